Context: an optimization exercise on an open-source flow, tuned for small area. The choices shown serve that exercise and are no tape-out recipe.
RTL that was checked went through simulation tests only; none was proved equivalent to the original.
Runs are listed by start time; runs that overlapped did not see each other's results, and the first one shown may already differ from the original design.
Not every run is shown, and edits may drop behaviour that the tests do not exercise.
No functional check of the RTL was part of run 5.
No activity file was given, so power comes from the tool's default toggle rates.

==> design/flow/design.v <==
module wh8_core (
    input  wire       clk,
    input  wire       rst,
    input  wire       disp_valid,
    output wire       disp_ready,
    input  wire [1:0] disp_seg,
    input  wire [7:0] disp_pc,
    input  wire [7:0] disp_acc,
    input  wire [7:0] disp_x,
    input  wire [7:0] disp_y,
    input  wire       disp_z,
    input  wire [7:0] disp_ir,
    input  wire [7:0] disp_quantum,
    output wire       mem_req,
    output wire       mem_we,
    output wire [9:0] mem_addr,
    output wire [7:0] mem_wdata,
    input  wire       mem_ack,
    input  wire [7:0] mem_rdata,
    output wire       ret_valid,
    output wire       done_valid,
    output wire [2:0] done_cause,
    output wire [7:0] r_pc,
    output wire [7:0] r_acc,
    output wire [7:0] r_x,
    output wire [7:0] r_y,
    output wire       r_z,
    output wire [7:0] r_ir,
    output reg        con_valid,
    output reg  [7:0] con_data
);
    localparam [7:0] OP_BRK   = 8'h00;
    localparam [7:0] OP_ADC   = 8'h6D;
    localparam [7:0] OP_STA   = 8'h8D;
    localparam [7:0] OP_LDY_I = 8'hA0;
    localparam [7:0] OP_LDX_I = 8'hA2;
    localparam [7:0] OP_LDA_I = 8'hA9;
    localparam [7:0] OP_LDY_A = 8'hAC;
    localparam [7:0] OP_LDA_A = 8'hAD;
    localparam [7:0] OP_LDX_A = 8'hAE;
    localparam [7:0] OP_BNE   = 8'hD0;
    localparam [7:0] OP_NOP   = 8'hEA;
    localparam [7:0] OP_CPX   = 8'hEC;
    localparam [7:0] OP_INC   = 8'hEE;
    localparam [7:0] OP_SYS   = 8'hFF;
    localparam [2:0] C_QUANTUM = 3'd0;
    localparam [2:0] C_BRK     = 3'd1;
    localparam [2:0] C_ILLEGAL = 3'd3;
    localparam [2:0] C_OPSEG   = 3'd5;
    localparam [2:0] C_SYSARG  = 3'd6;
    localparam [2:0] C_STRSEG  = 3'd7;
    localparam [3:0] S_IDLE   = 4'd0;
    localparam [3:0] S_FETCH  = 4'd1;
    localparam [3:0] S_DECODE = 4'd2;
    localparam [3:0] S_ARG1   = 4'd3;
    localparam [3:0] S_ARG2   = 4'd4;
    localparam [3:0] S_EXEC   = 4'd5;
    localparam [3:0] S_READ   = 4'd6;
    localparam [3:0] S_EXEC2  = 4'd7;
    localparam [3:0] S_WRITE  = 4'd8;
    localparam [3:0] S_SYSDEC = 4'd9;
    localparam [3:0] S_SYSSTR = 4'd10;
    localparam [3:0] S_RET    = 4'd11;
    localparam [3:0] S_DONE   = 4'd12;
    reg [3:0] state;
    reg [7:0] pc, acc, x, y, ir;
    reg       z;
    reg [1:0] seg;
    reg [7:0] quantum;
    reg [7:0] qcount;
    reg [7:0] op;
    reg [7:0] lo, hi;
    reg [7:0] data;
    reg [8:0] sptr;       
    reg [1:0] digit;      
    reg [2:0] cause;
    reg       legal;
    reg [1:0] nargs;
    always @(*) begin
        legal = 1'b1;
        nargs = 2'd0;
        case (op)
            OP_BRK, OP_NOP, OP_SYS:                     nargs = 2'd0;
            OP_LDY_I, OP_LDX_I, OP_LDA_I, OP_BNE:       nargs = 2'd1;
            OP_ADC, OP_STA, OP_LDY_A, OP_LDA_A,
            OP_LDX_A, OP_CPX, OP_INC:                   nargs = 2'd2;
            default:                                    legal = 1'b0;
        endcase
    end
    wire [7:0] y_hund = y / 8'd100;
    wire [7:0] y_tens = (y / 8'd10) % 8'd10;
    wire [7:0] y_ones = y % 8'd10;
    reg  [7:0] dec_digit;
    always @(*) begin
        case (digit)
            2'd2:    dec_digit = y_hund;
            2'd1:    dec_digit = y_tens;
            default: dec_digit = y_ones;
        endcase
    end
    assign mem_req = (state == S_FETCH) || (state == S_ARG1) || (state == S_ARG2) ||
                     (state == S_READ)  || (state == S_WRITE) ||
                     (state == S_SYSSTR && !sptr[8]);
    assign mem_we  = (state == S_WRITE);
    assign mem_addr = (state == S_READ || state == S_WRITE) ? {seg, lo} :
                      (state == S_SYSSTR)                   ? {seg, sptr[7:0]} :
                                                              {seg, pc};
    assign mem_wdata = (op == OP_STA) ? acc : data + 8'd1;
    assign disp_ready = (state == S_IDLE);
    assign ret_valid  = (state == S_RET);
    assign done_valid = (state == S_DONE);
    assign done_cause = cause;
    assign r_pc  = pc;
    assign r_acc = acc;
    assign r_x   = x;
    assign r_y   = y;
    assign r_z   = z;
    assign r_ir  = ir;
    wire xfer = mem_req && mem_ack;
    always @(posedge clk) begin
        if (rst) begin
            state     <= S_IDLE;
            pc        <= 8'd0;
            acc       <= 8'd0;
            x         <= 8'd0;
            y         <= 8'd0;
            z         <= 1'b0;
            ir        <= 8'd0;
            seg       <= 2'd0;
            quantum   <= 8'd0;
            qcount    <= 8'd0;
            op        <= 8'd0;
            lo        <= 8'd0;
            hi        <= 8'd0;
            data      <= 8'd0;
            sptr      <= 9'd0;
            digit     <= 2'd0;
            cause     <= 3'd0;
            con_valid <= 1'b0;
            con_data  <= 8'd0;
        end else begin
            con_valid <= 1'b0;
            case (state)
                S_IDLE: begin
                    if (disp_valid) begin
                        seg     <= disp_seg;
                        pc      <= disp_pc;
                        acc     <= disp_acc;
                        x       <= disp_x;
                        y       <= disp_y;
                        z       <= disp_z;
                        ir      <= disp_ir;
                        quantum <= disp_quantum;
                        qcount  <= 8'd0;
                        state   <= S_FETCH;
                    end
                end
                S_FETCH: begin
                    if (xfer) begin
                        op    <= mem_rdata;
                        state <= S_DECODE;
                    end
                end
                S_DECODE: begin
                    if (!legal) begin
                        cause <= C_ILLEGAL;
                        pc <= 8'd0; acc <= 8'd0; x <= 8'd0; y <= 8'd0; z <= 1'b0; ir <= 8'd0;
                        state <= S_DONE;
                    end else begin
                        ir <= op;
                        if (nargs != 2'd0) begin
                            pc    <= pc + 8'd1;
                            state <= S_ARG1;
                        end else begin
                            state <= S_EXEC;
                        end
                    end
                end
                S_ARG1: begin
                    if (xfer) begin
                        lo <= mem_rdata;
                        if (nargs == 2'd2) begin
                            pc    <= pc + 8'd1;
                            state <= S_ARG2;
                        end else begin
                            state <= S_EXEC;
                        end
                    end
                end
                S_ARG2: begin
                    if (xfer) begin
                        hi    <= mem_rdata;
                        state <= S_EXEC;
                    end
                end
                S_EXEC: begin
                    case (op)
                        OP_LDA_I: begin acc <= lo; pc <= pc + 8'd1; state <= S_RET; end
                        OP_LDX_I: begin x   <= lo; pc <= pc + 8'd1; state <= S_RET; end
                        OP_LDY_I: begin y   <= lo; pc <= pc + 8'd1; state <= S_RET; end
                        OP_NOP:   begin pc <= pc + 8'd1; state <= S_RET; end
                        OP_BNE: begin
                            if (!z) pc <= pc + lo + 8'd1;
                            else    pc <= pc + 8'd1;
                            state <= S_RET;
                        end
                        OP_BRK: begin
                            cause <= C_BRK;
                            pc <= 8'd0; acc <= 8'd0; x <= 8'd0; y <= 8'd0; z <= 1'b0; ir <= 8'd0;
                            state <= S_DONE;
                        end
                        OP_SYS: begin
                            if (x == 8'd1) begin
                                if (y >= 8'd100)     digit <= 2'd2;
                                else if (y >= 8'd10) digit <= 2'd1;
                                else                 digit <= 2'd0;
                                state <= S_SYSDEC;
                            end else if (x == 8'd2) begin
                                sptr  <= {1'b0, y};
                                state <= S_SYSSTR;
                            end else begin
                                cause <= C_SYSARG;
                                pc <= 8'd0; acc <= 8'd0; x <= 8'd0; y <= 8'd0; z <= 1'b0; ir <= 8'd0;
                                state <= S_DONE;
                            end
                        end
                        default: begin
                            if (hi != 8'd0) begin
                                cause <= C_OPSEG;
                                pc <= 8'd0; acc <= 8'd0; x <= 8'd0; y <= 8'd0; z <= 1'b0; ir <= 8'd0;
                                state <= S_DONE;
                            end else if (op == OP_STA) begin
                                state <= S_WRITE;
                            end else begin
                                state <= S_READ;
                            end
                        end
                    endcase
                end
                S_READ: begin
                    if (xfer) begin
                        data  <= mem_rdata;
                        state <= S_EXEC2;
                    end
                end
                S_EXEC2: begin
                    case (op)
                        OP_LDA_A: begin acc <= data;       pc <= pc + 8'd1; state <= S_RET; end
                        OP_LDX_A: begin x   <= data;       pc <= pc + 8'd1; state <= S_RET; end
                        OP_LDY_A: begin y   <= data;       pc <= pc + 8'd1; state <= S_RET; end
                        OP_ADC:   begin acc <= acc + data; pc <= pc + 8'd1; state <= S_RET; end
                        OP_CPX:   begin z   <= (data == x); pc <= pc + 8'd1; state <= S_RET; end
                        default:  state <= S_WRITE;    
                    endcase
                end
                S_WRITE: begin
                    if (xfer) begin
                        pc    <= pc + 8'd1;
                        state <= S_RET;
                    end
                end
                S_SYSDEC: begin
                    con_valid <= 1'b1;
                    con_data  <= 8'h30 + dec_digit;
                    if (digit == 2'd0) begin
                        pc    <= pc + 8'd1;
                        state <= S_RET;
                    end else begin
                        digit <= digit - 2'd1;
                    end
                end
                S_SYSSTR: begin
                    if (sptr[8]) begin
                        cause <= C_STRSEG;
                        pc <= 8'd0; acc <= 8'd0; x <= 8'd0; y <= 8'd0; z <= 1'b0; ir <= 8'd0;
                        state <= S_DONE;
                    end else if (xfer) begin
                        if (mem_rdata == 8'd0) begin
                            pc    <= pc + 8'd1;
                            state <= S_RET;
                        end else begin
                            con_valid <= 1'b1;
                            con_data  <= mem_rdata;
                            sptr      <= sptr + 9'd1;
                        end
                    end
                end
                S_RET: begin
                    qcount <= qcount + 8'd1;
                    if (quantum != 8'd0 && qcount + 8'd1 == quantum) begin
                        cause <= C_QUANTUM;
                        state <= S_DONE;
                    end else begin
                        state <= S_FETCH;
                    end
                end
                S_DONE: begin
                    state <= S_IDLE;
                end
                default: state <= S_IDLE;
            endcase
        end
    end
endmodule
==> design/flow/run.sh <==
#!/bin/bash
# synth_recipe.tcl (not shown) runs the flow's synth.tcl, then flattens the netlist and writes it again
# the make line also repeats each setting of config.mk as NAME=value (left out here)
make -C /OpenROAD-flow-scripts/flow DESIGN_CONFIG=/design/flow/config.mk WORK_HOME=/design/flow/orfs CLKGATE_MAP_FILE= SYNTH_SCRIPT=/design/flow/synth_recipe.tcl finish
==> design/flow/config.mk <==
export PLATFORM = sky130hd
export DESIGN_NAME = wh8_core
export DESIGN_NICKNAME = wh8_core
export VERILOG_FILES = /design/flow/design.v
export SDC_FILE = /design/flow/constraint.sdc
export NUM_CORES = 4
export LEC_CHECK = 0
export CAP_MARGIN = 20
export CORE_MARGIN = 2
export CORE_UTILIZATION = 40
export SLEW_MARGIN = 20
==> design/flow/constraint.sdc <==
create_clock -name core_clock -period 10.0 [get_ports {clk}]
set_input_delay 2.0000 -clock core_clock [delete_from_list [all_inputs] [get_ports {clk}]]
set_output_delay 2.0000 -clock core_clock [all_outputs]
set_load 0.01 [all_outputs]
==> results of run 1 <==
## cell type report
type	instances	area, sq um	share of cell area
multi-input cells	965	6180	0.558
flip-flops and latches	118	2360	0.213
repair buffers	154	1500	0.135
clock buffers	18	439	0.0397
well taps	285	357	0.0322
inverters	34	130	0.0118
clock inverters	13	100	0.00904
## stage by stage
step	instance area, sq um	hold slack [ps]	setup WS [ps]
2_1_floorplan	9040	448	5490
3_3_place_gp	10500	444	5160
5_1_grt	11100	473	4560
6_report	11100	454	4720
4_1_cts	11100	455	4790
3_5_place_dp	10500	447	5090
## metal layers
layer	global-route usage	wire, um
met5	0	0
met4	0.0974	981
met3	0.0392	1860
met2	0.390	13700
met1	0.356	13900
## worst max-delay path, stage by stage (launching register included)
cell             delay (ps)
dfxtp_1                 770
clkinv_1                400
nand3_1                 430
buf_4                   370
mux2i_1                 110
o21ai_0                 200
clkdlybuf4s50_1         580
## final timing paths
path	from	end	slack [ps]	cells after the start
hold / removal	seg[1]	seg[1]	450	2
hold reg to reg	seg[1]	seg[1]	450	2
setup / recovery	state[0]	mem_addr[2]	4720	6
setup reg to reg	digit[1]	con_data[6]	4990	22
## kinds of logic (layout without fill, tap and decap cells)
family,count (synthesis),in the layout,synth area share
and+or+nand+nor,490,490,0.266
AOI/OAI and AO/OA,326,326,0.246
DFF,118,118,0.261
buffers and inverters,114,219,0.0559
muxes,64,64,0.0722
xor gates and xnor gates,56,56,0.0567
adders and majority gates,29,29,0.0417
## sequential cells by signal, summed over array words and instances, names as in the netlist, 2 cells and up
name      cells
lo            8
quantum       8
acc           8
y             8
sptr          9
seg           2
op            8
x             8
hi            8
digit         2
data          8
qcount        8
ir            8
cause         3
state         4
con_data      8
pc            8
## power groups by stage
stage	clock (mW)	sequential [mW]	combinational, mW
CTS	0.573	0.739	2.00
floorplan	0	0.708	1.44
finish	0.565	0.741	2.02
global placement	0	0.750	1.99
detailed placement	0	0.746	1.99
global route	0.594	0.758	2.24
## placed cells by master (no fill, tap or decap), types with 10 or more instances in the layout
cell,instances
a221oi_1,12
a311oi_1,12
ha_1,26
a21boi_0,10
nand2_1,111
nor4_1,16
nand2b_1,19
buf_4,17
nor3_1,34
clkdlybuf4s50_1,137
nand3_1,41
o21ai_0,59
a31oi_1,10
nor2_1,158
or3_1,11
xnor2_1,28
nor2b_1,25
clkbuf_16,17
xor2_1,26
a22oi_1,12
a32oi_1,12
dfxtp_1,118
inv_1,31
a21oi_1,90
mux2i_1,57
and3_1,14
o211ai_1,16
==> summary.txt, run 1 <==
Outcome
  – Outcome: timing/DRC/antenna clean

Floorplan
  – Initial core utilization: 0.403
  – Io pins: between 100 and 150
  – Total core area: 22400 sq um
  – # rows: 55
  – Die height: 154 um
  – Die width: around 150 um
  – Die Area: about 24000 sq um

Power and ir drop
  – Flop pwr share: 0.223
  – VDD IR-drop max: 0.127 mV
  – Internal power: 1.77 mW
  – Power density over cell area: 301 nW/um^2
  – Comb power frac: 0.607
  – Leak: ~4.3 nW
  – Switching Fraction: 0.467
  – Pwr Total: around 3.3 mW
  – Clock power share: 0.170
  – P_sw: around 1.6 mW

Logic synthesis
  – EDFF count, synth: 0
  – Synthesis Warnings: 1
  – Asr flop ratio synth: 0
  – Largest cells by area after synthesis: dfxtp_1 (26%), nor2_1 (6.6%), mux2i_1 (6.3%), a21oi_1 (5.0%), nand2_1 (4.6%)
  – Sequential share of the synthesized area: 0.261
  – Area share of the largest cell type after synthesis: 0.261
  – Post-synthesis register bit count: 118
  – Syn Nets: 1288
  – Primary FF master, synth: dfxtp_1
  – Post-synth top area cell: dfxtp_1
  – Synth unique cells: 91
  – Synthesized area: 9040 sq um
  – Most frequent cells after synthesis: nor2_1 (159), dfxtp_1 (118), nand2_1 (111), a21oi_1 (90), o21ai_0 (59)
  – Syn Inst Count: 1197
  – Top-count cell post-synth: nor2_1
  – Mean Syn Cell Area: 7.55 sq um

Drt
  – Post-route ant nets: 0
  – Final WL: approximately 30 mm
  – Via/cell ratio: 5.91
  – DR WL/cell: ~19 um
  – Residual DRC: 0
  – Initial drt markers: approximately 770
  – DR vias: 9381
  – Pre-antenna DRT Iters: 5

GRT
  – Pin count of the biggest net entering global routing: 67
  – Vias in the first global route: 8536
  – Initial antenna violation count: 0
  – First-pass GRT wire length: around 48 mm
  – Global router's overall resource usage: 0.253
  – Overflow after GRT: 0

Timing
  – Max-slew headroom: 0.280
  – Max Clk Rate: 0.189 GHz
  – Hold Fails Final Rpt: 0
  – Slew Viols, Final: 0
  – RSZ-0062 raised after global routing: no
  – Min Tclk post-route: 5280 ps
  – Worst setup skew after layout: approximately 15 ps
  – Worst-margin pin slew: approximately 1100 ps
  – Setup_tns: 0 ps
  – # setup viols final: 0
  – Final Cycle Share: 0.528

CTS
  – Post-CTS Hold Buffers: 0
  – Post-cts resize count: 0
  – CTS tree: done
  – CTS HTree Levels: 4
  – Post-CTS Setup Inserts: 0
  – CTS max path bufs: 2
  – CTS buffer count: 17
  – Clock-pin slew on the worst setup and hold paths: about 60 ps
  – CTS root buf: clkbuf_16
  – Worst-Skew Late Latency: 430 ps
  – Clk sinks: around 120

Cells and area
  – Final std cells w/o fill: ~1600
  – Fill count: around 2200
  – Antenna Cells: 0
  – Proportion of layout cells with a drive suffix above 1: 0.0637
  – Final core utilization: 0.493
  – Area Overhead vs Synth: 22.4%
  – Number of nets in the layout: 1381

Place
  – I/O Buffers: 138
  – DP HPWL: between 20 and 25 mm
  – Final GP Congestion: roughly 0.92
  – Placed Instances: between 1500 and 2000

Run
  – Max Cap Violations: 0

Min path
  – Min-Delay Path Class: flop to flop

Critical path
  – Crit path required time: around 8000 ps
  – Worst EP arrival: about 3300 ps
  – Maximum fanout along the worst path: 21
  – Setup crit start kind: flop
  – Critical Path End Type: primary output
  – Crit path kind: flop to primary output
==> inputs of run 2 (changes only) <==
==> design/flow/design.v (replaced) <==
module wh8_core (
    input  wire       clk,
    input  wire       rst,
    input  wire       disp_valid,
    output wire       disp_ready,
    input  wire [1:0] disp_seg,
    input  wire [7:0] disp_pc,
    input  wire [7:0] disp_acc,
    input  wire [7:0] disp_x,
    input  wire [7:0] disp_y,
    input  wire       disp_z,
    input  wire [7:0] disp_ir,
    input  wire [7:0] disp_quantum,
    output wire       mem_req,
    output wire       mem_we,
    output wire [9:0] mem_addr,
    output wire [7:0] mem_wdata,
    input  wire       mem_ack,
    input  wire [7:0] mem_rdata,
    output wire       ret_valid,
    output wire       done_valid,
    output wire [2:0] done_cause,
    output wire [7:0] r_pc,
    output wire [7:0] r_acc,
    output wire [7:0] r_x,
    output wire [7:0] r_y,
    output wire       r_z,
    output wire [7:0] r_ir,
    output wire       con_valid,
    output wire [7:0] con_data
);
    localparam [3:0] S_IDLE  = 4'd0;
    localparam [3:0] S_FETCH = 4'd1;
    localparam [3:0] S_DEC   = 4'd2;
    localparam [3:0] S_ARG1  = 4'd3;
    localparam [3:0] S_ARG2  = 4'd4;
    localparam [3:0] S_READ  = 4'd5;
    localparam [3:0] S_WSTA  = 4'd6;
    localparam [3:0] S_WINC  = 4'd7;
    localparam [3:0] S_STR   = 4'd8;
    localparam [3:0] S_DH    = 4'd9;
    localparam [3:0] S_DT    = 4'd10;
    localparam [3:0] S_DO    = 4'd11;
    localparam [3:0] S_RET   = 4'd12;
    localparam [3:0] S_DONE  = 4'd13;
    reg [3:0] st;
    reg [7:0] pc, acc, x, y, ir, lo, qc;
    reg       z;
    reg [1:0] seg;
    reg [2:0] cause;
    reg       incop;    
    wire op_brk  = ir == 8'h00;
    wire op_adc  = ir == 8'h6D;
    wire op_sta  = ir == 8'h8D;
    wire op_ldyi = ir == 8'hA0;
    wire op_ldxi = ir == 8'hA2;
    wire op_ldai = ir == 8'hA9;
    wire op_ldya = ir == 8'hAC;
    wire op_ldaa = ir == 8'hAD;
    wire op_ldxa = ir == 8'hAE;
    wire op_bne  = ir == 8'hD0;
    wire op_nop  = ir == 8'hEA;
    wire op_cpx  = ir == 8'hEC;
    wire op_inc  = ir == 8'hEE;
    wire op_sys  = ir == 8'hFF;
    wire op_imm  = op_ldyi | op_ldxi | op_ldai | op_bne;
    wire op_abs  = op_adc | op_sta | op_ldya | op_ldaa | op_ldxa | op_cpx | op_inc;
    wire legal   = op_brk | op_nop | op_sys | op_imm | op_abs;
    wire xfer = mem_req & mem_ack;
    wire str_st = (st == S_STR);
    assign mem_req = (st == S_FETCH) | (st == S_ARG1) | (st == S_ARG2) | (st == S_READ) |
                     (st == S_WSTA) | (st == S_WINC) | str_st;
    assign mem_we  = (st == S_WSTA) | (st == S_WINC);
    wire use_lo = (st == S_READ) | mem_we | str_st;
    assign mem_addr  = {seg, use_lo ? lo : pc};
    wire [7:0] ir_inc = ir + 8'd1;
    assign mem_wdata = (st == S_WINC) ? ir_inc : acc;
    wire [7:0] kval = (st == S_DH) ? 8'd100 : 8'd10;
    wire [8:0] lsub = {1'b0, lo} - {1'b0, kval};
    wire       lge  = ~lsub[8];
    wire       y_ge10 = (y >= 8'd10);
    wire pc_inc_only = 1'b0;
    wire [7:0] pc_add = (st == S_ARG1 && op_bne && !z) ? mem_rdata : 8'd0;
    wire [7:0] pc_next = pc + pc_add + 8'd1;
    wire q_last = (qc == 8'd1);
    assign disp_ready = (st == S_IDLE);
    assign ret_valid  = (st == S_RET);
    assign done_valid = (st == S_DONE) | ((st == S_RET) & q_last);
    assign done_cause = cause;
    assign r_pc  = pc;
    assign r_acc = acc;
    assign r_x   = x;
    assign r_y   = y;
    assign r_z   = z;
    assign r_ir  = ir;
    assign con_valid = (str_st & xfer & (mem_rdata != 8'd0)) |
                       ((st == S_DH) & ~lge & (ir[3:0] != 4'd0)) |
                       ((st == S_DT) & ~lge & y_ge10) |
                       (st == S_DO);
    assign con_data  = str_st ? mem_rdata : {4'h3, (st == S_DO) ? lo[3:0] : ir[3:0]};
    reg fault;
    reg [2:0] fcause;
    always @(*) begin
        fault = 1'b0;
        fcause = 3'd0;
        case (st)
            S_DEC: begin
                if (!legal)      begin fault = 1'b1; fcause = 3'd3; end
                else if (op_brk) begin fault = 1'b1; fcause = 3'd1; end
                else if (op_sys && x != 8'd1 && x != 8'd2) begin fault = 1'b1; fcause = 3'd6; end
            end
            S_ARG2: if (xfer && mem_rdata != 8'd0) begin fault = 1'b1; fcause = 3'd5; end
            S_STR:  if (xfer && mem_rdata != 8'd0 && lo == 8'hFF) begin fault = 1'b1; fcause = 3'd7; end
            default: ;
        endcase
    end
    always @(posedge clk) begin
        if (rst) begin
            st <= S_IDLE;
        end else if (fault) begin
            st <= S_DONE;
            cause <= fcause;
            pc <= 8'd0; acc <= 8'd0; x <= 8'd0; y <= 8'd0; z <= 1'b0; ir <= 8'd0;
        end else begin
            case (st)
                S_IDLE: if (disp_valid) begin
                    seg <= disp_seg; pc <= disp_pc; acc <= disp_acc; x <= disp_x;
                    y <= disp_y; z <= disp_z; ir <= disp_ir; qc <= disp_quantum;
                    cause <= 3'd0;
                    st <= S_FETCH;
                end
                S_FETCH: if (xfer) begin
                    ir <= mem_rdata;
                    st <= S_DEC;
                end
                S_DEC: begin
                    lo <= y;
                    if (op_sys) begin
                        if (x == 8'd1) begin ir <= 8'd0; st <= S_DH; end
                        else st <= S_STR;
                    end else if (op_nop) begin
                        pc <= pc_next; st <= S_RET;
                    end else begin
                        pc <= pc_next; st <= S_ARG1;
                    end
                end
                S_ARG1: if (xfer) begin
                    lo <= mem_rdata;
                    if (op_ldai) acc <= mem_rdata;
                    if (op_ldxi) x <= mem_rdata;
                    if (op_ldyi) y <= mem_rdata;
                    pc <= pc_next;
                    st <= op_imm ? S_RET : S_ARG2;
                end
                S_ARG2: if (xfer) begin
                    st <= op_sta ? S_WSTA : S_READ;
                end
                S_READ: if (xfer) begin
                    if (op_ldaa) acc <= mem_rdata;
                    if (op_adc)  acc <= acc + mem_rdata;
                    if (op_ldxa) x <= mem_rdata;
                    if (op_ldya) y <= mem_rdata;
                    if (op_cpx)  z <= (mem_rdata == x);
                    if (op_inc) begin
                        ir <= mem_rdata;
                        st <= S_WINC;
                    end else begin
                        pc <= pc_next;
                        st <= S_RET;
                    end
                end
                S_WSTA: if (xfer) begin
                    pc <= pc_next; st <= S_RET;
                end
                S_WINC: if (xfer) begin
                    ir <= 8'hEE; pc <= pc_next; st <= S_RET;
                end
                S_STR: if (xfer) begin
                    lo <= lo + 8'd1;
                    if (mem_rdata == 8'd0) begin pc <= pc_next; st <= S_RET; end
                end
                S_DH: begin
                    if (lge) begin lo <= lsub[7:0]; ir <= ir_inc; end
                    else begin ir <= 8'd0; st <= S_DT; end
                end
                S_DT: begin
                    if (lge) begin lo <= lsub[7:0]; ir <= ir_inc; end
                    else st <= S_DO;
                end
                S_DO: begin
                    ir <= 8'hFF; pc <= pc_next; st <= S_RET;
                end
                S_RET: begin
                    if (qc != 8'd0) qc <= qc - 8'd1;
                    st <= q_last ? S_IDLE : S_FETCH;
                end
                S_DONE: st <= S_IDLE;
                default: st <= S_IDLE;
            endcase
        end
    end
endmodule
==> design/flow/flow/run.sh (new file) <==
#!/bin/bash
# Standard ORFS layout with small port buffers and a lean clock tree.
# Each tool's full output goes to a log file in the folder this runs in.
set -uo pipefail
cd "$(dirname "$0")/.."
bash standard.sh \
  "BUFFER_PORTS_ARGS=-buffer_cell sky130_fd_sc_hd__buf_1" \
  "CTS_ARGS=-sink_clustering_enable -repair_clock_nets -dont_use_dummy_load -buf_list {sky130_fd_sc_hd__clkbuf_2 sky130_fd_sc_hd__clkbuf_4 sky130_fd_sc_hd__clkbuf_8}" \
  finish > standard.log 2>&1
==> design/flow/standard.sh (new file) <==
#!/bin/bash
# synth_recipe.tcl (not shown) runs the flow's synth.tcl, then flattens the netlist and writes it again
# the make line also repeats each setting of config.mk as NAME=value (left out here)
make -C /OpenROAD-flow-scripts/flow DESIGN_CONFIG=/design/flow/config.mk WORK_HOME=/design/flow/orfs CLKGATE_MAP_FILE= SYNTH_SCRIPT=/design/flow/synth_recipe.tcl "${@:-finish}"
--- a/design/flow/config.mk
+++ b/design/flow/config.mk
@@ -5,6 +5,7 @@
 export SDC_FILE = /design/flow/constraint.sdc
 export NUM_CORES = 4
 export LEC_CHECK = 0
+export ABC_AREA = 1
 export CAP_MARGIN = 20
 export CORE_MARGIN = 2
 export CORE_UTILIZATION = 40
removed: design/flow/run.sh
==> run 2 against run 1 <==
Effect of this change:
- combinational power down 46%
- setup slack worse by 270 ps
- sequential power down 21%
- cell count down 29%
- wire length down 35%
- synthesized cell count down 32%
- cell area down 41%
- die area down 35%
==> summary.txt, run 2 <==
Outcome
  – Outcome: timing/DRC/antenna clean

Logic synthesis
  – Synth unique cells: 44 (-52%)
  – Area share of the largest cell type after synthesis: 0.322 (+0.0605)
  – Synthesized area: 5790 sq um (-36%)
  – Syn Nets: 907 (-30%)
  – Top-count cell post-synth: nand2_1
  – Mean Syn Cell Area: 7.10 sq um (-6.0%)
  – Sequential share of the synthesized area: 0.336 (+0.0743)
  – Primary FF master, synth: edfxtp_1
  – Most frequent cells after synthesis: nand2_1 (211), nor2_1 (99), inv_1 (83), edfxtp_1 (62), a21oi_1 (61)
  – Asr flop ratio synth: 0 (unchanged)
  – Synthesis Warnings: 1 (unchanged)
  – Syn Inst Count: 815 (-32%)
  – Largest cells by area after synthesis: edfxtp_1 (32%), nand2_1 (14%), nor2_1 (6.4%), ha_1 (5.6%), inv_1 (5.4%)
  – Post-synth top area cell: edfxtp_1
  – Post-synthesis register bit count: 66 (-44%)
  – EDFF count, synth: 62 (+62)

Cells and area
  – Number of nets in the layout: 1036 (-25%)
  – Fill count: 1491 (-33%)
  – Area Overhead vs Synth: 13.4%
  – Antenna Cells: 0 (unchanged)
  – Most common library cell in the layout ignoring fill and taps: nand2_1
  – Most frequent cells in the layout: nand2_1 (211), buf_1 (138), nor2_1 (99)
  – Proportion of layout cells with a drive suffix above 1: 0.0807 (+0.0169)

Floorplan
  – # rows: 43 (-22%)
  – Die Area: 15400 sq um (-35%)
  – Die height: 124 um (-19%)
  – Io pins: 139 (unchanged)
  – Total core area: 14000 sq um (-38%)
  – Die width: 124 um (-19%)
  – Initial core utilization: 0.414 (+0.0107)

CTS
  – Post-cts resize count: 0 (unchanged)
  – CTS HTree Levels: 3 (-1)
  – CTS max path bufs: 2 (unchanged)
  – Post-CTS Setup Inserts: 0 (unchanged)
  – CTS root buf: clkbuf_8
  – Post-CTS Hold Buffers: 0 (unchanged)
  – Worst-Skew Late Latency: 370 ps (-60 ps)
  – Clk sinks: 66 (-44%)
  – Clock-pin slew on the worst setup and hold paths: 80 ps (+20 ps)
  – CTS buffer count: 9 (-8)
  – CTS tree: done

Timing
  – Worst-margin pin slew: 1090 ps (+15.8 ps)
  – Max Clk Rate: 0.180 GHz (-4.8%)
  – RSZ-0062 raised after global routing: no
  – # setup viols final: 0 (unchanged)
  – Setup_tns: 0 ps (unchanged)
  – Min Tclk post-route: 5550 ps (+266 ps)
  – Worst setup skew after layout: 21.8 ps (+6.73 ps)
  – Final Cycle Share: 0.555 (+0.0266)
  – Hold Fails Final Rpt: 0 (unchanged)
  – Slew Viols, Final: 0 (unchanged)
  – Max-slew headroom: 0.272 (-0.00791)

GRT
  – Initial antenna violation count: 0 (unchanged)
  – Global router's overall resource usage: 0.252 (-0.000656)
  – Pin count of the biggest net entering global routing: 34 (-49%)
  – Vias in the first global route: 5690 (-33%)
  – First-pass GRT wire length: 30.9 mm (-36%)
  – Overflow after GRT: 0 (unchanged)

Power and ir drop
  – Flop pwr share: 0.316 (+0.093)
  – Leak: 2.80 nW (-35%)
  – Comb power frac: 0.584 (-0.023)
  – P_sw: 0.978 mW (-37%)
  – Power density over cell area: 284 nW/um^2 (-5.6%)
  – VDD IR-drop max: 0.138 mV (+8.6%)
  – Switching Fraction: 0.525 (+0.0578)
  – Clock power share: 0.100 (-0.070)
  – Internal power: 0.886 mW (-50%)
  – Pwr Total: 1.86 mW (-44%)

Critical path
  – Maximum fanout along the worst path: 6 (-71%)
  – Worst setup endpoint: con_valid
  – Reg2Reg Setup Slack: 6390 ps (+1400 ps)
  – Crit path kind: input pin to primary output
  – Reg2Reg Depth: 11 (-50%)
  – Critical Path Source: mem_rdata[3]
  – Crit path required time: 8000 ps (about the same)
  – Worst r2r dst: acc[4]
  – Setup crit start kind: input pin
  – Critical Path End Type: primary output
  – Worst R2R Start: lo[0]
  – Worst EP arrival: 3550 ps (+270 ps)

Drt
  – Via/cell ratio: 5.46 (-7.6%)
  – DR vias: 6130 (-35%)
  – Final WL: 19.9 mm (-35%)
  – Initial drt markers: 622 (-19%)
  – DR WL/cell: 17.7 um (-7.7%)
  – Pre-antenna DRT Iters: 5 (unchanged)
  – Residual DRC: 0 (unchanged)
  – Post-route ant nets: 0 (unchanged)

Place
  – Final GP Congestion: 0.911 (-1.1%)
  – DP HPWL: 15.6 mm (-30%)
  – I/O Buffers: 138 (unchanged)

Run
  – Max Cap Violations: 0 (unchanged)

Min path
  – Min-Delay Path Class: flop to flop
  – Worst Hold Path Cells: 4 (+2)
==> run 2: cell types whose count changed after synthesis, moves of 25 or more <==
cell	change
a21oi_1	-29
clkbuf_1	-38
dfxtp_1	-114
edfxtp_1	+62
inv_1	+52
mux2i_1	-57
nand2_1	+100
nor2_1	-60
nor2b_1	-25
nor3_1	-25
==> run 2: worst min-delay path by stage <==
stage	from	endpoint	slack (ps)
after detailed placement	st[0]	st[0]	570
after floorplan	st[0]	st[0]	530
final	st[0]	st[0]	590
after global placement	st[0]	st[0]	560
after global routing	st[0]	st[0]	640
after CTS	st[0]	st[0]	590
==> run 2: power by group through the flow <==
stage                     Sequential, mW  Clock (mW)  Combinational [mW]
after CTS                          0.586       0.186                1.08
final                              0.589       0.186                1.09
after detailed placement           0.591           0                1.07
after global placement             0.593           0                1.07
after global routing               0.602       0.196                1.21
after floorplan                    0.579           0               0.744
==> run 2: cells by family after synthesis <==
logic type / share of synthesized area
adder cells (fa/ha/maj): 0.0666
AO/OA/AOI/OAI: 0.177
flip-flops: 0.336
XOR/XNOR: 0.0318
buffers and inverters: 0.0830
AND/OR/NAND/NOR: 0.306
==> run 2: layout make-up <==
type,instances,area [sq um],area share
timing repair buffer,138,518,0.0789
multi-input combinational,627,3370,0.513
clock buffer,9,124,0.0189
inverter,102,385,0.0587
sequential,66,1940,0.296
tap,180,225,0.0343
==> run 2: per-layer routing <==
layer,track usage,wire length [um],up-vias
li1,-,-,2989
met1,0.368,9070,2835
met2,0.387,8800,280
met3,0.0382,1600,26
met4,0.0727,398,0
met5,0,0,-
==> run 2: critical path: stages <==
cell and delay, ps:
buf_1 200, inv_1 160, nand3_1 90, nor3_1 590, o2111ai_1 310, buf_1 190
==> run 2: per-stage QoR <==
step           setup slack [ps]  hold slack, ps  instance area (sq um)  utilization  std cells
4_1_cts                    4520             585                   6560        0.469       1122
2_1_floorplan              5190             535                   5790            -        815
5_1_grt                    4350             638                   6560        0.469       1122
3_5_place_dp               4510             572                   6430        0.460       1113
6_report                   4450             591                   6560        0.469       1122
3_3_place_gp               4550             563                   6430        0.460       1113
==> inputs of run 3 (changes only) <==
==> design/flow/flow/run.sh (replaced) <==
#!/bin/bash
# Standard ORFS layout with an area-oriented ABC script, small port buffers
# and a lean clock tree. Each tool's full output goes to a log file in the
# folder this runs in.
set -uo pipefail
cd "$(dirname "$0")/.."
export FLOW_WORK="$PWD"
bash standard.sh \
  "SYNTH_SCRIPT=$PWD/flow/synth.tcl" \
  "BUFFER_PORTS_ARGS=-buffer_cell sky130_fd_sc_hd__buf_1" \
  "CTS_ARGS=-sink_clustering_enable -repair_clock_nets -dont_use_dummy_load -buf_list {sky130_fd_sc_hd__clkbuf_2 sky130_fd_sc_hd__clkbuf_4}" \
  finish > standard.log 2>&1
==> design/flow/flow/area.abc (new file) <==
strash
dc2
&get -n
&dch -f
&nf -a -R 1000
&put
==> design/flow/flow/synth.tcl (new file) <==
# The standard synthesis (synth_recipe.tcl), with ABC mapping for area:
# ORFS's abc call is given area.abc as its script and no delay target.
proc abc {args} {
  set i [lsearch -exact $args -script]
  if {$i >= 0} {
    set args [lreplace $args $i [expr {$i + 1}] -script $::env(FLOW_WORK)/flow/area.abc]
  }
  set j [lsearch -exact $args -D]
  if {$j >= 0} {
    set args [lreplace $args $j [expr {$j + 1}]]
  }
  yosys abc {*}$args
}
source $::env(FLOW_WORK)/synth_recipe.tcl
==> run 3 against run 2 <==
Effect of this change:
- count of clock-buffer cells in the layout stayed put
- flip-flop and latch count stayed put
- sequential share of layout area is 2.4 points higher
- fmax is 7.5% lower
- clock skew is 16 ps higher
- via count is 8.1% lower
- area after synthesis is 11% lower
- combinational power hardly changed
==> summary.txt, run 3 <==
CTS
  – CTS buffer count: 9 (unchanged)
  – Clock-pin slew on the worst setup and hold paths: 110 ps (+30 ps)
  – Post-CTS Setup Inserts: 0 (unchanged)
  – Post-CTS Hold Buffers: 0 (unchanged)
  – Worst-Skew Late Latency: 450 ps (+80 ps)
  – CTS tree: done
  – CTS root buf: clkbuf_4
  – Clk sinks: 66 (unchanged)
  – Post-cts resize count: 0 (unchanged)
  – CTS HTree Levels: 3 (unchanged)
  – CTS max path bufs: 2 (unchanged)

GRT
  – Met3 Use GR: 0.0523 (+0.0141)
  – Overflow after GRT: 0 (unchanged)
  – GRT met1 Usage: 0.374 (+0.00632)
  – Global router's overall resource usage: 0.283 (+0.0308)
  – Initial antenna violation count: 0 (unchanged)
  – Pin count of the biggest net entering global routing: 30 (-12%)
  – Met2 GRT Util: 0.464 (+0.0768)
  – Vias in the first global route: 5351 (-6.0%)
  – GR peak layer: met2
  – First-pass GRT wire length: 30.0 mm (-3.1%)

Run
  – Max Cap Violations: 0 (unchanged)

Place
  – I/O Buffers: 138 (unchanged)
  – DP HPWL: 15.6 mm (-0.19%)
  – DP Worst Slack: 4620 ps (+108 ps)
  – Placed Area: 5990 sq um (-6.8%)
  – Final GP Congestion: 1.04 (+14%)

Timing
  – Final Cycle Share: 0.600 (+0.0453)
  – Max Clk Rate: 0.167 GHz (-7.5%)
  – Post-route setup slack: 4000 ps (-453 ps)
  – Max-slew headroom: 0.234 (-0.0379)
  – Worst setup skew after layout: 38.0 ps (+16.1 ps)
  – Min Tclk post-route: 6000 ps (+453 ps)
  – Hold Fails Final Rpt: 0 (unchanged)
  – Slew Viols, Final: 0 (unchanged)
  – Hold slack: 605 ps (+14.3 ps)
  – RSZ-0062 raised after global routing: no
  – Worst-margin pin slew: 1140 ps (+48.0 ps)
  – # setup viols final: 0 (unchanged)
  – Setup_tns: 0 ps (unchanged)

Logic synthesis
  – Synthesis Warnings: 1 (unchanged)
  – Post-synthesis register bit count: 66 (unchanged)
  – Syn Nets: 716 (-21%)
  – Most frequent cells after synthesis: nand2_1 (93), nor2_1 (90), a21oi_1 (76), edfxtp_1 (62), o21ai_0 (33)
  – Mean Syn Cell Area: 8.25 sq um (+16%)
  – Area share of the largest cell type after synthesis: 0.362 (+0.0398)
  – Simple-gate share of the synthesized area: 0.266 (-0.0404)
  – Compound-Gate Fraction of Synth Area: 0.194 (+0.0168)
  – Asr flop ratio synth: 0 (unchanged)
  – Sequential share of the synthesized area: 0.377 (+0.0415)
  – Primary FF master, synth: edfxtp_1
  – Post-synthesis adder-cell area fraction: 0.0748 (+0.00824)
  – Synth unique cells: 41 (-6.8%)
  – Largest cells by area after synthesis: edfxtp_1 (36%), a21oi_1 (7.4%), nand2_1 (6.8%), nor2_1 (6.6%), ha_1 (6.3%)
  – Post-synth top area cell: edfxtp_1
  – EDFF count, synth: 62 (unchanged)
  – Xor/xnor cell area share of the yosys netlist: 0.0476 (+0.0158)
  – Largest family of logic cells by synthesized area: simple AND/OR/NAND/NOR gates
  – Mux contribution to synthesized area: 0.0250 (+0.0250)
  – Synthesized area: 5150 sq um (-11%)
  – Top-count cell post-synth: nand2_1
  – Syn Inst Count: 624 (-23%)

Cells and area
  – Proportion of layout cells with a drive suffix above 1: 0.0294 (-0.0512)
  – Register area: 1940 sq um (unchanged)
  – Number of nets in the layout: 875 (-16%)
  – Area Overhead vs Synth: 17.9%
  – Most frequent cells in the layout: buf_1 (138), nand2_1 (93), nor2_1 (89)
  – Antenna Cells: 0 (unchanged)
  – Area of the multi-input gates: 3150 sq um (-6.4%)
  – Design area: 6070 sq um (-7.5%)
  – Most common library cell in the layout ignoring fill and taps: buf_1
  – Fill count: 1343 (-9.9%)

Power and ir drop
  – Leak: 2.20 nW (-22%)
  – Power density over cell area: 300 nW/um^2 (+5.6%)
  – VDD IR-drop max: 0.0987 mV (-29%)
  – Pwr Total: 1.82 mW (-2.3%)

Drt
  – DR WL/cell: 20.9 um (+18%)
  – Pre-antenna DRT Iters: 5 (unchanged)
  – Initial drt markers: 431 (-31%)
  – DR vias: 5633 (-8.1%)
  – Via/cell ratio: 5.91 (+8.2%)
  – Post-route ant nets: 0 (unchanged)
  – Final WL: 20.0 mm (+0.44%)
  – Residual DRC: 0 (unchanged)

Floorplan
  – Io pins: 139 (unchanged)
  – Initial core utilization: 0.408 (-0.00559)
  – Die width: 117 um (-5.5%)
  – Die height: 117 um (-5.5%)
  – Total core area: 12600 sq um (-9.8%)
  – # rows: 41 (-4.7%)
  – Die Area: 13800 sq um (-11%)

Critical path
  – Critical Path End Type: primary output
  – Setup crit start kind: flop
  – Reg2Reg Depth: 13 (+2)
  – Crit path kind: flop to primary output
  – Critical Path Source: st[3]
  – Worst-path cell chain: nor2b_1 > nand2_1 > ha_1 > a21oi_1 > o21bai_1 > or2_0 > a21o_1 > and2_0 > nor3_1 > nand2_1 > a21oi_1 > a31oi_1 > nand3_1 > buf_1
  – Crit path required time: 8000 ps (about the same)
  – Worst R2R Start: ir[0]
  – Critical Path Max Stage Delay: 470 ps (-120 ps)
  – Crit path max-delay cell type: dfxtp_1
  – Maximum fanout along the worst path: 9 (+3)
  – Worst EP arrival: 4000 ps (+450 ps)

Outcome
  – Outcome: timing/DRC/antenna clean

Min path
  – HP Start: y[4]
  – Worst Hold Path Cells: 1 (-3)
  – Min-Delay Path Class: flop to flop
[run 3: cell count changes after synthesis, sizes merged, moves of 10 or more]
cell    previous run  this run
nor4               5        15
nand3             38        17
nand2b             0        10
clkbuf            12         0
inv              101         0
nor3              11        29
nor2             112        90
nand2            224        93
clkinv             1        22
o21ai             64        33
xnor2              9        21
[run 3: logic make-up after synthesis]
family	after synthesis
AO/OA/AOI/OAI	169
XOR/XNOR	28
adder cells (fa/ha/maj)	29
buffers and inverters	22
flip-flops	66
multiplexers	12
AND/OR/NAND/NOR	298
[run 3: per-layer routing]
| layer | routed length [um] | vias to the layer above |
|---|---|---|
| li1 | - | 2629 |
| met1 | 8390 | 2614 |
| met2 | 9280 | 357 |
| met3 | 1790 | 33 |
| met4 | 507 | 0 |
| met5 | 0 | - |
[run 3: area by class of cell]
type                       instances  share of cell area
inverter                          22              0.0136
timing repair buffer             148               0.101
tap                              172              0.0354
multi-input combinational        536               0.519
clock buffer                       9              0.0111
sequential                        66               0.320
[run 3: report_power, final]
part,internal (mW),switching (mW)
Clock,0.0416,0.0868
Combinational,0.375,0.693
Sequential,0.475,0.149
[run 3: per-stage QoR]
stage | cells | utilization
5_1_grt | 953 | 0.481
2_1_floorplan | 624 | -
4_1_cts | 953 | 0.480
6_report | 953 | 0.481
3_3_place_gp | 943 | 0.473
3_5_place_dp | 944 | 0.475
[run 3: path summary, 6_finish.rpt]
path / to / slack, ps
worst max register to register: lo[6] / 5300
worst min-delay path: lo[4] / 600
worst max-delay path: con_valid / 4000
worst min register to register: lo[4] / 600
[run 3: worst max-delay path, delay by kind of cell (launching register included)]
| family | cells | cell delay, ps |
|---|---|---|
| buf+inv | 1 | 190 |
| fa+ha+maj | 1 | 350 |
| flops | 1 | 470 |
| simple gates | 7 | 1830 |
| compound gates | 5 | 720 |
==> inputs of run 4 (changes only) <==
==> design/flow/flow/run.sh (replaced) <==
#!/bin/bash
# Standard ORFS layout with an area-oriented ABC script, small port buffers
# and a lean clock tree. Each tool's full output goes to a log file in the
# folder this runs in.
set -uo pipefail
cd "$(dirname "$0")/.."
export FLOW_WORK="$PWD"
bash standard.sh \
  "SYNTH_SCRIPT=$PWD/flow/synth.tcl" \
  "ADDER_MAP_FILE=" \
  "BUFFER_PORTS_ARGS=-buffer_cell sky130_fd_sc_hd__buf_1" \
  "CTS_ARGS=-sink_clustering_enable -repair_clock_nets -dont_use_dummy_load -buf_list {sky130_fd_sc_hd__clkbuf_2 sky130_fd_sc_hd__clkbuf_4 sky130_fd_sc_hd__clkbuf_8}" \
  finish > standard.log 2>&1
==> run 4 against run 3 <==
Effect of this change:
- still clean
- cell count fell by 4.7%
- area after synthesis fell by 5.0%
- non-clock buffer count rose by 5
- largest cell class unchanged
- highest routed layer unchanged
==> summary.txt, run 4 <==
GRT
  – Pin count of the biggest net entering global routing: 41 (+37%)
  – Overflow after GRT: 0 (unchanged)
  – First-pass GRT wire length: 27.8 mm (-7.3%)
  – Vias in the first global route: 5123 (-4.3%)
  – Global router's overall resource usage: 0.277 (-0.00596)
  – Initial antenna violation count: 0 (unchanged)

Cells and area
  – Most common library cell in the layout ignoring fill and taps: buf_1
  – Register area: 1940 sq um (unchanged)
  – Proportion of layout cells with a drive suffix above 1: 0.0342 (+0.00472)
  – Fill count: 1256 (-6.5%)
  – Most frequent cells in the layout: buf_1 (138), nand2_1 (92), nor2_1 (87)
  – Design area: 5840 sq um (-3.8%)
  – Area of the multi-input gates: 2940 sq um (-6.9%)
  – Number of nets in the layout: 826 (-5.6%)
  – Area Overhead vs Synth: 19.4%
  – Antenna Cells: 0 (unchanged)

Logic synthesis
  – Sequential share of the synthesized area: 0.397 (+0.0197)
  – Primary FF master, synth: edfxtp_1
  – Mean Syn Cell Area: 8.17 sq um (-0.99%)
  – Synthesis Warnings: 1 (unchanged)
  – Top-count cell post-synth: nand2_1
  – Largest cells by area after synthesis: edfxtp_1 (38%), nand2_1 (7.1%), a21oi_1 (7.0%), nor2_1 (6.7%), o21ai_0 (4.8%)
  – Post-synth top area cell: edfxtp_1
  – Most frequent cells after synthesis: nand2_1 (92), nor2_1 (87), a21oi_1 (68), edfxtp_1 (62), o21ai_0 (47)
  – EDFF count, synth: 62 (unchanged)
  – Synthesized area: 4890 sq um (-5.0%)
  – Post-synthesis register bit count: 66 (unchanged)
  – Synth unique cells: 47 (+15%)
  – Syn Inst Count: 599 (-4.0%)
  – Asr flop ratio synth: 0 (unchanged)
  – Area share of the largest cell type after synthesis: 0.380 (+0.0189)
  – Syn Nets: 662 (-7.5%)

Power and ir drop
  – Internal power: 0.860 mW (-3.6%)
  – Clock power share: 0.104 (+0.033)
  – Power density over cell area: 288 nW/um^2 (-3.8%)
  – VDD IR-drop max: 0.110 mV (+11%)
  – Leak: 2.03 nW (-7.4%)
  – Comb power frac: 0.533 (-0.054)
  – P_sw: 0.825 mW (-11%)
  – Switching Fraction: 0.490 (-0.0204)
  – Flop pwr share: 0.363 (+0.020)

Critical path
  – Maximum fanout along the worst path: 13 (+4)
  – Crit path kind: input pin to primary output
  – Setup crit start kind: input pin
  – Worst EP arrival: 3370 ps (-630 ps)
  – Reg2Reg Setup Slack: 5610 ps (+310 ps)
  – Crit path required time: 8000 ps (about the same)
  – Critical Path End Type: primary output

Floorplan
  – Io pins: 139 (unchanged)
  – # rows: 40 (-2.4%)
  – Die Area: 13100 sq um (-4.8%)
  – Initial core utilization: 0.409 (+0.00111)
  – Total core area: 12000 sq um (-5.2%)
  – Die width: 115 um (-2.4%)
  – Die height: 115 um (-2.4%)

Drt
  – Initial drt markers: 658 (+53%)
  – Via/cell ratio: 5.99 (+1.3%)
  – Post-route ant nets: 0 (unchanged)
  – DR vias: 5437 (-3.5%)
  – Final WL: 17.9 mm (-10%)
  – DR WL/cell: 19.8 um (-5.7%)
  – Pre-antenna DRT Iters: 5 (unchanged)
  – Residual DRC: 0 (unchanged)

Timing
  – Setup_tns: 0 ps (unchanged)
  – Hold Fails Final Rpt: 0 (unchanged)
  – Min Tclk post-route: 5370 ps (-624 ps)
  – Worst-margin pin slew: 913 ps (-226 ps)
  – Slew Viols, Final: 0 (unchanged)
  – Max-slew headroom: 0.389 (+0.155)
  – Final Cycle Share: 0.537 (-0.0624)
  – Worst setup skew after layout: 14.1 ps (-23.9 ps)
  – Max Clk Rate: 0.186 GHz (+12%)
  – RSZ-0062 raised after global routing: no
  – # setup viols final: 0 (unchanged)

CTS
  – CTS root buf: clkbuf_8
  – Clock-pin slew on the worst setup and hold paths: 60 ps (-50 ps)
  – CTS HTree Levels: 3 (unchanged)
  – Post-CTS Hold Buffers: 0 (unchanged)
  – CTS max path bufs: 2 (unchanged)
  – CTS tree: done
  – CTS buffer count: 9 (unchanged)
  – Worst-Skew Late Latency: 370 ps (-80 ps)
  – Post-CTS Setup Inserts: 0 (unchanged)
  – Post-cts resize count: 0 (unchanged)
  – Clk sinks: 66 (unchanged)

Place
  – DP HPWL: 13.4 mm (-14%)
  – I/O Buffers: 138 (unchanged)
  – Final GP Congestion: 0.970 (-6.4%)
  – Placed Area: 5720 sq um (-4.6%)

Outcome
  – Outcome: timing/DRC/antenna clean

Run
  – Max Cap Violations: 0 (unchanged)

Min path
  – Min-Delay Path Class: flop to flop
[run 4: stage by stage]
stage	instances	total power, mW	setup WS (ps)	util	hold slack (ps)
detailed placement	899	1.50	4540	0.478	618
finish	908	1.69	4630	0.488	628
CTS	908	1.68	4700	0.488	626
floorplan	599	1.16	4700	-	550
global route	908	1.81	4520	0.488	670
global placement	899	1.49	4720	0.478	629
[run 4: cells by family after synthesis]
kind of cell,count (synthesis),synth area share
AO/OA/AOI/OAI,177,0.217
XOR/XNOR,36,0.0644
adder cells (fa/ha/maj),2,0.00409
buffers and inverters,7,0.00537
flip-flops,66,0.397
multiplexers,17,0.0381
AND/OR/NAND/NOR,294,0.274
[run 4: path summary, 6_finish.rpt]
check,start,to,cells after the start
max,mem_rdata[0],con_valid,6
max reg2reg,ir[2],acc[0],14
min,st[3],st[3],2
min reg2reg,st[3],st[3],2
[run 4: final cells by class]
type | instances | share of cell area
Timing Repair Buffer | 153 | 0.108
Inverter | 7 | 0.00450
Multi-Input combinational cell | 526 | 0.503
Sequential cell | 66 | 0.332
Clock buffer | 9 | 0.0212
Tap cell | 147 | 0.0315
[run 4: power groups by stage]
stage          logic, mW  clock network (mW)  registers (mW)
2_1_floorplan      0.567                   0           0.596
3_3_place_gp       0.882                   0           0.608
3_5_place_dp       0.891                   0           0.610
4_1_cts            0.893               0.181           0.605
5_1_grt            0.995               0.190           0.627
6_report           0.898               0.176           0.611
[run 4: worst max-delay path: stages]
cell and delay (ps):
buf_1 300, nor4_1 480, a21oi_1 140, nand2_1 130, nand4_1 130, buf_1 180
[run 4: per-layer routing]
layer | wire [um] | vias up | GRT usage
met5 | 0 | - | 0
met4 | 519 | 0 | 0.128
met3 | 1460 | 38 | 0.0455
met2 | 8060 | 283 | 0.421
met1 | 7890 | 2534 | 0.386
li1 | - | 2582 | -
==> inputs of run 5 (changes only) <==
==> design/flow/design.v (replaced) <==
module wh8_core (
    input  wire       clk,
    input  wire       rst,
    input  wire       disp_valid,
    output wire       disp_ready,
    input  wire [1:0] disp_seg,
    input  wire [7:0] disp_pc,
    input  wire [7:0] disp_acc,
    input  wire [7:0] disp_x,
    input  wire [7:0] disp_y,
    input  wire       disp_z,
    input  wire [7:0] disp_ir,
    input  wire [7:0] disp_quantum,
    output wire       mem_req,
    output wire       mem_we,
    output wire [9:0] mem_addr,
    output wire [7:0] mem_wdata,
    input  wire       mem_ack,
    input  wire [7:0] mem_rdata,
    output wire       ret_valid,
    output wire       done_valid,
    output wire [2:0] done_cause,
    output wire [7:0] r_pc,
    output wire [7:0] r_acc,
    output wire [7:0] r_x,
    output wire [7:0] r_y,
    output wire       r_z,
    output wire [7:0] r_ir,
    output wire       con_valid,
    output wire [7:0] con_data
);
    localparam [4:0] S_IDLE  = 5'd0;    
    localparam [4:0] S_FETCH = 5'd1;    
    localparam [4:0] S_PCA1  = 5'd2;    
    localparam [4:0] S_ARG1  = 5'd3;    
    localparam [4:0] S_LDLO  = 5'd4;    
    localparam [4:0] S_PCA2  = 5'd5;    
    localparam [4:0] S_ARG2  = 5'd6;    
    localparam [4:0] S_STA1  = 5'd7;    
    localparam [4:0] S_READ  = 5'd8;    
    localparam [4:0] S_EXEC  = 5'd9;    
    localparam [4:0] S_WRITE = 5'd10;   
    localparam [4:0] S_BNEX  = 5'd11;   
    localparam [4:0] S_PCR   = 5'd12;   
    localparam [4:0] S_RET   = 5'd13;   
    localparam [4:0] S_DECQ  = 5'd14;   
    localparam [4:0] S_SYS1  = 5'd15;   
    localparam [4:0] S_DSUB  = 5'd16;   
    localparam [4:0] S_INCD  = 5'd17;   
    localparam [4:0] S_REST  = 5'd18;   
    localparam [4:0] S_STR   = 5'd19;   
    localparam [4:0] S_FAULT = 5'd20;   
    localparam [4:0] S_DONE  = 5'd21;   
    reg [4:0] st;
    reg [1:0] ph;
    reg [7:0] pc, acc, x, y, qc, lo, dr;    
    reg [7:0] ir;
    reg       z;
    reg [1:0] seg;
    reg [2:0] cause;    
    reg       cf;       
    wire p0 = (ph == 2'd0);
    wire p3 = (ph == 2'd3);
    function [7:0] at3(input [7:0] r);
        at3 = {r[1:0], r[7:2]};
    endfunction
    wire op_brk  = ir == 8'h00;
    wire op_adc  = ir == 8'h6D;
    wire op_sta  = ir == 8'h8D;
    wire op_ldyi = ir == 8'hA0;
    wire op_ldxi = ir == 8'hA2;
    wire op_ldai = ir == 8'hA9;
    wire op_ldya = ir == 8'hAC;
    wire op_ldaa = ir == 8'hAD;
    wire op_ldxa = ir == 8'hAE;
    wire op_bne  = ir == 8'hD0;
    wire op_nop  = ir == 8'hEA;
    wire op_cpx  = ir == 8'hEC;
    wire op_inc  = ir == 8'hEE;
    wire op_sys  = ir == 8'hFF;
    wire op_ldi  = op_ldyi | op_ldxi | op_ldai;
    wire op_abs  = op_adc | op_sta | op_ldya | op_ldaa | op_ldxa | op_cpx | op_inc;
    wire legal   = op_brk | op_nop | op_sys | op_ldi | op_bne | op_abs;
    wire memst = (st == S_FETCH) | (st == S_ARG1) | (st == S_ARG2) | (st == S_READ) |
                 (st == S_WRITE) | (st == S_STR);
    assign mem_req   = p0 & memst;
    assign mem_we    = (st == S_WRITE);
    wire   use_lo    = (st == S_READ) | (st == S_WRITE) | (st == S_STR);
    assign mem_addr  = {seg, use_lo ? lo : pc};
    assign mem_wdata = dr;
    wire   xfer      = mem_req & mem_ack;
    wire run = ~(p0 & ((memst & ~mem_ack) | ((st == S_IDLE) & ~disp_valid)));
    reg [1:0] kd;
    always @(*) begin
        case ({cause[1:0], ph})
            4'b00_00: kd = 2'd0;  4'b00_01: kd = 2'd1;  4'b00_10: kd = 2'd2;  4'b00_11: kd = 2'd1;
            4'b01_00: kd = 2'd2;  4'b01_01: kd = 2'd2;  4'b01_10: kd = 2'd0;  4'b01_11: kd = 2'd0;
            4'b10_00: kd = 2'd1;  default:  kd = 2'd0;
        endcase
    end
    localparam [2:0] A_0 = 3'd0, A_PC = 3'd1, A_ACC = 3'd2, A_LO = 3'd3, A_DR = 3'd4, A_QC = 3'd5, A_Y = 3'd6;
    localparam [2:0] B_0 = 3'd0, B_DR = 3'd1, B_K = 3'd2, B_NK = 3'd3, B_ONES = 3'd4;
    reg [2:0] asel, bsel;
    reg       cin0;
    reg       w_pc, w_acc, w_x, w_y, w_qc, w_lo, w_dr, clr_dr;
    always @(*) begin
        asel = A_0; bsel = B_0; cin0 = 1'b0;
        w_pc = 1'b0; w_acc = 1'b0; w_x = 1'b0; w_y = 1'b0; w_qc = 1'b0; w_lo = 1'b0; w_dr = 1'b0;
        clr_dr = 1'b0;
        case (st)
            S_PCA1, S_PCA2, S_PCR: begin asel = A_PC; cin0 = 1'b1; w_pc = 1'b1; end
            S_LDLO: begin asel = A_DR; w_lo = 1'b1; end
            S_STA1: begin asel = A_ACC; w_dr = 1'b1; end
            S_EXEC: begin
                if (op_adc) begin asel = A_ACC; bsel = B_DR; w_acc = 1'b1; end
                else if (op_inc) begin asel = A_DR; cin0 = 1'b1; w_dr = 1'b1; end
                else begin
                    asel = A_DR;
                    w_acc = op_ldai | op_ldaa;
                    w_x   = op_ldxi | op_ldxa;
                    w_y   = op_ldyi | op_ldya;
                end
            end
            S_BNEX: begin asel = A_PC; bsel = z ? B_0 : B_DR; cin0 = 1'b1; w_pc = 1'b1; end
            S_DECQ: begin asel = A_QC; bsel = B_ONES; w_qc = 1'b1; end
            S_SYS1: begin asel = A_Y; w_lo = 1'b1; clr_dr = 1'b1; end
            S_DSUB: begin asel = A_LO; bsel = B_NK; cin0 = 1'b1; w_lo = 1'b1; end
            S_INCD: begin asel = A_DR; cin0 = 1'b1; w_dr = 1'b1; end
            S_REST: begin asel = A_LO; bsel = B_K; w_lo = 1'b1; clr_dr = 1'b1; end
            S_STR:  begin asel = A_LO; cin0 = 1'b1; w_lo = 1'b1; end
            S_FAULT: begin w_pc = 1'b1; w_acc = 1'b1; w_x = 1'b1; w_y = 1'b1; end
            default: ;
        endcase
    end
    reg [1:0] ad, bd;
    always @(*) begin
        case (asel)
            A_PC:    ad = pc[1:0];
            A_ACC:   ad = acc[1:0];
            A_LO:    ad = lo[1:0];
            A_DR:    ad = dr[1:0];
            A_QC:    ad = qc[1:0];
            A_Y:     ad = y[1:0];
            default: ad = 2'd0;
        endcase
        case (bsel)
            B_DR:    bd = dr[1:0];
            B_K:     bd = kd;
            B_NK:    bd = ~kd;
            B_ONES:  bd = 2'b11;
            default: bd = 2'd0;
        endcase
    end
    wire       ci = p0 ? cin0 : cf;
    wire [2:0] sum = {1'b0, ad} + {1'b0, bd} + {2'b0, ci};
    wire [1:0] sd = sum[1:0];
    wire       co = sum[2];
    wire       idle = (st == S_IDLE);
    wire [1:0] d_pc  = disp_pc[2*ph +: 2];
    wire [1:0] d_acc = disp_acc[2*ph +: 2];
    wire [1:0] d_x   = disp_x[2*ph +: 2];
    wire [1:0] d_y   = disp_y[2*ph +: 2];
    wire [1:0] d_qc  = disp_quantum[2*ph +: 2];
    wire [1:0] n_pc  = idle ? d_pc  : w_pc  ? sd : pc[1:0];
    wire [1:0] n_acc = idle ? d_acc : w_acc ? sd : acc[1:0];
    wire [1:0] n_x   = idle ? d_x   : w_x   ? sd : x[1:0];
    wire [1:0] n_y   = idle ? d_y   : w_y   ? sd : y[1:0];
    wire [1:0] n_qc  = idle ? d_qc  : w_qc  ? sd : qc[1:0];
    wire [1:0] n_lo  = w_lo ? sd : lo[1:0];
    wire [1:0] n_dr  = w_dr ? sd : clr_dr ? 2'd0 : dr[1:0];
    wire y_ge10 = (y >= 8'd10);
    reg  pcond;
    always @(*) begin
        case (cause[1:0])
            2'd0:    pcond = (dr != 8'd0);
            2'd1:    pcond = y_ge10;
            default: pcond = 1'b1;
        endcase
    end
    assign disp_ready = idle & p3;
    assign ret_valid  = p0 & (st == S_RET);
    assign done_valid = p0 & ((st == S_DONE) | ((st == S_RET) & (qc == 8'd1)));
    assign done_cause = (st == S_DONE) ? cause : 3'd0;
    assign r_pc  = pc;
    assign r_acc = acc;
    assign r_x   = x;
    assign r_y   = y;
    assign r_z   = z;
    assign r_ir  = ir;
    assign con_valid = p0 & (((st == S_STR) & mem_ack & (mem_rdata != 8'd0)) |
                             ((st == S_REST) & pcond));
    assign con_data  = (st == S_STR) ? mem_rdata : {4'h3, dr[3:0]};
    wire [7:0] x3  = at3(x);
    wire [7:0] qc3 = at3(qc);
    wire       dr_zero = (dr == 8'd0);
    reg  [4:0] st_n;
    reg  [2:0] cause_n;
    always @(*) begin
        st_n = st;
        cause_n = cause;
        case (st)
            S_IDLE:  st_n = S_FETCH;
            S_FETCH: begin
                if (!legal)      begin st_n = S_FAULT; cause_n = 3'd3; end
                else if (op_brk) begin st_n = S_FAULT; cause_n = 3'd1; end
                else if (op_sys) begin
                    if (x3 == 8'd1 || x3 == 8'd2) begin st_n = S_SYS1; cause_n = 3'd0; end
                    else begin st_n = S_FAULT; cause_n = 3'd6; end
                end
                else st_n = S_PCA1;
            end
            S_PCA1:  st_n = op_nop ? S_RET : S_ARG1;
            S_ARG1:  st_n = op_ldi ? S_EXEC : op_bne ? S_BNEX : S_LDLO;
            S_LDLO:  st_n = S_PCA2;
            S_PCA2:  st_n = S_ARG2;
            S_ARG2: begin
                if (!dr_zero) begin st_n = S_FAULT; cause_n = 3'd5; end
                else st_n = op_sta ? S_STA1 : S_READ;
            end
            S_STA1:  st_n = S_WRITE;
            S_READ:  st_n = S_EXEC;
            S_EXEC:  st_n = op_inc ? S_WRITE : S_PCR;
            S_WRITE: st_n = S_PCR;
            S_BNEX:  st_n = S_RET;
            S_PCR:   st_n = S_RET;
            S_RET:   st_n = (qc3 == 8'd1) ? S_IDLE : (qc3 == 8'd0) ? S_FETCH : S_DECQ;
            S_DECQ:  st_n = S_FETCH;
            S_SYS1:  st_n = (x3 == 8'd1) ? S_DSUB : S_STR;
            S_DSUB:  st_n = co ? S_INCD : S_REST;
            S_INCD:  st_n = S_DSUB;
            S_REST: begin
                cause_n = cause + 3'd1;
                st_n = (cause[1:0] == 2'd2) ? S_PCR : S_DSUB;
            end
            S_STR: begin
                if (dr_zero) st_n = S_PCR;
                else if (co) begin st_n = S_FAULT; cause_n = 3'd7; end
            end
            S_FAULT: st_n = S_DONE;
            default: st_n = S_IDLE;
        endcase
    end
    always @(posedge clk) begin
        if (rst) begin
            st <= S_IDLE;
            ph <= 2'd0;
        end else if (run) begin
            ph <= ph + 2'd1;
            if (p3) begin
                st <= st_n;
                cause <= cause_n;
            end
        end
    end
    always @(posedge clk) begin
        if (run) begin
            cf  <= co;
            pc  <= {n_pc,  pc[7:2]};
            acc <= {n_acc, acc[7:2]};
            x   <= {n_x,   x[7:2]};
            y   <= {n_y,   y[7:2]};
            qc  <= {n_qc,  qc[7:2]};
            lo  <= {n_lo,  lo[7:2]};
            if (xfer && !mem_we) dr <= {mem_rdata[1:0], mem_rdata[7:2]};
            else                 dr <= {n_dr, dr[7:2]};
        end
        if (idle) begin
            ir  <= disp_ir;
            z   <= disp_z;
            seg <= disp_seg;
        end else if (st == S_FAULT) begin
            ir <= 8'd0;
            z  <= 1'b0;
        end else begin
            if (xfer && st == S_FETCH) ir <= mem_rdata;
            if (run && st == S_EXEC && op_cpx) z <= (p0 | z) & (x[1:0] == dr[1:0]);
        end
    end
endmodule
==> run 5 against run 4 <==
Effect of this change:
- still clean
- clock power increased by 3%
- flip-flop and latch count increased by 12
- area after synthesis decreased by 10%
- cell count decreased by 19%
- register-to-register slack got worse by 260 ps
- critical path depth unchanged
- synthesized cell count decreased by 26%
- combinational power decreased by 75%
- first-iteration DRC count decreased by 39%
- power decreased by 44%
- fmax increased by 6.6%
- critical path type unchanged
- highest routed layer unchanged
==> summary.txt, run 5 <==
Min path
  – HP Start: qc[3]
  – Worst Hold Path Cells: 0 (-2)
  – Min-Delay Path Class: flop to flop

CTS
  – Clock-pin slew on the worst setup and hold paths: 50 ps (about the same)
  – Post-CTS Hold Buffers: 0 (unchanged)
  – Clk sinks: 78 (+18%)
  – Post-CTS Setup Inserts: 0 (unchanged)
  – CTS buffer count: 9 (unchanged)
  – CTS root buf: clkbuf_8
  – CTS max path bufs: 2 (unchanged)
  – Worst-Skew Late Latency: 360 ps (about the same)
  – CTS HTree Levels: 3 (unchanged)
  – CTS tree: done
  – Post-cts resize count: 0 (unchanged)

GRT
  – Global router's overall resource usage: 0.250 (-0.0272)
  – First-pass GRT wire length: 22.1 mm (-20%)
  – GRT met1 Usage: 0.345 (-0.0411)
  – Met3 Use GR: 0.0430 (-0.00249)
  – Vias in the first global route: 4031 (-21%)
  – GR peak layer: met2
  – Pin count of the biggest net entering global routing: 44 (+7.3%)
  – Initial antenna violation count: 0 (unchanged)
  – Overflow after GRT: 0 (unchanged)
  – Met2 GRT Util: 0.386 (-0.0344)

Critical path
  – Crit path kind: input pin to primary output
  – Maximum fanout along the worst path: 4 (-9)
  – Worst-path cell chain: buf_1 > nor4_1 > a21oi_1 > a22oi_1 > nor2_1 > buf_1
  – CP top delay family: compound AO/OA/AOI/OAI gates
  – Reg2Reg Depth: 15 (+1)
  – CP most frequent cell: buf_1
  – Worst setup endpoint: con_valid
  – Reg2Reg Setup Slack: 5350 ps (-260 ps)
  – Critical Path Source: mem_rdata[0]
  – Setup crit start kind: input pin
  – CP bufs+invs: 2 (unchanged)
  – Critical path depth in cells: 6 (unchanged)
  – Critical Path End Type: primary output
  – Worst R2R Start: st[0]
  – Worst r2r dst: st[4]
  – Worst EP arrival: 3040 ps (-330 ps)
  – Critical Path Max Stage Delay: 380 ps (-100 ps)
  – Crit path max-delay cell type: a21oi_1
  – Crit path required time: 8000 ps (about the same)

Logic synthesis
  – Asr flop ratio synth: 0 (unchanged)
  – Largest cells by area after synthesis: edfxtp_1 (49%), nand2_1 (5.1%), nor2_1 (4.4%), a21oi_1 (4.1%), mux2_1 (3.6%)
  – Syn Inst Count: 443 (-26%)
  – Post-synth top area cell: edfxtp_1
  – Syn Nets: 506 (-24%)
  – Synth unique cells: 45 (-4.3%)
  – Synthesized area: 4390 sq um (-10%)
  – Synthesis Warnings: 1 (unchanged)
  – Most frequent cells after synthesis: edfxtp_1 (71), nand2_1 (60), nor2_1 (51), a21oi_1 (36), nor3_1 (25)
  – Mean Syn Cell Area: 9.91 sq um (+21%)
  – Top-count cell post-synth: edfxtp_1
  – Primary FF master, synth: edfxtp_1
  – EDFF count, synth: 71 (+15%)
  – Sequential share of the synthesized area: 0.518 (+0.121)
  – Post-synthesis register bit count: 78 (+18%)
  – Area share of the largest cell type after synthesis: 0.486 (+0.106)

Place
  – I/O Buffers: 138 (unchanged)
  – Final GP Congestion: 0.947 (-2.4%)
  – DP HPWL: 10.9 mm (-18%)

Cells and area
  – Number of nets in the layout: 659 (-20%)
  – Proportion of layout cells with a drive suffix above 1: 0.0236 (-0.0106)
  – Most common library cell in the layout ignoring fill and taps: buf_1
  – Most frequent cells in the layout: buf_1 (138), edfxtp_1 (71), nand2_1 (60)
  – Antenna Cells: 0 (unchanged)
  – Area Overhead vs Synth: 19.6%
  – Fill count: 1066 (-15%)

Outcome
  – Outcome: timing/DRC/antenna clean

Timing
  – RSZ-0062 raised after global routing: no
  – Setup_tns: 0 ps (unchanged)
  – Max Clk Rate: 0.198 GHz (+6.6%)
  – Max-slew headroom: 0.371 (-0.0175)
  – Min Tclk post-route: 5040 ps (-333 ps)
  – Worst setup skew after layout: 23.9 ps (+9.83 ps)
  – Worst-margin pin slew: 941 ps (+27.6 ps)
  – Final Cycle Share: 0.504 (-0.0333)
  – # setup viols final: 0 (unchanged)
  – Slew Viols, Final: 0 (unchanged)
  – Hold Fails Final Rpt: 0 (unchanged)

Drt
  – DR WL/cell: 19.6 um (-1.0%)
  – Pre-antenna DRT Iters: 5 (unchanged)
  – DR vias: 4290 (-21%)
  – Final WL: 14.4 mm (-20%)
  – Residual DRC: 0 (unchanged)
  – Via/cell ratio: 5.84 (-2.4%)
  – Initial drt markers: 403 (-39%)
  – Post-route ant nets: 0 (unchanged)

Run
  – Max Cap Violations: 0 (unchanged)

Floorplan
  – # rows: 38 (-5.0%)
  – Die width: 109 um (-5.1%)
  – Die height: 109 um (-5.1%)
  – Initial core utilization: 0.407 (-0.00264)
  – Io pins: 139 (unchanged)
  – Total core area: 10800 sq um (-9.8%)
  – Die Area: 11800 sq um (-10%)

Power and ir drop
  – Pwr Total: 0.944 mW (-44%)
  – Leak: 1.73 nW (-15%)
  – Power density over cell area: 180 nW/um^2 (-38%)
  – VDD IR-drop max: 0.0947 mV (-14%)
## run 5: changes by cell type after synthesis, sizes merged, moves of 6 or more
cell | before | now
a211oi | 11 | 5
a21oi | 68 | 36
a221oi | 14 | 0
a222oi | 0 | 7
a22o | 0 | 10
a22oi | 3 | 16
and3 | 9 | 2
edfxtp | 62 | 71
nand2 | 92 | 60
nand3 | 22 | 13
nor2 | 87 | 51
o21ai | 47 | 17
xnor2 | 25 | 4
xor2 | 11 | 4
## run 5: logic make-up (layout without fill, tap and decap cells)
group,Yosys count,in the layout,synth area share
AO/OA/AOI/OAI,120,120,0.184
XOR/XNOR,8,8,0.0160
adder cells (fa/ha/maj),1,1,0.00228
buffers and inverters,6,157,0.00513
flip-flops,78,78,0.518
multiplexers,14,14,0.0359
AND/OR/NAND/NOR,216,216,0.239
## run 5: metrics by stage
| stage | hold WS (ps) | cells | setup slack, ps | util | cell area [sq um] |
|---|---|---|---|---|---|
| 4_1_cts | 447 | 734 | 4980 | 0.486 | 5250 |
| 5_1_grt | 465 | 734 | 4780 | 0.486 | 5250 |
| 6_report | 453 | 734 | 4960 | 0.486 | 5250 |
| 3_3_place_gp | 430 | 725 | 5040 | 0.475 | 5120 |
| 2_1_floorplan | 419 | 443 | 4650 | - | 4390 |
| 3_5_place_dp | 433 | 725 | 5010 | 0.475 | 5120 |
## run 5: area by class of cell
class | instances | area, sq um | share of cell area
Inverter | 6 | 22.5 | 0.00429
Clock buffer | 9 | 124 | 0.0236
Timing Repair Buffer | 142 | 548 | 0.104
Multi-Input combinational cell | 359 | 2100 | 0.401
Tap cell | 140 | 175 | 0.0334
Sequential cell | 78 | 2270 | 0.433
## run 5: power by group
part           leakage, nW  internal [mW]  switching (mW)  total [mW]
combinational        0.881         0.0806           0.142       0.223
sequential           0.782          0.465          0.0737       0.539
clock               0.0647         0.0803           0.102       0.182
total                 1.73          0.626           0.317       0.944
## run 5: worst min-delay path by stage
stage	endpoint
finish	qc[1]
global route	qc[2]
floorplan	lo[0]
CTS	qc[1]
detailed placement	lo[3]
global placement	lo[2]
## run 5: layer usage
| layer | part of all wire | routed length, um |
|---|---|---|
| met3 | 0.069 | 983 |
| met1 | 0.44 | 6290 |
| met2 | 0.47 | 6680 |
| met4 | 0.028 | 397 |
| met5 | 0 | 0 |

==> what the ideal ports hide <==
The flow's constraints put no driver on any port. The routed layouts listed below were extracted and timed again, unchanged, in two steps.
Step 1 assumes that a clkbuf_16 drives the clock port and a buf_2 every other input.
Step 2 adds t to the input delays and takes it off the output delays; t is the mean of the earliest and latest rising clock arrival at the registers after step 1. Input paths then give back, and output paths get back, about the clock's delay inside the block.
Slacks: ideal / step 1 / step 2; pairs: ideal / step 1.
| run | t (ns) | slack for setup (ns) | worst setup path after step 2 |
|---|---|---|---|
| run 1 | 0.467 | 4.721 / 4.674 / 4.992 | register to register |
| run 2 | 0.399 | 4.454 / 4.435 / 4.435 | input to output |
| run 3 | 0.466 | 4.002 / 3.966 / 4.432 | register to output |
| run 4 | 0.397 | 4.626 / 4.607 / 4.489 | input to register |
| run 5 | 0.388 | 4.959 / 4.938 / 4.938 | input to output |
After both steps setup and hold are still met in every run listed. The setup slack of run 4, which loses most, moves by -0.019 ns with the drivers and by -0.137 ns with both steps.
